This design comes from an exercise in tuning for small area, a short achievable clock period and few clock cycles per item on the open sky130 flow, not from production work.
RTL that was checked went through simulation tests only; none was proved equivalent to the original.
Runs are listed by start time; runs that overlapped did not see each other's results, and the first one shown may already differ from the original design.
Not every run is shown, and edits may drop behaviour that the tests do not exercise.
Only the layout flow was run in runs 1 to 3; the RTL was not checked for function there.

==> design.v <==
module block_relay (
    input             clk,
    input             rst,
    input             rx_valid,
    input      [7:0]  rx_data,
    output            rx_ready,
    output            tx_valid,
    output     [7:0]  tx_data,
    input             tx_ready,
    input             dev_ev_valid,
    input             dev_ev_mount,    
    input      [31:0] dev_ev_bs,       
    output reg        blk_req_valid,
    output reg [31:0] blk_req_lba,
    input             blk_wr_en,
    input      [8:0]  blk_wr_addr,
    input      [7:0]  blk_wr_data,
    input             blk_done,
    output reg        fault_wr_idle,
    output reg        fault_done_idle
);
    localparam [31:0] PART_OFFSET = 32'd63;
    localparam [31:0] BLOCK_SIZE  = 32'd512;
    localparam [3:0] S_HEAD   = 4'd0,
                     S_MAGIC  = 4'd1,
                     S_REQ    = 4'd2,
                     S_WAIT   = 4'd3,
                     S_STREAM = 4'd4,
                     S_CRC_HI = 4'd5,
                     S_CRC_LO = 4'd6,
                     S_ACK_K  = 4'd7,
                     S_ACK_O  = 4'd8;
    reg  [3:0]  state;
    reg         dev_state;
    reg         st_busy;
    reg  [1:0]  req_cnt;
    reg  [23:0] req_hi;
    reg  [8:0]  st_idx;
    reg  [15:0] st_crc;
    reg  [7:0]  blkbuf [0:511];
    function [15:0] crc16_update;
        input [15:0] c;
        input [7:0]  b;
        integer k;
        reg [15:0] r;
        begin
            r = c ^ {b, 8'h00};
            for (k = 0; k < 8; k = k + 1)
                r = r[15] ? ((r << 1) ^ 16'h1021) : (r << 1);
            crc16_update = r;
        end
    endfunction
    wire [7:0] rd_byte = blkbuf[st_idx];
    assign rx_ready = (state == S_HEAD) || (state == S_MAGIC) || (state == S_REQ);
    wire   rx_take  = rx_valid && rx_ready;
    assign tx_valid = (state == S_STREAM) || (state == S_CRC_HI) || (state == S_CRC_LO) ||
                      (state == S_ACK_K)  || (state == S_ACK_O);
    assign tx_data  = (state == S_STREAM) ? rd_byte :
                      (state == S_CRC_HI) ? st_crc[15:8] :
                      (state == S_CRC_LO) ? st_crc[7:0] :
                      (state == S_ACK_K)  ? 8'h4B :
                      (state == S_ACK_O)  ? 8'h4F : 8'h00;
    wire   tx_take  = tx_valid && tx_ready;
    always @(posedge clk) begin
        if (blk_wr_en && st_busy)
            blkbuf[blk_wr_addr] <= blk_wr_data;
    end
    always @(posedge clk) begin
        if (rst) begin
            state           <= S_HEAD;
            dev_state       <= 1'b0;
            st_busy         <= 1'b0;
            req_cnt         <= 2'd0;
            req_hi          <= 24'd0;
            st_idx          <= 9'd0;
            st_crc          <= 16'd0;
            blk_req_valid   <= 1'b0;
            blk_req_lba     <= 32'd0;
            fault_wr_idle   <= 1'b0;
            fault_done_idle <= 1'b0;
        end else begin
            blk_req_valid   <= 1'b0;
            fault_wr_idle   <= blk_wr_en && !st_busy;
            fault_done_idle <= blk_done && !st_busy;
            if (dev_ev_valid) begin
                if (!dev_ev_mount)
                    dev_state <= 1'b0;
                else if (dev_ev_bs == BLOCK_SIZE)
                    dev_state <= 1'b1;
            end
            case (state)
                S_HEAD, S_MAGIC: if (rx_take) begin
                    if (state == S_MAGIC && rx_data == 8'h5E)
                        state <= S_ACK_K;
                    else if (rx_data == 8'h52) begin
                        state   <= S_REQ;
                        req_cnt <= 2'd0;
                    end else if (rx_data == 8'h2A)
                        state <= S_MAGIC;
                    else
                        state <= S_HEAD;
                end
                S_REQ: if (rx_take) begin
                    req_cnt <= req_cnt + 2'd1;
                    req_hi  <= {req_hi[15:0], rx_data};
                    if (req_cnt == 2'd3) begin
                        if (dev_state) begin
                            blk_req_lba   <= {req_hi, rx_data} + PART_OFFSET;
                            blk_req_valid <= 1'b1;
                            st_busy       <= 1'b1;
                            state         <= S_WAIT;
                        end else begin
                            state <= S_HEAD;
                        end
                    end
                end
                S_WAIT: if (blk_done) begin
                    st_busy <= 1'b0;
                    st_idx  <= 9'd0;
                    st_crc  <= 16'h0000;
                    state   <= S_STREAM;
                end
                S_STREAM: if (tx_take) begin
                    st_crc <= crc16_update(st_crc, rd_byte);
                    st_idx <= st_idx + 9'd1;
                    if (st_idx == 9'd511)
                        state <= S_CRC_HI;
                end
                S_CRC_HI: if (tx_take) state <= S_CRC_LO;
                S_CRC_LO: if (tx_take) state <= S_HEAD;
                S_ACK_K:  if (tx_take) state <= S_ACK_O;
                S_ACK_O:  if (tx_take) state <= S_HEAD;
                default:  state <= S_HEAD;
            endcase
        end
    end
endmodule
==> run.sh <==
#!/bin/bash
# synth_recipe.tcl (not shown) runs the flow's synth.tcl, then flattens the netlist and writes it again
# the make line also repeats each setting of config.mk as NAME=value (left out here)
make -C /OpenROAD-flow-scripts/flow DESIGN_CONFIG=/design/flow/config.mk WORK_HOME=/design/flow/orfs CLKGATE_MAP_FILE= SYNTH_SCRIPT=/design/flow/synth_recipe.tcl finish
==> config.mk <==
export PLATFORM = sky130hd
export DESIGN_NAME = block_relay
export DESIGN_NICKNAME = block_relay
export VERILOG_FILES = /design/flow/design.v
export SDC_FILE = /design/flow/constraint.sdc
export NUM_CORES = 4
export LEC_CHECK = 0
export CAP_MARGIN = 20
export CORE_MARGIN = 2
export CORE_UTILIZATION = 40
export SLEW_MARGIN = 20
==> constraint.sdc <==
create_clock -name core_clock -period 10.0 [get_ports {clk}]
set_input_delay 2.0000 -clock core_clock [delete_from_list [all_inputs] [get_ports {clk}]]
set_output_delay 2.0000 -clock core_clock [all_outputs]
set_load 0.01 [all_outputs]
==> results of run 1 <==
## cells by family after synthesis
kind of cell	count (synthesis)
compound gates	806
xor+xnor	59
fa+ha+maj	5
buf+inv	530
flops	4197
mux	1417
simple gates	1300
## final timing paths
check / start / to / slack [ns] / cells after the start
max: flop / tx_data[3] / 0.72 / 11
min: blk_req_lba[6] / blk_req_lba[6] / 0.46 / 2
max reg2reg: flop / st_crc[15] / 3.79 / 12
min reg2reg: blk_req_lba[6] / blk_req_lba[6] / 0.46 / 2
## cell usage in the layout, fill, tap and decap left out, types with 11 or more instances in the layout
master	synthesis	final
a21oi_1	120	120
a311oi_1	11	11
a22o_1	32	32
clkdlybuf4s50_1	0	100
nor2_1	717	711
a22oi_1	173	173
and3_1	19	19
xnor2_1	19	19
nand3_1	73	69
a221oi_1	94	93
mux2_2	40	40
clkinvlp_4	0	13
clkinv_2	0	82
dfxtp_1	101	95
buf_4	48	177
nand4_1	36	36
and2_1	24	21
nand2_1	296	282
o21ai_1	23	25
edfxtp_1	4096	4096
o221ai_1	21	21
mux2i_1	567	567
a211oi_1	58	57
nor2b_1	31	23
clkinv_1	2	96
nand2_4	0	12
buf_12	31	32
nor4_1	17	16
o21ai_0	68	66
bufinv_16	0	34
o22ai_1	89	89
clkbuf_16	0	421
clkbuf_1	213	87
mux4_2	798	798
xor2_1	30	30
nor3_1	21	18
a31oi_1	24	24
## tightest hold or removal path, cell delays in order, from the launching register on
cell and delay [ns]:
dfxtp_1 0.31, nand2_1 0.06, a21oi_1 0.05
## per-stage QoR
stage               std cells  area [sq um]   util  hold slack, ns  setup WS, ns
floorplan                8314        165000      -           0.436          5.11
global placement        13557        172000  0.418           0.442         0.904
detailed placement      13566        172000  0.419           0.458          2.00
CTS                     14331        185000  0.451           0.465         0.951
global route            14337        185000  0.451           0.480         0.740
finish                  14340        185000  0.451           0.464         0.719
## routing by layer
layer,global-route usage,part of all wire
met1,0.306,0.40
met5,0,0.000058
met2,0.347,0.47
met4,0.0831,0.041
met3,0.0412,0.090
## Yosys cell counts (17+ instances only)
library cell,count
a221oi_1,94
nor4_1,17
xnor2_1,19
a211oi_1,58
mux2i_1,567
a22oi_1,173
nand4_1,36
a31oi_1,24
buf_12,31
nand2_1,296
o22ai_1,89
clkbuf_1,213
buf_2,101
and3_1,19
mux2_2,40
buf_6,62
nor2b_1,31
and2_1,24
mux4_2,798
edfxtp_1,4096
nor2_1,717
o21ai_1,23
xor2_1,30
buf_8,34
buf_1,25
o21ai_0,68
buf_4,48
nand3_1,73
a21oi_1,120
o221ai_1,21
dfxtp_1,101
a22o_1,32
nor3_1,21
## cell type report
type,count,area [sq um]
fill,34566,225000
sequential,4197,125000
multi-input combinational,3587,36800
clock buffer,516,11000
tap,5451,6820
timing repair buffer,321,3130
clock inverter,249,2270
inverter,11,53.8
antenna,8,20.0
==> key figures, run 1 <==
Critical path
  • CP required: 8.00 ns
  • Top cell family by delay on the critical path: compound AO/OA/AOI/OAI gates
  • Crit path DAT: 7.28 ns
  • Buffers & Inverters on Critical Path: 3
  • Worst Setup Start Kind: flop
  • Crit-path max FO: 73
  • CP most frequent cell: buf_12
  • Slowest cell delay on critical path: 0.97 ns
  • CP max stage cell: a211oi_2
  • CP Class: reg2out
  • Critical-path cell list: buf_12 -> buf_12 -> mux4_2 -> a22o_1 -> a21oi_1 -> nand4_1 -> a211oi_2 -> o22ai_1 -> a221oi_1 -> o21ai_0 -> clkdlybuf4s50_1
  • Crit. End Element: output port

Clocking
  • Later-pin clock latency in the skew report: 0.96 ns
  • CTS clk-pin slew, worst paths: 0.06 ns
  • CTS tree: done
  • Htree depth: 5
  • Clock root buffer: clkbuf_16
  • # resized after CTS: 0
  • Clock Sinks: 4197
  • Postcts setup bufs: 0
  • Number of hold buffers added after cts: 0
  • Clock Tree Buf Depth: 4
  • Clock buffer count from CTS: 415

Floorplanning
  • Core box area: 410000 sq um
  • I/O pins: 110
  • Starting Density: 0.402
  • Row Count: 235
  • Die Width: 647 microns
  • Die area: 418000 sq um
  • Die H: 647 microns

Yosys
  • Yosys Warn Count: 1
  • Sequential-to-total area share from yosys stat: 0.757
  • Mapped Area: 165000 sq um
  • Post-synthesis xor/xnor area fraction: 0.00399
  • Flops & latches, synth: 4197
  • Area leader, netlist: edfxtp_1
  • Post-synth EDFFs: 4096
  • Adder-cell area share of the yosys netlist: 0.000379
  • Most used DFF post-synth: edfxtp_1
  • FFs w/ async S/R, synth: 0
  • Post-synthesis mux area share: 0.148
  • Syn_area_per_cell: 19.9 sq um
  • Main combinational cell family by area after synthesis: multiplexers
  • Post-synthesis cell count: 8314
  • Simple-gate portion of the synthesized area: 0.0338
  • Top post-synthesis cells by area: edfxtp_1 74%, mux4_2 11%, mux2i_1 3.4%
  • Synth top area share: 0.745
  • Unique masters post-synth: 96
  • Complex-gate fraction of the synthesized area: 0.0349
  • Syn Nets: 8384

Final layout
  • Area added between synthesis and finish: 12.1%
  • Final nets: 8603
  • Max FFs per register: 4096
  • Share of cells above drive strength 1: 0.195
  • Top reg by flops: blkbuf

Timing
  • Slew margin rel.: 0.0840
  • RSZ-0062 raised after global routing: false
  • Pins Over Slew Limit: 0
  • Setup TNS Final: 0 ns
  • Slew @ Worst Pin: 1.37 ns
  • Final setup fails: 0
  • Worst Skew: 0.0460 ns
  • Final Hold Vio Count: 0
  • Period utilisation layout: 0.928
  • Highest clock rate: 108 MHz
  • Final min period: 9.28 ns

Route
  • Wirelength, routed: 469000 microns
  • Remaining antenna violation count: 0
  • DRC violations left: 0
  • Routed WL per cell: 32.7 microns
  • DR pass1 iterations: 8
  • Vias/cell: 5.96
  • DR iter-0 viols: 11862
  • Via Count: 85481

Global route
  • Total gr overflow: 0
  • Total global-route track usage: 0.220
  • Antenna violations before repair: 26
  • Largest net degree at the start of global routing: 203
  • First-pass GRT wire length: 656000 microns
  • Vias in the first global route: 84250

Placed design
  • I/O Buffers: 109
  • Placed wire-length estimate: 284000 microns
  • Routability congestion estimate: 0.875

Flow run
  • Max-Cap Viols: 0

Run status
  • Status: timing/DRC/antenna clean

Hold path
  • Hold WC Path Type: reg2reg
Power of run 1 is not shown: the default activity estimate is doubtful for this run.
==> run 2, diff against run 1 <==
==> design.v (replaced) <==
module block_relay (
    input             clk,
    input             rst,
    input             rx_valid,
    input      [7:0]  rx_data,
    output reg        rx_ready,
    output reg        tx_valid,
    output reg [7:0]  tx_data,
    input             tx_ready,
    input             dev_ev_valid,
    input             dev_ev_mount,    
    input      [31:0] dev_ev_bs,       
    output reg        blk_req_valid,
    output reg [31:0] blk_req_lba,
    input             blk_wr_en,
    input      [8:0]  blk_wr_addr,
    input      [7:0]  blk_wr_data,
    input             blk_done,
    output reg        fault_wr_idle,
    output reg        fault_done_idle
);
    localparam [31:0] PART_OFFSET = 32'd63;
    localparam [31:0] BLOCK_SIZE  = 32'd512;
    localparam [1:0] P_HEAD  = 2'd0,
                     P_MAGIC = 2'd1,
                     P_REQ   = 2'd2;
    localparam [2:0] R_IDLE  = 3'd0,
                     R_WAIT  = 3'd1,
                     R_DATA  = 3'd2,
                     R_CRCH  = 3'd3,
                     R_CRCL  = 3'd4,
                     R_ACKK  = 3'd5,
                     R_ACKO  = 3'd6;
    function [15:0] crc16_update;
        input [15:0] c;
        input [7:0]  b;
        integer k;
        reg [15:0] r;
        begin
            r = c ^ {b, 8'h00};
            for (k = 0; k < 8; k = k + 1)
                r = r[15] ? ((r << 1) ^ 16'h1021) : (r << 1);
            crc16_update = r;
        end
    endfunction
    reg dev_state;
    always @(posedge clk) begin
        if (rst)
            dev_state <= 1'b0;
        else if (dev_ev_valid) begin
            if (!dev_ev_mount)
                dev_state <= 1'b0;
            else if (dev_ev_bs == BLOCK_SIZE)
                dev_state <= 1'b1;
        end
    end
    reg        rxv_q;            
    reg  [7:0] rxb_q;            
    reg        rxdev_q;          
    reg  [1:0] pstate;
    reg  [1:0] pcnt;
    reg [31:0] lba_sh;           
    reg        cmd_valid;        
    reg        cmd_ack;          
    wire       is_52  = rxb_q == 8'h52;
    wire       is_2a  = rxb_q == 8'h2A;
    wire       is_5e  = rxb_q == 8'h5E;
    wire       p_ack  = rxv_q && pstate == P_MAGIC && is_5e;
    wire       p_req  = rxv_q && pstate == P_REQ && pcnt == 2'd3 && rxdev_q;
    wire       cmd_take;         
    wire       cmd_valid_nx = (cmd_valid && !cmd_take) || p_ack || p_req;
    always @(posedge clk) begin
        rxb_q <= rx_data;
        if (rst) begin
            rxv_q     <= 1'b0;
            rxdev_q   <= 1'b0;
            rx_ready  <= 1'b1;
            pstate    <= P_HEAD;
            pcnt      <= 2'd0;
            cmd_valid <= 1'b0;
            cmd_ack   <= 1'b0;
        end else begin
            rxv_q    <= rx_valid && rx_ready;
            rxdev_q  <= dev_state;
            rx_ready  <= !cmd_valid_nx;
            cmd_valid <= cmd_valid_nx;
            if (p_ack || p_req)
                cmd_ack <= p_ack;
            if (rxv_q) begin
                case (pstate)
                    P_REQ: begin
                        pcnt <= pcnt + 2'd1;
                        if (pcnt == 2'd3)
                            pstate <= P_HEAD;
                    end
                    default: begin
                        pcnt <= 2'd0;
                        if (pstate == P_MAGIC && is_5e)
                            pstate <= P_HEAD;
                        else if (is_52)
                            pstate <= P_REQ;
                        else if (is_2a)
                            pstate <= P_MAGIC;
                        else
                            pstate <= P_HEAD;
                    end
                endcase
            end
        end
    end
    always @(posedge clk)
        if (rxv_q && pstate == P_REQ)
            lba_sh <= {lba_sh[23:0], rxb_q};
    reg        busy;             
    reg        pend;             
    reg        wq_en;
    reg  [8:0] wq_addr;
    reg  [7:0] wq_data;
    reg        done_q;
    reg        blk_rdy;          
    reg [4095:0] blkbuf;         
    always @(posedge clk) begin
        wq_addr <= blk_wr_addr;
        wq_data <= blk_wr_data;
        if (rst) begin
            wq_en           <= 1'b0;
            done_q          <= 1'b0;
            fault_wr_idle   <= 1'b0;
            fault_done_idle <= 1'b0;
        end else begin
            wq_en           <= blk_wr_en && busy;
            done_q          <= blk_done && busy;
            fault_wr_idle   <= blk_wr_en && !busy;
            fault_done_idle <= blk_done && !busy;
        end
    end
    genvar gi;
    generate
        for (gi = 0; gi < 512; gi = gi + 1) begin : g_buf
            always @(posedge clk)
                if (wq_en && wq_addr == gi)
                    blkbuf[8*gi +: 8] <= wq_data;
        end
    endgenerate
    reg  [2:0] rstate;
    reg  [8:0] sidx;             
    reg  [6:0] rowptr;           
    reg        row_ok;           
    reg [63:0] row_reg;
    reg [15:0] crc;
    wire [63:0] row_rd  = blkbuf[rowptr[5:0]*64 +: 64];
    wire [7:0]  row_byte = row_reg[sidx[2:0]*8 +: 8];
    wire        tx_free = !tx_valid || tx_ready;
    wire        buf_free = !pend && !(rstate == R_DATA && !rowptr[6]);
    wire        issue_req = cmd_valid && !cmd_ack && buf_free;
    wire        issue_ack = cmd_valid && cmd_ack && !pend && rstate == R_IDLE;
    assign      cmd_take = issue_req || issue_ack;
    always @(posedge clk) begin
        if (rst) begin
            busy          <= 1'b0;
            pend          <= 1'b0;
            blk_rdy       <= 1'b0;
            blk_req_valid <= 1'b0;
            rstate        <= R_IDLE;
            tx_valid      <= 1'b0;
            row_ok        <= 1'b0;
        end else begin
            blk_req_valid <= issue_req;
            if (issue_req) begin
                busy <= 1'b1;
                pend <= 1'b1;
            end else if (blk_done && busy)
                busy <= 1'b0;
            if (done_q)
                blk_rdy <= 1'b1;
            if (tx_free)
                tx_valid <= 1'b0;
            case (rstate)
                R_IDLE: begin
                    if (issue_ack)
                        rstate <= R_ACKK;
                    else if (pend)
                        rstate <= R_WAIT;
                end
                R_WAIT: if (done_q || blk_rdy) begin
                    pend   <= 1'b0;
                    blk_rdy <= 1'b0;
                    row_ok <= 1'b0;
                    rstate <= R_DATA;
                end
                R_DATA: begin
                    if (!row_ok)
                        row_ok <= 1'b1;
                    else if (tx_free) begin
                        tx_valid <= 1'b1;
                        if (sidx == 9'd511)
                            rstate <= R_CRCH;
                    end
                end
                R_CRCH: if (tx_free) begin
                    tx_valid <= 1'b1;
                    rstate   <= R_CRCL;
                end
                R_CRCL: if (tx_free) begin
                    tx_valid <= 1'b1;
                    rstate   <= R_IDLE;
                end
                R_ACKK: if (tx_free) begin
                    tx_valid <= 1'b1;
                    rstate   <= R_ACKO;
                end
                R_ACKO: if (tx_free) begin
                    tx_valid <= 1'b1;
                    rstate   <= R_IDLE;
                end
                default: rstate <= R_IDLE;
            endcase
        end
    end
    always @(posedge clk) begin
        if (issue_req)
            blk_req_lba <= lba_sh + PART_OFFSET;
        if (rstate == R_WAIT) begin
            sidx   <= 9'd0;
            rowptr <= 7'd0;
            crc    <= 16'h0000;
        end
        if (rstate == R_DATA && (!row_ok || (tx_free && sidx[2:0] == 3'd7 && !rowptr[6]))) begin
            row_reg <= row_rd;
            rowptr  <= rowptr + 7'd1;
        end
        if (tx_free) begin
            case (rstate)
                R_DATA: if (row_ok) begin
                    tx_data <= row_byte;
                    crc     <= crc16_update(crc, row_byte);
                    sidx    <= sidx + 9'd1;
                end
                R_CRCH: tx_data <= crc[15:8];
                R_CRCL: tx_data <= crc[7:0];
                R_ACKK: tx_data <= 8'h4B;
                R_ACKO: tx_data <= 8'h4F;
                default: ;
            endcase
        end
    end
endmodule
==> key figures, run 2 <==
Global route
  • Total global-route track usage: 0.187
  • First-pass GRT wire length: 582000 microns
  • Vias in the first global route: 80914
  • Antenna violations before repair: 15
  • Total gr overflow: 0
  • Largest net degree at the start of global routing: 190

Placed design
  • Routability congestion estimate: 0.802
  • Placed wire-length estimate: 233000 microns
  • Place WS: 4.64 ns
  • I/O Buffers: 109
  • Post-DP Area: 175000 sq um

Timing
  • Period utilisation layout: 0.457
  • Hold_ws: 0.467 ns
  • Worst Skew: 0.0563 ns
  • Final setup fails: 0
  • Setup TNS Final: 0 ns
  • Pins Over Slew Limit: 0
  • Final Hold Vio Count: 0
  • Slew @ Worst Pin: 1.34 ns
  • Final WS setup: 5.43 ns
  • Highest clock rate: 219 MHz
  • RSZ-0062 raised after global routing: false
  • Final min period: 4.57 ns
  • Slew margin rel.: 0.106

Flow run
  • Max-Cap Viols: 0

Yosys
  • Unique masters post-synth: 59
  • Syn Nets: 8006
  • Synth top area share: 0.760
  • Most numerous cell in the Yosys netlist: edfxtp_1
  • Post-synthesis cell count: 7935
  • Top post-synthesis cells by area: edfxtp_1 76%, mux4_2 14%, mux2i_1 1.6%
  • Synth cell count leaders: 4239 x edfxtp_1, 1034 x mux4_2, 695 x nor2_1
  • Sequential-to-total area share from yosys stat: 0.769
  • Yosys Warn Count: 1
  • FFs w/ async S/R, synth: 0
  • Post-synth EDFFs: 4239
  • Area leader, netlist: edfxtp_1
  • Most used DFF post-synth: edfxtp_1
  • Flops & latches, synth: 4312
  • Syn_area_per_cell: 21.1 sq um
  • Mapped Area: 167000 sq um

Final layout
  • Fin area: 188000 sq um
  • Commonest non-fill, non-tap cells in the layout: 4239 x edfxtp_1, 1034 x mux4_2, 694 x nor2_1, 430 x clkbuf_16, 275 x a21oi_1
  • Most common cell after layout, fill and taps aside: edfxtp_1
  • Max FFs per register: 4096
  • Share of cells above drive strength 1: 0.231
  • Final nets: 8196
  • Fill cell count: 34450
  • Area added between synthesis and finish: 12.4%

Floorplanning
  • Die H: 651 microns
  • Die area: 424000 sq um
  • I/O pins: 110
  • Die Width: 651 microns
  • Row Count: 237
  • Starting Density: 0.402
  • Core box area: 417000 sq um

Route
  • DR pass1 iterations: 6
  • Wirelength, routed: 403000 microns
  • Remaining antenna violation count: 0
  • Routed WL per cell: 28.8 microns
  • DRC violations left: 0
  • Via Count: 79055
  • DR iter-0 viols: 8237
  • Vias/cell: 5.66

Critical path
  • Crit-path max FO: 75
  • Crit. End Element: flop
  • Worst Setup Start Kind: flop
  • FF-to-FF setup slack: 5.43 ns
  • CP Class: reg2reg
  • Crit path DAT: 5.26 ns
  • CP required: 10.69 ns

Clocking
  • # resized after CTS: 0
  • CTS tree: done
  • Clock Tree Buf Depth: 4
  • CTS clk-pin slew, worst paths: 0.06 ns
  • Postcts setup bufs: 0
  • Htree depth: 5
  • Clock root buffer: clkbuf_16
  • Clock buffer count from CTS: 428
  • Clock Sinks: 4312
  • Number of hold buffers added after cts: 0
  • Later-pin clock latency in the skew report: 0.99 ns

Run status
  • Status: timing/DRC/antenna clean

Hold path
  • Hold WC Path Type: reg2reg
[run 2: cell count changes in the layout (fill, tap and decap cells not counted), sizes merged, moves of 114 or more]
cell    change
edfxtp    +143
mux4      +230
a21oi     +154
nor2b     +114
mux2i     -304
a22oi     -172
nand2     -213
[run 2: path summary, 6_finish.rpt]
check,start,end,cells after the start
max reg2reg,rowptr[0],row_reg[63],7
max,rowptr[0],row_reg[63],7
min,rxb_q[4],lba_sh[4],0
min reg2reg,rxb_q[4],lba_sh[4],0
[run 2: worst max-delay path: stages (launching register included)]
cell	delay, ns
edfxtp_1	1.05
buf_12	0.51
buf_4	0.77
mux4_2	0.60
nor2b_1	0.14
a211oi_1	0.46
a21oi_1	0.17
a221o_1	0.44
[run 2: area by class of cell]
| class | count | area [sq um] | share of cell area |
|---|---|---|---|
| inverters | 14 | 53.8 | 0.000286 |
| clock buffers | 516 | 11100 | 0.0589 |
| diodes | 11 | 27.5 | 0.000146 |
| multi-input cells | 3123 | 36700 | 0.195 |
| clock inverters | 259 | 2240 | 0.0119 |
| well taps | 5497 | 6880 | 0.0365 |
| flip-flops and latches | 4312 | 129000 | 0.684 |
| repair buffers | 246 | 2500 | 0.0133 |
[run 2: routing by layer]
layer  routed length, microns  track usage  vias up
li1                         -            -    33228
met1                   167000        0.259    42531
met2                   196000        0.306     2749
met3                    27300       0.0316      541
met4                    12400       0.0554        6
met5                       36            0        -
[run 2: metrics by stage]
step,util,std cells
global route,0.452,13971
CTS,0.452,13964
detailed placement,0.420,13189
finish,0.452,13978
floorplan,-,7935
global placement,0.420,13189
[run 2: cell families after synthesis]
logic type | synth area share
xor+xnor | 0.00347
simple gates | 0.0268
mux | 0.165
buf+inv | 0.0133
compound gates | 0.0225
fa+ha+maj | 0.000508
flops | 0.769
Power of run 2 is not shown: the default activity estimate is doubtful for this run.
==> run 3, diff against run 2 <==
--- a/design.v
+++ b/design.v
@@ -145,12 +145,23 @@
     reg  [2:0] rstate;
     reg  [8:0] sidx;             
-    reg  [6:0] rowptr;           
+    reg [63:0] rowsel;           
+    reg        rows_done;        
     reg        row_ok;           
     reg [63:0] row_reg;
     reg [15:0] crc;
-    wire [63:0] row_rd  = blkbuf[rowptr[5:0]*64 +: 64];
+    wire [63:0] row_rd;
+    genvar gj;
+    generate
+        for (gj = 0; gj < 64; gj = gj + 1) begin : g_rd
+            wire [63:0] col;
+            for (gi = 0; gi < 64; gi = gi + 1) begin : g_col
+                assign col[gi] = blkbuf[64*gi + gj];
+            end
+            assign row_rd[gj] = |(col & rowsel);
+        end
+    endgenerate
     wire [7:0]  row_byte = row_reg[sidx[2:0]*8 +: 8];
     wire        tx_free = !tx_valid || tx_ready;
-    wire        buf_free = !pend && !(rstate == R_DATA && !rowptr[6]);
+    wire        buf_free = !pend && !(rstate == R_DATA && !rows_done);
     wire        issue_req = cmd_valid && !cmd_ack && buf_free;
     wire        issue_ack = cmd_valid && cmd_ack && !pend && rstate == R_IDLE;
@@ -165,5 +176,10 @@
             tx_valid      <= 1'b0;
             row_ok        <= 1'b0;
+            rows_done     <= 1'b0;
         end else begin
+            if (rstate == R_WAIT)
+                rows_done <= 1'b0;
+            else if (rstate == R_DATA && rowsel[63] && (!row_ok || (tx_free && sidx[2:0] == 3'd7)))
+                rows_done <= 1'b1;
             blk_req_valid <= issue_req;
             if (issue_req) begin
@@ -223,10 +239,10 @@
         if (rstate == R_WAIT) begin
             sidx   <= 9'd0;
-            rowptr <= 7'd0;
+            rowsel <= 64'd1;
             crc    <= 16'h0000;
         end
-        if (rstate == R_DATA && (!row_ok || (tx_free && sidx[2:0] == 3'd7 && !rowptr[6]))) begin
+        if (rstate == R_DATA && (!row_ok || (tx_free && sidx[2:0] == 3'd7 && !rows_done))) begin
             row_reg <= row_rd;
-            rowptr  <= rowptr + 7'd1;
+            rowsel  <= {rowsel[62:0], 1'b0};
         end
         if (tx_free) begin
--- a/config.mk
+++ b/config.mk
@@ -8,4 +8,4 @@
 export CAP_MARGIN = 20
 export CORE_MARGIN = 2
-export CORE_UTILIZATION = 40
+export CORE_UTILIZATION = 60
 export SLEW_MARGIN = 20
==> key figures, run 3 <==
Run status
  • Status: timing/DRC/antenna clean

Floorplanning
  • Core box area: 262000 sq um
  • Starting Density: 0.603
  • Row Count: 188
  • Die H: 517 microns
  • Die area: 267000 sq um
  • Die Width: 517 microns
  • I/O pins: 110

Global route
  • GR peak layer: met2
  • Met3 GRT Util: 0.144
  • M2 GR Usage: 0.652
  • Vias in the first global route: 91096
  • Largest net degree at the start of global routing: 202
  • Total gr overflow: 0
  • Total global-route track usage: 0.455
  • Antenna violations before repair: 59
  • GRT met1 Usage: 0.618
  • First-pass GRT wire length: 805000 microns

Clocking
  • Clock Tree Buf Depth: 4
  • Number of hold buffers added after cts: 0
  • Htree depth: 5
  • Clock Sinks: 4370
  • Clock root buffer: clkbuf_16
  • Later-pin clock latency in the skew report: 0.98 ns
  • Clock buffer count from CTS: 429
  • Postcts setup bufs: 0
  • # resized after CTS: 0
  • CTS clk-pin slew, worst paths: 0.06 ns
  • CTS tree: done

Final layout
  • Most common cell after layout, fill and taps aside: edfxtp_1
  • Area added between synthesis and finish: 13.5%
  • Final nets: 8825
  • Commonest non-fill, non-tap cells in the layout: 4295 x edfxtp_1, 1026 x a221oi_1, 1025 x a22o_1, 438 x clkbuf_16, 430 x buf_4
  • Share of cells above drive strength 1: 0.139
  • Max FFs per register: 4096

Timing
  • Slew @ Worst Pin: 1.32 ns
  • Final Hold Vio Count: 0
  • Final min period: 3.88 ns
  • Final setup fails: 0
  • Pins Over Slew Limit: 0
  • Highest clock rate: 258 MHz
  • RSZ-0062 raised after global routing: false
  • Setup TNS Final: 0 ns
  • Period utilisation layout: 0.388
  • Worst Skew: 0.0325 ns
  • Slew margin rel.: 0.114

Critical path
  • Crit. End Element: output port
  • Top cell family by delay on the critical path: buffers and inverters
  • Crit-path max FO: 4
  • FF-to-FF setup slack: 6.25 ns
  • CP Class: reg2out
  • CP max stage cell: clkdlybuf4s50_1
  • Buffers & Inverters on Critical Path: 1
  • CP required: 8.00 ns
  • Crit path DAT: 1.88 ns
  • Critical-path cell list: clkdlybuf4s50_1
  • Worst Setup Start Kind: flop
  • Slowest cell delay on critical path: 0.55 ns

Flow run
  • Max-Cap Viols: 0

Yosys
  • Area leader, netlist: edfxtp_1
  • Synth cell count leaders: 4295 x edfxtp_1, 1026 x a221oi_1, 1025 x a22o_1
  • Synth top area share: 0.817
  • Post-synth EDFFs: 4295
  • Post-synthesis cell count: 8320
  • Flops & latches, synth: 4370
  • Syn_area_per_cell: 19.0 sq um
  • FFs w/ async S/R, synth: 0
  • Top post-synthesis cells by area: edfxtp_1 82%, a221oi_1 5.7%, a22o_1 5.7%
  • Yosys Warn Count: 1
  • Most used DFF post-synth: edfxtp_1
  • Most numerous cell in the Yosys netlist: edfxtp_1
  • Sequential-to-total area share from yosys stat: 0.826
  • Syn Nets: 8390
  • Mapped Area: 158000 sq um
  • Unique masters post-synth: 58

Route
  • Wirelength, routed: 612000 microns
  • Vias/cell: 7.79
  • DRC violations left: 0
  • DR iter-0 viols: 20834
  • Remaining antenna violation count: 0
  • DR pass1 iterations: 6
  • Routed WL per cell: 48.3 microns
  • Via Count: 98648

Hold path
  • Hold WC Path Type: reg2reg

Placed design
  • Routability congestion estimate: 0.947
  • Placed wire-length estimate: 364000 microns
  • I/O Buffers: 109
run 3: cell count changes after synthesis, sizes merged, moves of 249 or more:
cell,change
mux4,-1028
a22o,+1025
a221oi,+1027
a21oi,-251
nand4,+257
mux2i,-249
run 3: worst paths after layout:
| path | from | endpoint | cells past startpoint |
|---|---|---|---|
| min reg2reg | rx_ready | rxv_q | 2 |
| max reg2reg | wq_addr[5] | blkbuf[892] | 3 |
| max | tx_valid | tx_valid | 1 |
| min | rx_ready | rxv_q | 2 |
run 3: worst reg2reg max path, cell delays in order (launching register included):
cell and delay, ns:
dfxtp_1 0.36, nor2b_1 0.78, nand2_2 0.97, nor2_1 1.24
run 3: routing by layer:
metal  vias up  share of wire  routed length (microns)
met1     50304           0.33                   205000
met2      9926           0.43                   263000
li1      36310              -                        -
met5         -        0.00035                      216
met4        34          0.073                    44600
met3      2074           0.16                    99400
run 3: kinds of logic (layout without fill, tap and decap cells):
| group | count (synthesis) | count (layout) | share of synthesized area |
|---|---|---|---|
| AOI/OAI and AO/OA | 2134 | 2134 | 0.117 |
| other | 0 | 36 | 0 |
| buffers and inverters | 574 | 1370 | 0.0139 |
| DFF | 4370 | 4370 | 0.826 |
| muxes | 28 | 28 | 0.00273 |
| and+or+nand+nor | 1155 | 1155 | 0.0357 |
| adders and majority gates | 5 | 5 | 0.000396 |
| xor gates and xnor gates | 54 | 54 | 0.00362 |
run 3: through the flow:
stage,hold slack (ns),instance area (sq um),cells,utilization,setup slack (ns)
after CTS,0.439,179000,12624,0.683,6.08
final,0.433,179000,12667,0.684,6.12
after detailed placement,0.426,165000,11832,0.631,5.32
after global routing,0.450,179000,12643,0.684,6.05
after floorplan,0.409,158000,8320,-,2.00
after global placement,0.415,165000,11821,0.630,5.09
run 3: area by class of cell:
class,instances,area (sq um)
timing repair buffer,565,4790
multi-input combinational,3376,25700
clock buffer,548,11400
sequential,4370,131000
antenna,36,90.1
clock inverter,244,2190
inverter,13,48.8
fill,17171,82900
tap,3515,4400
Power of run 3 is not shown: the default activity estimate is doubtful for this run.
==> run 4, diff against run 3 <==
==> design.v (replaced) <==
module block_relay (
    input             clk,
    input             rst,
    input             rx_valid,
    input      [7:0]  rx_data,
    output reg        rx_ready,
    output reg        tx_valid,
    output reg [7:0]  tx_data,
    input             tx_ready,
    input             dev_ev_valid,
    input             dev_ev_mount,    
    input      [31:0] dev_ev_bs,       
    output reg        blk_req_valid,
    output reg [31:0] blk_req_lba,
    input             blk_wr_en,
    input      [8:0]  blk_wr_addr,
    input      [7:0]  blk_wr_data,
    input             blk_done,
    output reg        fault_wr_idle,
    output reg        fault_done_idle
);
    localparam [31:0] PART_OFFSET = 32'd63;
    localparam [31:0] BLOCK_SIZE  = 32'd512;
    localparam [1:0] P_HEAD  = 2'd0,
                     P_MAGIC = 2'd1,
                     P_REQ   = 2'd2;
    function [15:0] crc16_update;
        input [15:0] c;
        input [7:0]  b;
        integer k;
        reg [15:0] r;
        begin
            r = c ^ {b, 8'h00};
            for (k = 0; k < 8; k = k + 1)
                r = r[15] ? ((r << 1) ^ 16'h1021) : (r << 1);
            crc16_update = r;
        end
    endfunction
    reg dev_state;
    always @(posedge clk) begin
        if (rst)
            dev_state <= 1'b0;
        else if (dev_ev_valid) begin
            if (!dev_ev_mount)
                dev_state <= 1'b0;
            else if (dev_ev_bs == BLOCK_SIZE)
                dev_state <= 1'b1;
        end
    end
    reg        rxv_q;            
    reg  [7:0] rxb_q;            
    reg        rxdev_q;          
    reg  [1:0] pstate;
    reg  [1:0] pcnt;
    reg [31:0] lba_sh;           
    reg        cmd_valid;        
    reg        cmd_ack;          
    wire       is_52  = rxb_q == 8'h52;
    wire       is_2a  = rxb_q == 8'h2A;
    wire       is_5e  = rxb_q == 8'h5E;
    wire       p_ack  = rxv_q && pstate == P_MAGIC && is_5e;
    wire       p_req  = rxv_q && pstate == P_REQ && pcnt == 2'd3 && rxdev_q;
    wire       cmd_take;         
    wire       cmd_valid_nx = (cmd_valid && !cmd_take) || p_ack || p_req;
    always @(posedge clk) begin
        rxb_q <= rx_data;
        if (rst) begin
            rxv_q     <= 1'b0;
            rxdev_q   <= 1'b0;
            rx_ready  <= 1'b1;
            pstate    <= P_HEAD;
            pcnt      <= 2'd0;
            cmd_valid <= 1'b0;
            cmd_ack   <= 1'b0;
        end else begin
            rxv_q    <= rx_valid && rx_ready;
            rxdev_q  <= dev_state;
            rx_ready  <= !cmd_valid_nx;
            cmd_valid <= cmd_valid_nx;
            if (p_ack || p_req)
                cmd_ack <= p_ack;
            if (rxv_q) begin
                case (pstate)
                    P_REQ: begin
                        pcnt <= pcnt + 2'd1;
                        if (pcnt == 2'd3)
                            pstate <= P_HEAD;
                    end
                    default: begin
                        pcnt <= 2'd0;
                        if (pstate == P_MAGIC && is_5e)
                            pstate <= P_HEAD;
                        else if (is_52)
                            pstate <= P_REQ;
                        else if (is_2a)
                            pstate <= P_MAGIC;
                        else
                            pstate <= P_HEAD;
                    end
                endcase
            end
        end
    end
    always @(posedge clk)
        if (rxv_q && pstate == P_REQ)
            lba_sh <= {lba_sh[23:0], rxb_q};
    reg        busy;             
    reg        pend;             
    reg        blk_rdy;          
    reg [31:0] wq_hin;           
    reg [15:0] wq_lon;           
    reg  [7:0] wq_data;
    reg        done_q;
    reg        done_qq;
    reg [4095:0] blkbuf;         
    always @(posedge clk) begin
        wq_hin  <= ~(32'd1 << blk_wr_addr[8:4]);
        wq_data <= blk_wr_data;
        if (rst) begin
            wq_lon          <= 16'hFFFF;
            done_q          <= 1'b0;
            done_qq         <= 1'b0;
            fault_wr_idle   <= 1'b0;
            fault_done_idle <= 1'b0;
        end else begin
            wq_lon          <= (blk_wr_en && busy) ? ~(16'd1 << blk_wr_addr[3:0]) : 16'hFFFF;
            done_q          <= blk_done && busy;
            done_qq         <= done_q;
            fault_wr_idle   <= blk_wr_en && !busy;
            fault_done_idle <= blk_done && !busy;
        end
    end
    genvar gi, gj;
    generate
        for (gi = 0; gi < 512; gi = gi + 1) begin : g_buf
            always @(posedge clk)
                if (!wq_hin[gi / 16] && !wq_lon[gi % 16])
                    blkbuf[8*gi +: 8] <= wq_data;
        end
    endgenerate
    reg        s_idle, s_wait, s_data, s_crch, s_crcl, s_ackk, s_acko;
    reg [63:0] rowsel;           
    reg        rows_done;        
    reg  [7:0] colh;             
    reg [63:0] row_reg;
    reg [15:0] crc;
    reg        sk_valid;
    reg  [7:0] sk_data;
    reg        adv_r;            
    wire       tx_free  = !tx_valid || tx_ready;
    wire       prod_ok  = !sk_valid;
    wire [63:0] row_rd;
    generate
        for (gj = 0; gj < 64; gj = gj + 1) begin : g_rd
            wire [63:0] col;
            for (gi = 0; gi < 64; gi = gi + 1) begin : g_col
                assign col[gi] = blkbuf[64*gi + gj];
            end
            assign row_rd[gj] = |(col & rowsel);
        end
    endgenerate
    wire        row_first = s_wait && (done_qq || blk_rdy);
    wire        advance   = adv_r;
    wire        row_next  = advance && colh[7];
    wire        row_load  = row_first || row_next;      
    wire        last_byte = advance && colh[7] && rows_done;
    wire        prod      = advance || ((s_crch || s_crcl || s_ackk || s_acko) && prod_ok);
    wire [7:0]  prod_data = s_data ? row_reg[7:0] :
                            s_crch ? crc[15:8] :
                            s_crcl ? crc[7:0] :
                            s_ackk ? 8'h4B : 8'h4F;
    wire        buf_free  = !pend && !(s_data && !rows_done && !(row_next && rowsel[63]));
    wire        s_data_nx   = (s_data && !last_byte) || row_first;
    wire        sk_valid_nx = tx_free ? (sk_valid && prod) : (sk_valid || prod);
    wire        issue_req = cmd_valid && !cmd_ack && buf_free;
    wire        issue_ack = cmd_valid && cmd_ack && !pend && s_idle;
    assign      cmd_take  = issue_req || issue_ack;
    always @(posedge clk) begin
        if (rst) begin
            busy          <= 1'b0;
            pend          <= 1'b0;
            blk_rdy       <= 1'b0;
            blk_req_valid <= 1'b0;
            tx_valid      <= 1'b0;
            sk_valid      <= 1'b0;
            adv_r         <= 1'b0;
            s_idle        <= 1'b1;
            s_wait        <= 1'b0;
            s_data        <= 1'b0;
            s_crch        <= 1'b0;
            s_crcl        <= 1'b0;
            s_ackk        <= 1'b0;
            s_acko        <= 1'b0;
        end else begin
            blk_req_valid <= issue_req;
            if (issue_req) begin
                busy <= 1'b1;
                pend <= 1'b1;
            end else if (blk_done && busy)
                busy <= 1'b0;
            if (done_qq)
                blk_rdy <= 1'b1;
            if (tx_free)
                tx_valid <= sk_valid || prod;
            sk_valid <= sk_valid_nx;
            adv_r    <= s_data_nx && !sk_valid_nx;
            if (s_idle) begin
                if (issue_ack) begin
                    s_idle <= 1'b0;
                    s_ackk <= 1'b1;
                end else if (pend || issue_req) begin
                    s_idle <= 1'b0;
                    s_wait <= 1'b1;
                end
            end
            if (row_first) begin
                pend    <= 1'b0;
                blk_rdy <= 1'b0;
                s_wait  <= 1'b0;
                s_data  <= 1'b1;
            end
            if (last_byte) begin
                s_data <= 1'b0;
                s_crch <= 1'b1;
            end
            if (s_crch && prod_ok) begin
                s_crch <= 1'b0;
                s_crcl <= 1'b1;
            end
            if (s_crcl && prod_ok) begin
                s_crcl <= 1'b0;
                s_idle <= 1'b1;
            end
            if (s_ackk && prod_ok) begin
                s_ackk <= 1'b0;
                s_acko <= 1'b1;
            end
            if (s_acko && prod_ok) begin
                s_acko <= 1'b0;
                s_idle <= 1'b1;
            end
        end
    end
    always @(posedge clk) begin
        if (issue_req)
            blk_req_lba <= lba_sh + PART_OFFSET;
        if (s_idle) begin
            rowsel    <= 64'd1;
            rows_done <= 1'b0;
            colh      <= 8'd1;
            crc       <= 16'h0000;
        end
        if (row_first || advance)
            row_reg <= (s_wait || colh[7]) ? row_rd : {8'h00, row_reg[63:8]};
        if (row_load) begin
            rowsel  <= {rowsel[62:0], 1'b0};
            if (rowsel[63])
                rows_done <= 1'b1;
        end
        if (advance) begin
            colh <= {colh[6:0], colh[7]};
            crc  <= crc16_update(crc, row_reg[7:0]);
        end
        if (tx_free)
            tx_data <= sk_valid ? sk_data : prod_data;
        if (prod && (!tx_free || sk_valid))
            sk_data <= prod_data;
    end
endmodule
==> flow/run.sh (new file) <==
#!/bin/bash
# Own layout flow: the standard ORFS flow (standard.sh) with two changes to how
# the layout is made:
#  * the port buffers that buffer_ports inserts are sky130_fd_sc_hd__buf_4 cells
#    instead of the tool's default pick (a slow clkdlybuf4s50 delay cell);
#  * timing repair aims at a setup margin below the design's clock period, so
#    the resizer also works on paths that already meet the 10 ns clock.
# The clock period, constraints, synthesis and everything else are the standard flow's.
set -euo pipefail
export BUFFER_PORTS_ARGS="-buffer_cell sky130_fd_sc_hd__buf_4"
bash standard.sh SETUP_SLACK_MARGIN=7.0 finish > standard_flow.log 2>&1
==> standard.sh (new file) <==
#!/bin/bash
# synth_recipe.tcl (not shown) runs the flow's synth.tcl, then flattens the netlist and writes it again
# the make line also repeats each setting of config.mk as NAME=value (left out here)
make -C /OpenROAD-flow-scripts/flow DESIGN_CONFIG=/design/flow/config.mk WORK_HOME=/design/flow/orfs CLKGATE_MAP_FILE= SYNTH_SCRIPT=/design/flow/synth_recipe.tcl "${@:-finish}"
--- a/config.mk
+++ b/config.mk
@@ -7,5 +7,9 @@
 export LEC_CHECK = 0
 export CAP_MARGIN = 20
+export CELL_PAD_IN_SITES_GLOBAL_PLACEMENT = 1
 export CORE_MARGIN = 2
-export CORE_UTILIZATION = 60
+export CORE_UTILIZATION = 40
+export CTS_CLUSTER_DIAMETER = 100
+export CTS_CLUSTER_SIZE = 30
+export PLACE_DENSITY = 0.5
 export SLEW_MARGIN = 20
removed: run.sh
==> key figures, run 4 <==
Critical path
  • Crit-path max FO: 1
  • Slowest cell delay on critical path: 0.45 ns
  • Critical-path cell list: buf_6
  • Top cell family by delay on the critical path: flip-flops
  • Crit. End Element: output port
  • Crit path DAT: 1.56 ns
  • CP required: 8.00 ns
  • Worst reg-to-reg path cell count: 7
  • Worst path depth: 1
  • Worst Setup Start Kind: flop
  • Buffers & Inverters on Critical Path: 1
  • CP Class: reg2out
  • CP max stage cell: edfxtp_1

Timing
  • Worst Skew: 0.0578 ns
  • Final setup fails: 0
  • Slew margin rel.: 0.157
  • Final WS setup: 6.44 ns
  • Pins Over Slew Limit: 0
  • RSZ-0062 raised after global routing: true
  • Slew @ Worst Pin: 1.26 ns
  • Period utilisation layout: 0.356
  • Highest clock rate: 281 MHz
  • Final min period: 3.56 ns
  • Setup TNS Final: 0 ns
  • Final Hold Vio Count: 0

Clocking
  • Clock root buffer: clkbuf_16
  • Clock buffer count from CTS: 177
  • Clock Tree Buf Depth: 4
  • CTS tree: done
  • Later-pin clock latency in the skew report: 0.99 ns
  • CTS clk-pin slew, worst paths: 0.11 ns
  • Number of hold buffers added after cts: 0
  • Clock Sinks: 4421
  • Htree depth: 4

Yosys
  • Synth cell count leaders: 4327 x edfxtp_1, 1050 x a22oi_1, 613 x nor2_1
  • Sequential-to-total area share from yosys stat: 0.828
  • Unique masters post-synth: 53
  • Yosys Warn Count: 1
  • FFs w/ async S/R, synth: 0
  • Most numerous cell in the Yosys netlist: edfxtp_1
  • Flops & latches, synth: 4421
  • Synth top area share: 0.816
  • Most used DFF post-synth: edfxtp_1
  • Post-synth EDFFs: 4327
  • Area leader, netlist: edfxtp_1
  • Syn_area_per_cell: 18.3 sq um
  • Post-synthesis cell count: 8680
  • Top post-synthesis cells by area: edfxtp_1 82%, a22oi_1 5.0%, a221oi_1 2.4%
  • Syn Nets: 8747
  • Mapped Area: 159000 sq um

Placed design
  • Post-DP Area: 169000 sq um
  • Routability congestion estimate: 0.885
  • Placed wire-length estimate: 428000 microns
  • I/O Buffers: 109
  • Place WS: 6.48 ns

Final layout
  • Share of cells above drive strength 1: 0.139
  • Core Util, Final: 0.442
  • Fill cell count: 34311
  • Area of the multi-input gates: 25700 sq um
  • Fin area: 175000 sq um
  • Final nets: 8999
  • Storage element area: 132000 sq um
  • Commonest non-fill, non-tap cells in the layout: 4327 x edfxtp_1, 1050 x a22oi_1, 552 x buf_4, 445 x a22o_1, 432 x a221oi_1
  • Area added between synthesis and finish: 10.1%
  • Most common cell after layout, fill and taps aside: edfxtp_1
  • Max FFs per register: 4096

Hold path
  • Hold depth: 0
  • Hold WC Path Type: reg2reg

Route
  • Vias/cell: 6.92
  • DR iter-0 viols: 18508
  • Wirelength, routed: 728000 microns
  • Via Count: 98563
  • Remaining antenna violation count: 0
  • DRC violations left: 0
  • DR pass1 iterations: 8
  • Routed WL per cell: 51.1 microns

Floorplanning
  • Core box area: 396000 sq um
  • Row Count: 231
  • Die area: 403000 sq um
  • Starting Density: 0.402
  • Die H: 635 microns
  • I/O pins: 110
  • Die Width: 635 microns

Global route
  • Total global-route track usage: 0.356
  • Largest net degree at the start of global routing: 183
  • Antenna violations before repair: 45
  • Total gr overflow: 0
  • Vias in the first global route: 91368
  • First-pass GRT wire length: 936000 microns

Run status
  • Status: timing/DRC/antenna clean

Flow run
  • Max-Cap Viols: 0
-- run 4: cell types whose count changed after synthesis, moves of 43 or more --
cell / before / now
nor2_1: 567 / 613
clkbuf_1: 403 / 252
buf_1: 152 / 109
a221oi_1: 1026 / 445
nor3_1: 12 / 80
a222oi_1: 0 / 56
nor4_1: 8 / 62
a22o_1: 1025 / 445
buf_2: 2 / 211
nand3_1: 31 / 172
or4_1: 65 / 1
a22oi_1: 1 / 1050
a21oi_1: 24 / 136
-- run 4: metal layers --
layer  global-route usage  share of wire  vias up
met5                    0        0.00012        -
met4                0.147          0.049       12
met3               0.0559          0.099     1187
met2                0.554           0.45     7039
met1                0.500           0.40    54022
li1                     -              -    36303
-- run 4: layout make-up --
| type | count | area share |
|---|---|---|
| sequential | 4421 | 0.753 |
| multi-input combinational | 3649 | 0.146 |
| tap | 5242 | 0.0374 |
| timing repair buffer | 665 | 0.0330 |
| clock buffer | 204 | 0.0267 |
| clock inverter | 37 | 0.00274 |
| inverter | 18 | 0.000386 |
| antenna | 13 | 0.000186 |
-- run 4: cells by family after synthesis --
logic type	after synthesis	synth area share
AND/OR/NAND/NOR	1422	0.0435
flip-flops	4421	0.828
multiplexers	9	0.000629
buffers and inverters	610	0.0169
AO/OA/AOI/OAI	2162	0.108
XOR/XNOR	54	0.00297
adder cells (fa/ha/maj)	2	0.000157
-- run 4: timing repair --
action	in CTS	in global routing
setup buffers	2	8
setup endpoints to repair	471	316
hold endpoints to repair	0	0
cloned	0	0
resized for setup	77	35
pin swaps	1	5
-- run 4: path summary, 6_finish.rpt --
kind | startpoint | endpoint | slack (ns)
max reg2reg | rowsel[14] | row_reg[48] | 6.90
min | rxb_q[1] | lba_sh[1] | 0.46
min reg2reg | rxb_q[1] | lba_sh[1] | 0.46
max | blk_req_lba[14] | blk_req_lba[14] | 6.44
-- run 4: per-stage QoR --
step / hold WS, ns / instances
2_1_floorplan: 0.400 / 8680
3_3_place_gp: 0.420 / 13968
3_5_place_dp: 0.431 / 13983
4_1_cts: 0.460 / 14226
5_1_grt: 0.478 / 14237
6_report: 0.455 / 14249
Testbench counts for the RTL of run 4, summed over its fixed seeds: cycles 32,680, requests 32.
Power of run 4 is not shown: the default activity estimate is doubtful for this run.
==> run 5, diff against run 4 <==
--- a/design.v
+++ b/design.v
@@ -147,4 +147,5 @@
     reg        sk_valid;
     reg  [7:0] sk_data;
+    reg  [7:0] tx_cur;           
     reg        adv_r;            
     wire       tx_free  = !tx_valid || tx_ready;
@@ -243,6 +244,5 @@
     end
     always @(posedge clk) begin
-        if (issue_req)
-            blk_req_lba <= lba_sh + PART_OFFSET;
+        blk_req_lba <= lba_sh + PART_OFFSET;
         if (s_idle) begin
             rowsel    <= 64'd1;
@@ -262,6 +262,6 @@
             crc  <= crc16_update(crc, row_reg[7:0]);
         end
-        if (tx_free)
-            tx_data <= sk_valid ? sk_data : prod_data;
+        tx_cur  <= tx_free ? (sk_valid ? sk_data : prod_data) : tx_data;
+        tx_data <= tx_free ? (sk_valid ? sk_data : prod_data) : tx_cur;
         if (prod && (!tx_free || sk_valid))
             sk_data <= prod_data;
--- a/flow/run.sh
+++ b/flow/run.sh
@@ -9,3 +9,3 @@
 set -euo pipefail
 export BUFFER_PORTS_ARGS="-buffer_cell sky130_fd_sc_hd__buf_4"
-bash standard.sh SETUP_SLACK_MARGIN=7.0 finish > standard_flow.log 2>&1
+bash standard.sh SETUP_SLACK_MARGIN=7.2 finish > standard_flow.log 2>&1
--- a/config.mk
+++ b/config.mk
@@ -10,6 +10,6 @@
 export CORE_MARGIN = 2
 export CORE_UTILIZATION = 40
-export CTS_CLUSTER_DIAMETER = 100
-export CTS_CLUSTER_SIZE = 30
+export CTS_CLUSTER_DIAMETER = 90
+export CTS_CLUSTER_SIZE = 26
 export PLACE_DENSITY = 0.5
 export SLEW_MARGIN = 20
==> key figures, run 5 <==
Floorplanning
  • Core box area: 396000 sq um
  • Starting Density: 0.401
  • Die Width: 634 microns
  • I/O pins: 110
  • Die H: 634 microns
  • Row Count: 231
  • Die area: 402000 sq um

Final layout
  • Max FFs per register: 4096
  • Area added between synthesis and finish: 12.2%
  • Commonest non-fill, non-tap cells in the layout: 4287 x edfxtp_1, 1034 x a22oi_1, 531 x buf_4, 449 x a22o_1, 388 x a221oi_1
  • Area of the multi-input gates: 26700 sq um
  • Most common cell after layout, fill and taps aside: edfxtp_1
  • Fill cell count: 33987
  • Share of cells above drive strength 1: 0.163
  • Final nets: 9138
  • Storage element area: 132000 sq um

Yosys
  • Syn Nets: 8791
  • Post-synthesis cell count: 8724
  • Syn_area_per_cell: 18.2 sq um
  • Synth top area share: 0.811
  • Most used DFF post-synth: edfxtp_1
  • Most numerous cell in the Yosys netlist: edfxtp_1
  • Flops & latches, synth: 4429
  • Mapped Area: 159000 sq um
  • Top post-synthesis cells by area: edfxtp_1 81%, a22oi_1 4.9%, a221oi_1 2.5%
  • Unique masters post-synth: 53
  • Area leader, netlist: edfxtp_1
  • Yosys Warn Count: 1
  • FFs w/ async S/R, synth: 0
  • Synth cell count leaders: 4287 x edfxtp_1, 1042 x a22oi_1, 614 x nor2_1
  • Post-synth EDFFs: 4287
  • Sequential-to-total area share from yosys stat: 0.829

Route
  • Via Count: 100874
  • Remaining antenna violation count: 0
  • Vias/cell: 6.99
  • DR iter-0 viols: 19940
  • DR pass1 iterations: 8
  • DRC violations left: 0
  • Routed WL per cell: 52.7 microns
  • Wirelength, routed: 760000 microns

Critical path
  • CP Class: reg2out
  • Critical-path cell list: buf_6
  • Crit-path max FO: 2
  • Crit path DAT: 1.47 ns
  • Worst Setup Start Kind: flop
  • Worst r2r src: rowsel[48]
  • Top cell family by delay on the critical path: flip-flops
  • Crit path capture: tx_data[3]
  • Buffers & Inverters on Critical Path: 1
  • Slowest cell delay on critical path: 0.37 ns
  • Crit path launch: tx_data[3]
  • R2r endpoint: row_reg[50]
  • CP required: 8.00 ns
  • Crit. End Element: output port
  • Worst reg-to-reg path cell count: 7
  • Worst path depth: 1
  • CP max stage cell: dfxtp_4
  • FF-to-FF setup slack: 7.08 ns

Clocking
  • Later-pin clock latency in the skew report: 1.01 ns
  • Clock root buffer: clkbuf_16
  • Clock Tree Buf Depth: 4
  • Number of hold buffers added after cts: 0
  • Htree depth: 4
  • Clock Sinks: 4429
  • CTS clk-pin slew, worst paths: 0.10 ns
  • CTS tree: done
  • Clock buffer count from CTS: 204

Placed design
  • Routability congestion estimate: 0.880
  • Placed wire-length estimate: 445000 microns
  • I/O Buffers: 109

Timing
  • Final setup fails: 0
  • Slew @ Worst Pin: 1.27 ns
  • Period utilisation layout: 0.347
  • Setup TNS Final: 0 ns
  • Worst Skew: 0.0639 ns
  • Final min period: 3.47 ns
  • Highest clock rate: 288 MHz
  • RSZ-0062 raised after global routing: true
  • Slew margin rel.: 0.152
  • Pins Over Slew Limit: 0
  • Final Hold Vio Count: 0

Global route
  • GR peak layer: met2
  • First-pass GRT wire length: 963000 microns
  • Total global-route track usage: 0.369
  • Total gr overflow: 0
  • Largest net degree at the start of global routing: 169
  • Vias in the first global route: 92025
  • Met3 GRT Util: 0.0786
  • GRT met1 Usage: 0.509
  • M2 GR Usage: 0.566
  • Antenna violations before repair: 63

Hold path
  • Hold WC Path Type: reg2reg

Run status
  • Status: timing/DRC/antenna clean

Flow run
  • Max-Cap Viols: 0
==> run 5: routing by layer <==
layer	vias to the layer above	wire, microns
met5	-	242
met4	28	40000
met3	1402	90100
met2	8079	341000
met1	54686	289000
li1	36679	-
==> run 5: area by class of cell <==
| type | count | area share |
|---|---|---|
| Antenna cell | 22 | 0.000309 |
| Clock buffer | 249 | 0.0303 |
| Clock inverter | 51 | 0.00310 |
| Inverter | 11 | 0.000232 |
| Multi-Input combinational cell | 3689 | 0.150 |
| Sequential cell | 4429 | 0.739 |
| Tap cell | 5242 | 0.0368 |
| Timing Repair Buffer | 736 | 0.0405 |
==> run 5: cell families (layout without fill, tap and decap cells) <==
kind of cell | Yosys count | in the layout | synth area share
flops | 4429 | 4429 | 0.829
compound gates | 2170 | 2170 | 0.108
simple gates | 1461 | 1462 | 0.0447
buf+inv | 607 | 1047 | 0.0150
xor+xnor | 54 | 54 | 0.00298
fa+ha+maj | 2 | 2 | 0.000158
mux | 1 | 1 | 0.0000630
other cells | 0 | 22 | 0
==> run 5: timing repair <==
action                                  4_1_cts  5_1_grt
cloned                                        8        6
pin swaps                                    30       29
setup buffers                                53       24
resized for setup                           282      133
endpoints found under the setup margin     1025      401
==> run 5: tightest hold or removal path, delay by kind of cell (launching register included) <==
kind,cells,cell delay (ns)
simple gates,2,0.09
flops,1,0.31
==> run 5: how the worst min path moves through the flow <==
stage | end | start | cells after the start
6_report | tx_data[3] | tx_cur[3] | 2
5_1_grt | tx_data[3] | tx_cur[3] | 2
4_1_cts | tx_data[3] | tx_cur[3] | 2
3_5_place_dp | tx_data[3] | tx_cur[3] | 2
3_3_place_gp | tx_data[2] | tx_cur[2] | 1
2_1_floorplan | lba_sh[0] | rxb_q[0] | 0
==> run 5: through the flow <==
| stage | instance area (sq um) | worst slack [ns] | util | hold slack (ns) | instances |
|---|---|---|---|---|---|
| 2_1_floorplan | 159000 | 7.03 | - | 0.400 | 8724 |
| 3_3_place_gp | 169000 | 5.92 | 0.427 | 0.411 | 13998 |
| 3_5_place_dp | 169000 | 6.19 | 0.428 | 0.409 | 14014 |
| 4_1_cts | 177000 | 6.47 | 0.448 | 0.424 | 14375 |
| 5_1_grt | 178000 | 6.49 | 0.450 | 0.448 | 14411 |
| 6_report | 178000 | 6.53 | 0.450 | 0.425 | 14429 |
Testbench counts for the RTL of run 5, summed over its fixed seeds: cycles 32,680, requests 32.
Power of run 5 is not shown: the default activity estimate is doubtful for this run.
==> run 6, diff against run 5 <==
--- a/flow/run.sh
+++ b/flow/run.sh
@@ -9,3 +9,3 @@
 set -euo pipefail
 export BUFFER_PORTS_ARGS="-buffer_cell sky130_fd_sc_hd__buf_4"
-bash standard.sh SETUP_SLACK_MARGIN=7.2 finish > standard_flow.log 2>&1
+bash standard.sh SETUP_SLACK_MARGIN=6.7 finish > standard_flow.log 2>&1
==> key figures, run 6 <==
Route
  • Routed WL per cell: 51.8 microns
  • DRC violations left: 0
  • Remaining antenna violation count: 0
  • DR iter-0 viols: 20815
  • Wirelength, routed: 742000 microns
  • DR pass1 iterations: 9
  • Via Count: 99559
  • Vias/cell: 6.95

Clocking
  • Number of hold buffers added after cts: 0
  • Htree depth: 4
  • CTS tree: done
  • CTS clk-pin slew, worst paths: 0.11 ns
  • Clock Sinks: 4429
  • Clock root buffer: clkbuf_16
  • Later-pin clock latency in the skew report: 1.00 ns
  • Clock Tree Buf Depth: 4
  • Clock buffer count from CTS: 203

Timing
  • Slew @ Worst Pin: 1.33 ns
  • Slew margin rel.: 0.112
  • Final min period: 3.46 ns
  • Highest clock rate: 289 MHz
  • Worst Skew: 0.0593 ns
  • Final Hold Vio Count: 0
  • Period utilisation layout: 0.346
  • Setup TNS Final: 0 ns
  • Pins Over Slew Limit: 0
  • RSZ-0062 raised after global routing: true
  • Final setup fails: 0

Critical path
  • Critical-path cell list: buf_4 -> buf_4 -> buf_4 -> a22o_1 -> a221oi_1 -> nand4_1 -> nor4_1 -> a21oi_1
  • Top cell family by delay on the critical path: simple AND/OR/NAND/NOR gates
  • Worst r2r src: rowsel[54]
  • Crit-path max FO: 18
  • Buffers & Inverters on Critical Path: 3
  • Worst reg-to-reg path cell count: 8
  • R2r endpoint: row_reg[5]
  • FF-to-FF setup slack: 6.54 ns
  • Worst Setup Start Kind: flop
  • Crit path DAT: 4.18 ns
  • CP most frequent cell: buf_4
  • Crit. End Element: flop
  • CP required: 10.72 ns
  • CP Class: reg2reg
  • CP max stage cell: nor4_1
  • Slowest cell delay on critical path: 0.76 ns

Placed design
  • I/O Buffers: 109
  • Placed wire-length estimate: 441000 microns
  • Routability congestion estimate: 0.898

Yosys
  • Synth cell count leaders: 4287 x edfxtp_1, 1042 x a22oi_1, 614 x nor2_1
  • Top post-synthesis cells by area: edfxtp_1 81%, a22oi_1 4.9%, a221oi_1 2.5%
  • Yosys Warn Count: 1
  • Post-synthesis xor/xnor area fraction: 0.00298
  • Most numerous cell in the Yosys netlist: edfxtp_1
  • FFs w/ async S/R, synth: 0
  • Simple-gate portion of the synthesized area: 0.0447
  • Syn_area_per_cell: 18.2 sq um
  • Complex-gate fraction of the synthesized area: 0.108
  • Area leader, netlist: edfxtp_1
  • Post-synthesis cell count: 8724
  • Mapped Area: 159000 sq um
  • Unique masters post-synth: 53
  • Adder-cell area share of the yosys netlist: 0.000158
  • Post-synthesis mux area share: 0.0000630
  • Most used DFF post-synth: edfxtp_1
  • Syn Nets: 8791
  • Synth top area share: 0.811
  • Main combinational cell family by area after synthesis: compound AO/OA/AOI/OAI gates
  • Flops & latches, synth: 4429
  • Post-synth EDFFs: 4287
  • Sequential-to-total area share from yosys stat: 0.829

Floorplanning
  • Die area: 402000 sq um
  • Starting Density: 0.401
  • Core box area: 396000 sq um
  • I/O pins: 110
  • Die Width: 634 microns
  • Die H: 634 microns
  • Row Count: 231

Final layout
  • Fill cell count: 34184
  • Area added between synthesis and finish: 10.9%
  • Core Util, Final: 0.445
  • Commonest non-fill, non-tap cells in the layout: 4287 x edfxtp_1, 1042 x a22oi_1, 530 x buf_4, 449 x a22o_1, 441 x a221oi_1
  • Max FFs per register: 4096
  • Share of cells above drive strength 1: 0.145
  • Final nets: 9042
  • Most common cell after layout, fill and taps aside: edfxtp_1

Hold path
  • Hold depth: 2
  • WHS Endpoint: tx_data[1]
  • HP Start: tx_cur[1]
  • Hold WC Path Type: reg2reg

Global route
  • First-pass GRT wire length: 950000 microns
  • Antenna violations before repair: 60
  • Total global-route track usage: 0.363
  • Vias in the first global route: 91531
  • Total gr overflow: 0
  • Largest net degree at the start of global routing: 178

Run status
  • Status: timing/DRC/antenna clean

Flow run
  • Max-Cap Viols: 0
==> run 6: changes by cell type in the layout (fill, tap and decap cells not counted), moves of 15 or more <==
cell,delta
buf_8,-18
buf_6,-50
nor4_1,+15
nor2_2,+16
a221oi_1,+53
a221oi_2,-51
==> run 6: worst min-delay path, cell delays in order (launching register included) <==
cell and delay, ns:
dfxtp_1 0.31, nand2_1 0.05, nand2_1 0.04
==> run 6: metal layers <==
metal  wire [microns]  track usage  up-vias  share of wire
li1                 -            -    36436              -
met1           287000        0.503    54192           0.39
met2           335000        0.563     7593           0.45
met3            82200       0.0707     1328           0.11
met4            38300        0.153       10          0.052
met5               61            0        -       0.000082
==> run 6: repair_timing <==
action,CTS,global route
resized for setup,110,16
setup buffers,4,0
hold endpoints to repair,0,0
setup endpoints to repair,114,119
cloned,0,0
pin swaps,2,1
==> run 6: logic make-up (layout without fill, tap and decap cells) <==
kind of cell    Yosys count  after routing
flops                  4429           4429
compound gates         2170           2170
simple gates           1461           1461
buf+inv                 607            956
xor+xnor                 54             54
fa+ha+maj                 2              2
mux                       1              1
other cells               0             19
==> run 6: final cells by class <==
type | count | area [sq um] | area share
Timing Repair Buffer | 642 | 5710 | 0.0324
Multi-Input combinational cell | 3688 | 25900 | 0.147
Tap cell | 5242 | 6560 | 0.0372
Inverter | 11 | 41.3 | 0.000234
Antenna cell | 19 | 47.5 | 0.000270
Clock buffer | 249 | 5440 | 0.0309
Clock inverter | 54 | 689 | 0.00392
Sequential cell | 4429 | 132000 | 0.748
==> run 6: how the worst max path moves through the flow <==
stage | depth (start not counted) | from | endpoint | slack [ns]
after CTS | 1 | tx_data[2] | tx_data[2] | 6.50
final | 8 | rowsel[54] | row_reg[5] | 6.54
after detailed placement | 4 | tx_ready | sk_data[3] | 5.92
after global placement | 4 | tx_ready | sk_data[0] | 5.96
after global routing | 1 | tx_data[4] | tx_data[4] | 6.52
after floorplan | 3 | tx_ready | sk_data[0] | 6.90
==> run 6: through the flow <==
stage	hold WS, ns	setup slack, ns	area, sq um	std cells
floorplan	0.400	6.90	159000	8724
global placement	0.410	5.96	169000	13988
detailed placement	0.423	5.92	169000	14004
CTS	0.441	6.50	176000	14311
global route	0.454	6.52	176000	14320
finish	0.433	6.54	176000	14334
Power of run 6 is not shown: the default activity estimate is doubtful for this run.
==> run 7, diff against run 6 <==
--- a/config.mk
+++ b/config.mk
@@ -12,4 +12,4 @@
 export CTS_CLUSTER_DIAMETER = 90
 export CTS_CLUSTER_SIZE = 26
-export PLACE_DENSITY = 0.5
+export PLACE_DENSITY = 0.56
 export SLEW_MARGIN = 20
==> key figures, run 7 <==
Hold path
  • Hold depth: 2
  • HP Start: tx_cur[0]
  • Hold WC Path Type: reg2reg

Timing
  • Worst Skew: 0.0655 ns
  • Highest clock rate: 291 MHz
  • Pins Over Slew Limit: 0
  • Final setup fails: 0
  • Setup TNS Final: 0 ns
  • Slew margin rel.: 0.138
  • Period utilisation layout: 0.343
  • RSZ-0062 raised after global routing: true
  • Slew @ Worst Pin: 1.29 ns
  • Final min period: 3.43 ns
  • Final Hold Vio Count: 0

Critical path
  • Crit. End Element: output port
  • CP max stage cell: dfxtp_2
  • Worst reg-to-reg path cell count: 6
  • CP required: 8.00 ns
  • Worst r2r src: rowsel[15]
  • Critical-path cell list: buf_6
  • Worst path depth: 1
  • Crit path DAT: 1.43 ns
  • Crit-path max FO: 2
  • Buffers & Inverters on Critical Path: 1
  • Top cell family by delay on the critical path: flip-flops
  • CP Class: reg2out
  • Worst Setup Start Kind: flop
  • Crit path launch: tx_data[3]
  • Slowest cell delay on critical path: 0.34 ns

Floorplanning
  • Row Count: 231
  • Die Width: 634 microns
  • Core box area: 396000 sq um
  • Starting Density: 0.401
  • Die H: 634 microns
  • I/O pins: 110
  • Die area: 402000 sq um

Route
  • DR iter-0 viols: 20653
  • Vias/cell: 6.97
  • Via Count: 99812
  • Routed WL per cell: 48.7 microns
  • Wirelength, routed: 698000 microns
  • DRC violations left: 0
  • DR pass1 iterations: 9
  • Remaining antenna violation count: 0

Final layout
  • Final nets: 9041
  • Share of cells above drive strength 1: 0.136
  • Commonest non-fill, non-tap cells in the layout: 4287 x edfxtp_1, 1042 x a22oi_1, 538 x buf_4, 449 x a22o_1, 448 x a221oi_1
  • Storage element area: 132000 sq um
  • Area of the multi-input gates: 25600 sq um
  • Fill cell count: 34101
  • Area added between synthesis and finish: 10.4%
  • Max FFs per register: 4096
  • Most common cell after layout, fill and taps aside: edfxtp_1

Run status
  • Status: timing/DRC/antenna clean

Yosys
  • Syn_area_per_cell: 18.2 sq um
  • Unique masters post-synth: 53
  • Synth cell count leaders: 4287 x edfxtp_1, 1042 x a22oi_1, 614 x nor2_1
  • Most used DFF post-synth: edfxtp_1
  • Post-synthesis cell count: 8724
  • Top post-synthesis cells by area: edfxtp_1 81%, a22oi_1 4.9%, a221oi_1 2.5%
  • Syn Nets: 8791
  • Synth top area share: 0.811
  • Sequential-to-total area share from yosys stat: 0.829
  • FFs w/ async S/R, synth: 0
  • Yosys Warn Count: 1
  • Flops & latches, synth: 4429
  • Most numerous cell in the Yosys netlist: edfxtp_1
  • Area leader, netlist: edfxtp_1
  • Mapped Area: 159000 sq um
  • Post-synth EDFFs: 4287

Clocking
  • Number of hold buffers added after cts: 0
  • CTS clk-pin slew, worst paths: 0.10 ns
  • Clock Sinks: 4429
  • CTS tree: done
  • Later-pin clock latency in the skew report: 1.01 ns
  • Htree depth: 4
  • Clock root buffer: clkbuf_16
  • Clock Tree Buf Depth: 4
  • Clock buffer count from CTS: 198

Global route
  • Vias in the first global route: 91508
  • Total global-route track usage: 0.340
  • Largest net degree at the start of global routing: 193
  • Total gr overflow: 0
  • Antenna violations before repair: 41
  • First-pass GRT wire length: 901000 microns

Placed design
  • I/O Buffers: 109
  • Routability congestion estimate: 0.903
  • Placed wire-length estimate: 410000 microns

Flow run
  • Max-Cap Viols: 0
==> run 7: kinds of logic (layout without fill, tap and decap cells) <==
kind of cell | after synthesis | count (layout) | synth area share
adder cells (fa/ha/maj) | 2 | 2 | 0.000158
AO/OA/AOI/OAI | 2170 | 2170 | 0.108
AND/OR/NAND/NOR | 1461 | 1462 | 0.0447
other | 0 | 19 | 0
multiplexers | 1 | 1 | 0.0000630
buffers and inverters | 607 | 948 | 0.0150
XOR/XNOR | 54 | 54 | 0.00298
flip-flops | 4429 | 4429 | 0.829
==> run 7: cell type report <==
cell class                      instances  area share
Multi-Input combinational cell       3689       0.146
Clock inverter                         29     0.00204
Sequential cell                      4429       0.751
Clock buffer                          263      0.0303
Inverter                               11    0.000235
Tap cell                             5242      0.0374
Timing Repair Buffer                  645      0.0323
Antenna cell                           19    0.000271
==> run 7: what timing repair did <==
action	in CTS	in global routing
setup endpoints to repair	59	176
setup buffers	6	2
gates resized for setup	98	15
gates cloned	0	1
pin swaps	0	1
==> run 7: final timing paths <==
| kind | to | slack [ns] |
|---|---|---|
| setup / recovery | tx_data[3] | 6.57 |
| hold / removal | tx_data[0] | 0.42 |
| setup reg to reg | row_reg[54] | 6.62 |
| hold reg to reg | tx_data[0] | 0.42 |
==> run 7: layer usage <==
metal,wire length [microns],global-route usage,part of all wire
met3,89700,0.0760,0.13
met4,38400,0.157,0.055
met2,312000,0.520,0.45
met1,259000,0.464,0.37
met5,52,0,0.000074
==> run 7: stage by stage <==
stage | utilization | instance area, sq um | std cells | hold WS (ns) | setup slack, ns
2_1_floorplan | - | 159000 | 8724 | 0.400 | 6.90
3_3_place_gp | 0.426 | 169000 | 13988 | 0.410 | 6.11
3_5_place_dp | 0.427 | 169000 | 14003 | 0.413 | 6.12
4_1_cts | 0.443 | 175000 | 14301 | 0.428 | 6.51
5_1_grt | 0.443 | 175000 | 14310 | 0.453 | 6.53
6_report | 0.443 | 175000 | 14327 | 0.424 | 6.57
Power of run 7 is not shown: the default activity estimate is doubtful for this run.
==> run 8, diff against run 7 <==
--- a/config.mk
+++ b/config.mk
@@ -12,4 +12,4 @@
 export CTS_CLUSTER_DIAMETER = 90
 export CTS_CLUSTER_SIZE = 26
-export PLACE_DENSITY = 0.56
+export PLACE_DENSITY = 0.62
 export SLEW_MARGIN = 20
==> key figures, run 8 <==
Run status
  • Status: timing/DRC/antenna clean

Clocking
  • Later-pin clock latency in the skew report: 1.01 ns
  • Clock buffer count from CTS: 199
  • Clock Sinks: 4429
  • CTS tree: done
  • Clock root buffer: clkbuf_16
  • Htree depth: 4
  • Clock Tree Buf Depth: 4
  • CTS clk-pin slew, worst paths: 0.11 ns

Yosys
  • Mapped Area: 159000 sq um
  • Area leader, netlist: edfxtp_1
  • Syn_area_per_cell: 18.2 sq um
  • Post-synth EDFFs: 4287
  • Top post-synthesis cells by area: edfxtp_1 81%, a22oi_1 4.9%, a221oi_1 2.5%
  • Most numerous cell in the Yosys netlist: edfxtp_1
  • Unique masters post-synth: 53
  • Flops & latches, synth: 4429
  • Sequential-to-total area share from yosys stat: 0.829
  • Syn Nets: 8791
  • Synth cell count leaders: 4287 x edfxtp_1, 1042 x a22oi_1, 614 x nor2_1
  • Synth top area share: 0.811
  • Most used DFF post-synth: edfxtp_1
  • Yosys Warn Count: 1
  • FFs w/ async S/R, synth: 0
  • Post-synthesis cell count: 8724

Floorplanning
  • Core box area: 396000 sq um
  • Die H: 634 microns
  • Die area: 402000 sq um
  • Die Width: 634 microns
  • Starting Density: 0.401
  • I/O pins: 110
  • Row Count: 231

Route
  • Remaining antenna violation count: 0
  • DR WL met2: 291000 microns
  • DRC violations left: 0
  • DR pass1 iterations: 9
  • Routed WL per cell: 46.7 microns
  • Routed met3 length: 101000 microns
  • Vias/cell: 6.99
  • Via Count: 100179
  • DR iter-0 viols: 21692
  • Met1 wire length: 236000 microns
  • Uppermost layer routed: met5
  • Wirelength, routed: 670000 microns

Critical path
  • Worst reg-to-reg path cell count: 6
  • Crit path DAT: 1.45 ns
  • Slowest cell delay on critical path: 0.37 ns
  • Worst path depth: 1
  • CP max stage cell: dfxtp_4
  • Worst Setup Start Kind: flop
  • Crit. End Element: output port
  • Buffers & Inverters on Critical Path: 1
  • Critical-path cell list: buf_6
  • Top cell family by delay on the critical path: flip-flops
  • Crit-path max FO: 3
  • CP Class: reg2out
  • CP required: 8.00 ns

Timing
  • Final min period: 3.45 ns
  • Highest clock rate: 290 MHz
  • Slew margin rel.: 0.0684
  • Period utilisation layout: 0.345
  • Worst Skew: 0.0862 ns
  • Final setup fails: 0
  • Hold_ws: 0.422 ns
  • Final Hold Vio Count: 0
  • Slew @ Worst Pin: 1.40 ns
  • Pins Over Slew Limit: 0
  • Setup TNS Final: 0 ns
  • RSZ-0062 raised after global routing: true

Placed design
  • Routability congestion estimate: 0.912
  • Placed wire-length estimate: 389000 microns
  • I/O Buffers: 109

Final layout
  • Final nets: 9064
  • Area added between synthesis and finish: 10.4%
  • Most common cell after layout, fill and taps aside: edfxtp_1
  • Share of cells above drive strength 1: 0.132
  • Max FFs per register: 4096
  • Fill cell count: 33848
  • Commonest non-fill, non-tap cells in the layout: 4287 x edfxtp_1, 1042 x a22oi_1, 569 x buf_4, 449 x a22o_1, 445 x a221oi_1

Hold path
  • Hold depth: 2
  • Hold WC Path Type: reg2reg

Flow run
  • Max-Cap Viols: 0

Global route
  • Antenna violations before repair: 31
  • Total gr overflow: 0
  • First-pass GRT wire length: 872000 microns
  • Total global-route track usage: 0.326
  • Vias in the first global route: 91681
  • Largest net degree at the start of global routing: 220
-- run 8: cell count changes in the layout (fill, tap and decap cells not counted), moves of 4 or more --
cell / change
dfxtp_1: +4
clkbuf_1: -7
buf_12: -8
nor2_1: +51
nor2_4: -7
dfxtp_2: -4
clkinv_16: +5
clkinv_1: -4
inv_8: -4
nor2_2: -44
buf_4: +31
-- run 8: kinds of logic (layout without fill, tap and decap cells) --
family,count (synthesis),count (layout),synth area share
buf+inv,607,957,0.0150
xor+xnor,54,54,0.00298
compound gates,2170,2170,0.108
fa+ha+maj,2,2,0.000158
flops,4429,4429,0.829
other cells,0,22,0
mux,1,1,0.0000630
simple gates,1461,1461,0.0447
-- run 8: final cells by class --
type / instances / area [sq um] / area share
clock buffer: 253 / 5250 / 0.0299
tap: 5242 / 6560 / 0.0374
multi-input combinational: 3688 / 25500 / 0.145
inverter: 11 / 41.3 / 0.000236
antenna: 22 / 55.1 / 0.000314
timing repair buffer: 668 / 5740 / 0.0327
clock inverter: 25 / 412 / 0.00235
sequential: 4429 / 132000 / 0.752
-- run 8: final timing paths --
kind	startpoint	endpoint	slack (ns)
worst max-delay path	tx_valid	tx_valid	6.55
worst min-delay path	tx_cur[6]	tx_data[6]	0.42
worst max register to register	rowsel[17]	row_reg[25]	6.55
worst min register to register	tx_cur[6]	tx_data[6]	0.42
-- run 8: repair_timing --
item / in CTS / in global routing
gates resized for setup: 88 / 24
hold buffers: 0 / 0
setup buffers: 8 / 0
setup endpoints to repair: 64 / 56
endpoints found under the hold margin: 0 / 0
-- run 8: through the flow --
stage                      util  setup WS, ns  cells  instance area (sq um)
after floorplan               -          6.90   8724                 159000
after global placement    0.426          5.44  14005                 169000
after detailed placement  0.427          6.07  14023                 169000
after CTS                 0.442          6.50  14309                 175000
after global routing      0.443          6.52  14320                 175000
final                     0.443          6.55  14338                 175000
-- run 8: metal layers --
metal | global-route usage | vias to the layer above
met5 | 0 | -
met1 | 0.436 | 52443
met4 | 0.168 | 14
met3 | 0.0929 | 1762
met2 | 0.486 | 9503
li1 | - | 36457
Power of run 8 is not shown: the default activity estimate is doubtful for this run.
==> run 9, diff against run 8 <==
--- a/flow/run.sh
+++ b/flow/run.sh
@@ -9,3 +9,3 @@
 set -euo pipefail
 export BUFFER_PORTS_ARGS="-buffer_cell sky130_fd_sc_hd__buf_4"
-bash standard.sh SETUP_SLACK_MARGIN=6.7 finish > standard_flow.log 2>&1
+bash standard.sh SETUP_SLACK_MARGIN=7.0 finish > standard_flow.log 2>&1
--- a/config.mk
+++ b/config.mk
@@ -12,4 +12,4 @@
 export CTS_CLUSTER_DIAMETER = 90
 export CTS_CLUSTER_SIZE = 26
-export PLACE_DENSITY = 0.62
+export PLACE_DENSITY = 0.56
 export SLEW_MARGIN = 20
==> key figures, run 9 <==
Critical path
  • CP required: 8.00 ns
  • R2r endpoint: row_reg[28]
  • Worst r2r src: rowsel[28]
  • FF-to-FF setup slack: 6.92 ns
  • Critical-path cell list: buf_6
  • Buffers & Inverters on Critical Path: 1
  • Worst reg-to-reg path cell count: 6
  • CP Class: reg2out
  • Crit. End Element: output port
  • Top cell family by delay on the critical path: flip-flops
  • CP max stage cell: dfxtp_2
  • Worst Setup Start Kind: flop
  • Crit path DAT: 1.43 ns
  • Crit-path max FO: 2
  • Slowest cell delay on critical path: 0.34 ns

Route
  • Via Count: 100195
  • Wirelength, routed: 698000 microns
  • Remaining antenna violation count: 0
  • DRC violations left: 0
  • DR iter-0 viols: 19926
  • DR pass1 iterations: 7
  • Vias/cell: 6.97
  • Routed WL per cell: 48.6 microns

Final layout
  • Commonest non-fill, non-tap cells in the layout: 4287 x edfxtp_1, 1042 x a22oi_1, 567 x buf_4, 449 x a22o_1, 430 x a221oi_1
  • Most common cell after layout, fill and taps aside: edfxtp_1
  • Max FFs per register: 4096
  • Non-Filler Instances: 14374
  • Final nets: 9083
  • Area added between synthesis and finish: 10.9%
  • Share of cells above drive strength 1: 0.144
  • Fill cell count: 33958

Hold path
  • Hold depth: 2
  • Hold WC Path Type: reg2reg
  • WHS Endpoint: tx_data[6]
  • HP Start: tx_cur[6]

Yosys
  • Unique masters post-synth: 53
  • Syn Nets: 8791
  • Syn_area_per_cell: 18.2 sq um
  • Yosys Warn Count: 1
  • Synth top area share: 0.811
  • Flops & latches, synth: 4429
  • FFs w/ async S/R, synth: 0
  • Most used DFF post-synth: edfxtp_1
  • Area leader, netlist: edfxtp_1
  • Post-synth EDFFs: 4287
  • Top post-synthesis cells by area: edfxtp_1 81%, a22oi_1 4.9%, a221oi_1 2.5%
  • Post-synthesis cell count: 8724
  • Sequential-to-total area share from yosys stat: 0.829
  • Synth cell count leaders: 4287 x edfxtp_1, 1042 x a22oi_1, 614 x nor2_1
  • Mapped Area: 159000 sq um
  • Most numerous cell in the Yosys netlist: edfxtp_1

Timing
  • RSZ-0062 raised after global routing: true
  • Slew margin rel.: 0.158
  • Setup TNS Final: 0 ns
  • Final Hold Vio Count: 0
  • Worst Skew: 0.0689 ns
  • Final setup fails: 0
  • Slew @ Worst Pin: 1.26 ns
  • Pins Over Slew Limit: 0
  • Period utilisation layout: 0.343
  • Highest clock rate: 291 MHz
  • Final min period: 3.43 ns
  • Final WS setup: 6.57 ns

Floorplanning
  • Row Count: 231
  • I/O pins: 110
  • Starting Density: 0.401
  • Die Width: 634 microns
  • Core box area: 396000 sq um
  • Die H: 634 microns
  • Die area: 402000 sq um

Clocking
  • Htree depth: 4
  • Clock root buffer: clkbuf_16
  • Clock Tree Buf Depth: 4
  • CTS clk-pin slew, worst paths: 0.09 ns
  • Later-pin clock latency in the skew report: 1.00 ns
  • Clock buffer count from CTS: 200
  • Clock Sinks: 4429
  • Number of hold buffers added after cts: 0
  • CTS tree: done

Global route
  • Largest net degree at the start of global routing: 208
  • Total global-route track usage: 0.341
  • Total gr overflow: 0
  • First-pass GRT wire length: 905000 microns
  • Vias in the first global route: 91532
  • Antenna violations before repair: 47

Placed design
  • Place WS: 6.20 ns
  • Placed wire-length estimate: 412000 microns
  • I/O Buffers: 109
  • Routability congestion estimate: 0.913
  • Placed Cells: 14037

Run status
  • Status: timing/DRC/antenna clean

Flow run
  • Max-Cap Viols: 0
[run 9: cell counts after synthesis]
Identical to the previous run, type by type.
[run 9: area by class of cell]
class | instances | area (sq um) | area share
flip-flops and latches | 4429 | 132000 | 0.748
inverters | 11 | 41.3 | 0.000235
diodes | 18 | 45.0 | 0.000256
well taps | 5242 | 6560 | 0.0373
repair buffers | 686 | 5960 | 0.0339
clock buffers | 269 | 5430 | 0.0309
clock inverters | 31 | 370 | 0.00210
multi-input cells | 3688 | 25900 | 0.147
[run 9: timing repair]
action / in CTS / in global routing
pin swaps: 7 / 7
gates resized for setup: 154 / 35
endpoints found under the setup margin: 480 / 308
setup buffers: 10 / 5
[run 9: per-layer routing]
| metal | vias up | part of all wire | GRT usage |
|---|---|---|---|
| met2 | 8685 | 0.45 | 0.523 |
| met5 | - | 0.00014 | 0 |
| met1 | 53427 | 0.37 | 0.467 |
| li1 | 36535 | - | - |
| met3 | 1532 | 0.13 | 0.0717 |
| met4 | 16 | 0.055 | 0.156 |
[run 9: cells by family (layout without fill, tap and decap cells)]
| family | after synthesis | after routing | share of synthesized area |
|---|---|---|---|
| AO/OA/AOI/OAI | 2170 | 2170 | 0.108 |
| XOR/XNOR | 54 | 54 | 0.00298 |
| adder cells (fa/ha/maj) | 2 | 2 | 0.000158 |
| buffers and inverters | 607 | 997 | 0.0150 |
| flip-flops | 4429 | 4429 | 0.829 |
| multiplexers | 1 | 1 | 0.0000630 |
| other | 0 | 18 | 0 |
| AND/OR/NAND/NOR | 1461 | 1461 | 0.0447 |
[run 9: how the worst max path moves through the flow]
stage,from,to,depth (start not counted)
3_5_place_dp,rst,wq_lon[7],5
5_1_grt,tx_data[2],tx_data[2],1
4_1_cts,tx_data[2],tx_data[2],1
6_report,tx_data[2],tx_data[2],1
3_3_place_gp,rst,wq_lon[7],5
2_1_floorplan,rst,wq_lon[7],5
[run 9: metrics by stage]
stage	instance area [sq um]	hold slack, ns	utilization
6_report	176000	0.425	0.445
5_1_grt	176000	0.451	0.445
4_1_cts	176000	0.427	0.444
3_5_place_dp	169000	0.414	0.428
3_3_place_gp	169000	0.413	0.427
2_1_floorplan	159000	0.400	-
Power of run 9 is not shown: the default activity estimate is doubtful for this run.

-- afterwards: timing with drivers on the ports --
In the flow no input, the clock included, has a driving cell. The finished layouts below were timed again as built, in two steps.
Step 1 sets driving cells, clkbuf_16 on the clock port and buf_2 on the other inputs (assumed; they add their load-dependent delay and slew).
Step 2 adds t to the input delays and takes it off the output delays; t is the mean of the earliest and latest rising clock arrival at the registers after step 1. Input paths then give back, and output paths get back, about the clock's delay inside the block.
Slacks: ideal ports / drivers / drivers and shift; pairs: ideal ports / drivers.
run | shift t [ns] | slack for setup (ns) | hold WS [ns] | worst setup path after step 2
run 1 | 1.061 | 0.719 / 0.600 / 1.661 | 0.464 / 0.464 / 0.464 | register to output
run 2 | 1.066 | 5.429 / 5.429 / 4.697 | 0.467 / 0.467 / 0.467 | input to register
run 3 | 1.082 | 6.124 / 6.013 / 5.266 | 0.433 / 0.433 / 0.433 | input to register
run 4 | 1.091 | 6.443 / 6.311 / 6.666 | 0.455 / 0.455 / 0.455 | input to register
run 5 | 1.093 | 6.533 / 6.423 / 6.429 | 0.425 / 0.425 / 0.425 | input to register
run 6 | 1.082 | 6.542 / 6.459 / 5.880 | 0.433 / 0.433 / 0.433 | input to register
run 7 | 1.081 | 6.567 / 6.460 / 6.089 | 0.424 / 0.424 / 0.424 | input to register
run 8 | 1.075 | 6.546 / 6.434 / 6.023 | 0.422 / 0.422 / 0.422 | input to register
run 9 | 1.070 | 6.569 / 6.463 / 6.136 | 0.425 / 0.425 / 0.425 | input to register
After both steps setup and hold are still met in every run listed. The setup slack of run 3, which loses most, moves by -0.111 ns with the drivers and by -0.858 ns with both steps.
